Background: an optimization exercise with open tools, aiming at small area, a short achievable clock period and few clock cycles. Do not read the settings as production practice.
RTL that was checked went through simulation tests only; none was proved equivalent to the original.
Order is by start time. A run may have started before the one above it ended, and the first run may already hold edits.
Not every run is shown, and edits may drop behaviour that the tests do not exercise.
For runs 3 and 4, only the layout was checked, not whether the RTL still works.

===== run.sh =====
#!/bin/bash
# synth_recipe.tcl (not shown) runs the flow's synth.tcl, then flattens the netlist and writes it again
# the make line also repeats each setting of config.mk as NAME=value (left out here)
make -C /OpenROAD-flow-scripts/flow DESIGN_CONFIG=/design/flow/config.mk WORK_HOME=/design/flow/orfs CLKGATE_MAP_FILE= SYNTH_SCRIPT=/design/flow/synth_recipe.tcl finish

===== config.mk =====
export PLATFORM = sky130hd
export DESIGN_NAME = ctp_framer
export DESIGN_NICKNAME = ctp_framer
export VERILOG_FILES = /design/flow/design.v
export SDC_FILE = /design/flow/constraint.sdc
export NUM_CORES = 4
export LEC_CHECK = 0
export CAP_MARGIN = 20
export CORE_MARGIN = 2
export CORE_UTILIZATION = 40
export SLEW_MARGIN = 20

===== constraint.sdc =====
create_clock -name core_clock -period 8.0 [get_ports {clk}]
set_input_delay 1.6000 -clock core_clock [delete_from_list [all_inputs] [get_ports {clk}]]
set_output_delay 1.6000 -clock core_clock [all_outputs]
set_load 0.01 [all_outputs]

===== design.v =====
module ctp_crc32_byte (
    input  wire [31:0] crc_in,
    input  wire [7:0]  data,
    output reg  [31:0] crc_out
);
    integer b;
    always @(*) begin
        crc_out = crc_in ^ {24'd0, data};
        for (b = 0; b < 8; b = b + 1) begin
            if (crc_out[0])
                crc_out = (crc_out >> 1) ^ 32'hEDB88320;
            else
                crc_out = crc_out >> 1;
        end
    end
endmodule
module ctp_framer (
    input  wire        clk,
    input  wire        rst_n,
    input  wire        bus_req,
    input  wire        bus_we,
    input  wire [11:0] bus_addr,
    input  wire [1:0]  bus_size,     
    input  wire [31:0] bus_wdata,
    output reg         bus_rvalid,
    output reg  [31:0] bus_rdata,
    output reg         bus_rerr,
    output wire        irq
);
    localparam MAX_PAYLOAD = 128;
    localparam PAY_WORDS   = 32;
    localparam TX_WORDS    = 36;
    localparam RX_WORDS    = 4;
    localparam [31:0] FRAMER_ID = 32'h43545001;
    localparam [2:0] OP_ILLEGAL = 3'd0, OP_ENC_DATA = 3'd1, OP_VERIFY = 3'd2,
                     OP_ENC_ACK = 3'd3, OP_CRC32 = 3'd4;
    localparam [3:0] E_NONE = 4'd0, E_PAYLOAD_TOO_LARGE = 4'd1, E_BUFFER_TOO_SMALL = 4'd2,
                     E_TOO_SHORT = 4'd3, E_WRONG_TYPE = 4'd4, E_INVALID_FLAG = 4'd5,
                     E_CHECKSUM_MISMATCH = 4'd6, E_ILLEGAL_COMMAND = 4'd7;
    localparam [2:0] S_IDLE = 3'd0, S_START = 3'd1, S_HDR = 3'd2, S_HCRC = 3'd3,
                     S_PAY = 3'd4, S_PCRC = 3'd5;
    reg [31:0] pay_mem [0:PAY_WORDS-1];
    reg [31:0] tx_mem  [0:TX_WORDS-1];
    reg [31:0] rx_mem  [0:RX_WORDS-1];
    reg        ctrl_ie;
    reg        st_done;
    reg [3:0]  st_err;
    reg [7:0]  seqnum_r;
    reg [7:0]  window_r;
    reg [15:0] plen_r;
    reg [31:0] tstamp_r;
    reg [15:0] txcap_r;
    reg [15:0] rxlen_r;
    reg [15:0] txlen_r;
    reg [31:0] hcrc_r;
    reg [31:0] pcrc_r;
    reg [4:0]  res_window;
    reg [7:0]  res_seqnum;
    reg [2:0]  state;
    reg [2:0]  op;
    reg [7:0]  idx;
    reg [31:0] crc;
    wire busy = (state != S_IDLE);
    assign irq = ctrl_ie & st_done;
    wire in_regs = (bus_addr < 12'h038);
    wire in_pay  = (bus_addr >= 12'h200) && (bus_addr < 12'h280);
    wire in_tx   = (bus_addr >= 12'h400) && (bus_addr < 12'h490);
    wire in_rx   = (bus_addr >= 12'h800) && (bus_addr < 12'h810);
    wire in_buf  = in_pay | in_tx | in_rx;
    wire reg_size_ok = (bus_size == 2'd2) && (bus_addr[1:0] == 2'b00);
    wire buf_size_ok = (bus_size == 2'd0) ||
                       (bus_size == 2'd1 && bus_addr[0] == 1'b0) ||
                       (bus_size == 2'd2 && bus_addr[1:0] == 2'b00);
    wire busy_ok     = !busy || (in_regs && bus_addr[5:0] <= 6'h08);
    wire bus_ok = ((in_regs && reg_size_ok) || (in_buf && buf_size_ok)) && busy_ok;
    wire host_wr = bus_req && bus_we && bus_ok;
    wire host_rd = bus_req && !bus_we && bus_ok;
    wire [11:0] pay_off = bus_addr - 12'h200;
    wire [11:0] tx_off  = bus_addr - 12'h400;
    wire [11:0] rx_off  = bus_addr - 12'h800;
    wire [5:0]  pay_wi  = pay_off[7:2];
    wire [5:0]  tx_wi   = tx_off[7:2];
    wire [1:0]  rx_wi   = rx_off[3:2];
    wire [1:0]  lane    = bus_addr[1:0];
    reg  [3:0]  host_be;
    always @(*) begin
        case (bus_size)
            2'd0:    host_be = 4'b0001 << lane;
            2'd1:    host_be = 4'b0011 << lane;
            default: host_be = 4'b1111;
        endcase
    end
    wire [31:0] host_wd = bus_wdata << {lane, 3'b000};
    wire soft_rst = host_wr && in_regs && bus_addr[5:0] == 6'h04 && bus_wdata[1];
    wire issue    = host_wr && in_regs && bus_addr[5:0] == 6'h0C;
    reg [2:0] issue_op;
    always @(*) begin
        if (bus_wdata[31:4] != 28'd0)
            issue_op = OP_ILLEGAL;
        else begin
            case (bus_wdata[3:0])
                4'h1:    issue_op = OP_ENC_DATA;
                4'h2:    issue_op = OP_VERIFY;
                4'h3:    issue_op = OP_ENC_ACK;
                4'h4:    issue_op = OP_CRC32;
                default: issue_op = OP_ILLEGAL;
            endcase
        end
    end
    reg [31:0] reg_rdata;
    always @(*) begin
        case (bus_addr[5:2])
            4'h0:    reg_rdata = FRAMER_ID;
            4'h1:    reg_rdata = {31'd0, ctrl_ie};
            4'h2:    reg_rdata = {20'd0, st_err, 6'd0, st_done, busy};
            4'h3:    reg_rdata = 32'd0;
            4'h4:    reg_rdata = {24'd0, seqnum_r};
            4'h5:    reg_rdata = {24'd0, window_r};
            4'h6:    reg_rdata = {16'd0, plen_r};
            4'h7:    reg_rdata = tstamp_r;
            4'h8:    reg_rdata = {16'd0, txcap_r};
            4'h9:    reg_rdata = {16'd0, rxlen_r};
            4'hA:    reg_rdata = {16'd0, txlen_r};
            4'hB:    reg_rdata = hcrc_r;
            4'hC:    reg_rdata = pcrc_r;
            4'hD:    reg_rdata = {16'd0, res_seqnum, 3'd0, res_window};
            default: reg_rdata = 32'd0;
        endcase
    end
    reg [31:0] buf_word;
    always @(*) begin
        if (in_pay)
            buf_word = pay_mem[pay_wi[4:0]];
        else if (in_tx)
            buf_word = tx_mem[tx_wi];
        else
            buf_word = rx_mem[rx_wi];
    end
    wire [31:0] buf_shifted = buf_word >> {lane, 3'b000};
    reg  [31:0] buf_rdata;
    always @(*) begin
        case (bus_size)
            2'd0:    buf_rdata = {24'd0, buf_shifted[7:0]};
            2'd1:    buf_rdata = {16'd0, buf_shifted[15:0]};
            default: buf_rdata = buf_shifted;
        endcase
    end
    always @(posedge clk) begin
        if (!rst_n) begin
            bus_rvalid <= 1'b0;
            bus_rerr   <= 1'b0;
            bus_rdata  <= 32'd0;
        end else begin
            bus_rvalid <= bus_req;
            bus_rerr   <= bus_req && !bus_ok;
            if (host_rd)
                bus_rdata <= in_regs ? reg_rdata : buf_rdata;
            else
                bus_rdata <= 32'd0;
        end
    end
    wire is_encode = (op == OP_ENC_DATA) || (op == OP_ENC_ACK);
    wire [1:0] seg_type = (op == OP_ENC_ACK) ? 2'd2 : 2'd1;
    wire [16:0] total = (plen_r == 16'd0) ? 17'd12 : ({1'b0, plen_r} + 17'd16);
    reg [7:0] enc_hdr_byte;
    always @(*) begin
        case (idx[2:0])
            3'd0: enc_hdr_byte = {seg_type, 1'b0, window_r[4:0]};
            3'd1: enc_hdr_byte = seqnum_r;
            3'd2: enc_hdr_byte = plen_r[15:8];
            3'd3: enc_hdr_byte = plen_r[7:0];
            3'd4: enc_hdr_byte = tstamp_r[31:24];
            3'd5: enc_hdr_byte = tstamp_r[23:16];
            3'd6: enc_hdr_byte = tstamp_r[15:8];
            default: enc_hdr_byte = tstamp_r[7:0];
        endcase
    end
    wire [31:0] rx_hdr_word = rx_mem[{1'b0, idx[2]}];
    wire [7:0]  rx_hdr_byte = rx_hdr_word[{idx[1:0], 3'b000} +: 8];
    wire [7:0]  rx_b0     = rx_mem[0][7:0];
    wire [7:0]  rx_b1     = rx_mem[0][15:8];
    wire [31:0] rx_stored = {rx_mem[2][7:0], rx_mem[2][15:8], rx_mem[2][23:16], rx_mem[2][31:24]};
    wire [31:0] pay_word = pay_mem[idx[6:2]];
    wire [7:0]  pay_byte = pay_word[{idx[1:0], 3'b000} +: 8];
    reg [7:0] crc_byte_in;
    always @(*) begin
        if (state == S_HDR) begin
            if (is_encode)
                crc_byte_in = enc_hdr_byte;
            else
                crc_byte_in = rx_hdr_byte;
            if (idx[2:0] == 3'd0)
                crc_byte_in = crc_byte_in & 8'hDF;     
        end else
            crc_byte_in = pay_byte;
    end
    wire [31:0] crc_next;
    ctp_crc32_byte u_crc (
        .crc_in  (crc),
        .data    (crc_byte_in),
        .crc_out (crc_next)
    );
    wire [31:0] crc_final = ~crc;               
    wire [31:0] crc_next_final = ~crc_next;
    wire [7:0] crc_out_byte = crc_final[{~idx[1:0], 3'b000} +: 8];
    reg        eng_we;
    reg [7:0]  eng_addr;
    reg [7:0]  eng_wd;
    always @(*) begin
        eng_we   = 1'b0;
        eng_addr = 8'd0;
        eng_wd   = 8'd0;
        case (state)
            S_HDR: if (is_encode) begin
                eng_we   = 1'b1;
                eng_addr = {5'd0, idx[2:0]};
                eng_wd   = enc_hdr_byte;
            end
            S_HCRC: begin
                eng_we   = 1'b1;
                eng_addr = 8'd8 + {6'd0, idx[1:0]};
                eng_wd   = crc_out_byte;
            end
            S_PAY: if (is_encode) begin
                eng_we   = 1'b1;
                eng_addr = 8'd12 + idx;
                eng_wd   = pay_byte;
            end
            S_PCRC: begin
                eng_we   = 1'b1;
                eng_addr = 8'd12 + plen_r[7:0] + {6'd0, idx[1:0]};
                eng_wd   = crc_out_byte;
            end
            default: ;
        endcase
    end
    integer k;
    always @(posedge clk) begin
        if (host_wr && in_pay) begin
            for (k = 0; k < 4; k = k + 1)
                if (host_be[k]) pay_mem[pay_wi[4:0]][8*k +: 8] <= host_wd[8*k +: 8];
        end
        if (host_wr && in_rx) begin
            for (k = 0; k < 4; k = k + 1)
                if (host_be[k]) rx_mem[rx_wi][8*k +: 8] <= host_wd[8*k +: 8];
        end
        if (host_wr && in_tx) begin
            for (k = 0; k < 4; k = k + 1)
                if (host_be[k]) tx_mem[tx_wi][8*k +: 8] <= host_wd[8*k +: 8];
        end else if (eng_we && rst_n && !soft_rst) begin
            tx_mem[eng_addr[7:2]][{eng_addr[1:0], 3'b000} +: 8] <= eng_wd;
        end
    end
    always @(posedge clk) begin
        if (!rst_n || soft_rst) begin
            ctrl_ie    <= 1'b0;
            st_done    <= 1'b0;
            st_err     <= E_NONE;
            seqnum_r   <= 8'h00;
            window_r   <= 8'h01;
            plen_r     <= 16'h0000;
            tstamp_r   <= 32'h0;
            txcap_r    <= 16'd144;
            rxlen_r    <= 16'h0000;
            txlen_r    <= 16'h0000;
            hcrc_r     <= 32'h0;
            pcrc_r     <= 32'h0;
            res_window <= 5'd0;
            res_seqnum <= 8'd0;
            state      <= S_IDLE;
            op         <= OP_ILLEGAL;
            idx        <= 8'd0;
            crc        <= 32'hFFFFFFFF;
        end else begin
            if (host_wr && in_regs) begin
                case (bus_addr[5:2])
                    4'h1: ctrl_ie  <= bus_wdata[0];
                    4'h2: if (bus_wdata[1]) st_done <= 1'b0;
                    4'h4: seqnum_r <= bus_wdata[7:0];
                    4'h5: window_r <= bus_wdata[7:0];
                    4'h6: plen_r   <= bus_wdata[15:0];
                    4'h7: tstamp_r <= bus_wdata;
                    4'h8: txcap_r  <= bus_wdata[15:0];
                    4'h9: rxlen_r  <= bus_wdata[15:0];
                    default: ;
                endcase
            end
            if (issue) begin
                op      <= issue_op;
                state   <= S_START;
                st_done <= 1'b0;
                st_err  <= E_NONE;
            end
            case (state)
                S_START: begin
                    idx <= 8'd0;
                    crc <= 32'hFFFFFFFF;
                    case (op)
                        OP_ENC_DATA, OP_ENC_ACK: begin
                            if (plen_r > MAX_PAYLOAD) begin
                                st_err <= E_PAYLOAD_TOO_LARGE; st_done <= 1'b1; state <= S_IDLE;
                            end else if (total > {1'b0, txcap_r}) begin
                                st_err <= E_BUFFER_TOO_SMALL; st_done <= 1'b1; state <= S_IDLE;
                            end else
                                state <= S_HDR;
                        end
                        OP_VERIFY: begin
                            if (rxlen_r < 16'd12) begin
                                st_err <= E_TOO_SHORT; st_done <= 1'b1; state <= S_IDLE;
                            end else if (rx_b0[7:6] != 2'd2) begin
                                st_err <= E_WRONG_TYPE; st_done <= 1'b1; state <= S_IDLE;
                            end else if (rx_b0[5]) begin
                                st_err <= E_INVALID_FLAG; st_done <= 1'b1; state <= S_IDLE;
                            end else
                                state <= S_HDR;
                        end
                        OP_CRC32: begin
                            if (plen_r > MAX_PAYLOAD) begin
                                st_err <= E_PAYLOAD_TOO_LARGE; st_done <= 1'b1; state <= S_IDLE;
                            end else if (plen_r == 16'd0) begin
                                pcrc_r <= 32'd0;
                                st_err <= E_NONE; st_done <= 1'b1; state <= S_IDLE;
                            end else
                                state <= S_PAY;
                        end
                        default: begin
                            st_err <= E_ILLEGAL_COMMAND; st_done <= 1'b1; state <= S_IDLE;
                        end
                    endcase
                end
                S_HDR: begin
                    crc <= crc_next;
                    idx <= idx + 8'd1;
                    if (idx[2:0] == 3'd7) begin
                        idx <= 8'd0;
                        if (is_encode)
                            state <= S_HCRC;
                        else begin
                            hcrc_r <= crc_next_final;
                            if (crc_next_final != rx_stored)
                                st_err <= E_CHECKSUM_MISMATCH;
                            else begin
                                st_err     <= E_NONE;
                                res_window <= rx_b0[4:0];
                                res_seqnum <= rx_b1;
                            end
                            st_done <= 1'b1;
                            state   <= S_IDLE;
                        end
                    end
                end
                S_HCRC: begin
                    idx <= idx + 8'd1;
                    if (idx[1:0] == 2'd3) begin
                        idx    <= 8'd0;
                        hcrc_r <= crc_final;
                        if (plen_r == 16'd0) begin
                            txlen_r <= 16'd12;
                            st_err  <= E_NONE; st_done <= 1'b1; state <= S_IDLE;
                        end else begin
                            crc   <= 32'hFFFFFFFF;
                            state <= S_PAY;
                        end
                    end
                end
                S_PAY: begin
                    crc <= crc_next;
                    idx <= idx + 8'd1;
                    if ({8'd0, idx} == plen_r - 16'd1) begin
                        idx <= 8'd0;
                        if (is_encode)
                            state <= S_PCRC;
                        else begin
                            pcrc_r <= crc_next_final;
                            st_err <= E_NONE; st_done <= 1'b1; state <= S_IDLE;
                        end
                    end
                end
                S_PCRC: begin
                    idx <= idx + 8'd1;
                    if (idx[1:0] == 2'd3) begin
                        idx     <= 8'd0;
                        pcrc_r  <= crc_final;
                        txlen_r <= total[15:0];
                        st_err  <= E_NONE; st_done <= 1'b1; state <= S_IDLE;
                    end
                end
                default: ;
            endcase
        end
    end
endmodule

==> summary.txt, run 1 <==
GRT Util Overall 27.0%; maximum buffer depth of the clock tree 4; Synth-to-Final Area Change 14.1%; routed vias 72,800; Hold Path Class reg -> reg; CTS Buf Count 282; H-tree depth 5; Async SR Flop Fraction 0%; Port Buffers 84; CTS sink cnt 2,584; post-synth top area share 59.6%; Synth warnings 2; Tcrit/Tclk final 83.2%; CTS tree built; post-CTS setup buffers 0; Die Footprint 294,000 um^2; post-synthesis area per instance 16.6 um^2; largest cells by area after synthesis edfxtp_1, mux4_2, dfxtp_1; clock root cell clkbuf_16; most instantiated cells after synthesis edfxtp_1, mux4_2, nand2_1; Reg2Reg Setup Slack 1350 ps; CP peak stage delay 1050 ps; DRC violations left 0; worst path arrival time 7320 ps; Min Hold Slack 455 ps; Max transition margin 14.2%; number of global-route vias before repair 69,400; Largest delay share family, worst path simple AND/OR/NAND/NOR gates; post-synthesis adder-cell area fraction 0.341%; Final Max Tran Viols 0; share of cells above drive strength 1 25.5%; nets 7,312; critical-path maximum fanout 23; FMAX 0.150 GHz; fin crit period 6650 ps; crit-path cells inv_2 > nand2_1 > buf_4 > a21oi_1 > nor4_1 > or4_1 > a22o_1 > xor2_2 > xnor2_4 > xor2_2 > xor2_1 > xor2_1 > nand4_1 > nor4_4 > buf_12 > mux2i_1 > nor2_1; GP Congestion 1.01; clock slew seen by the registers of the worst setup and hold paths 60 ps; CP startpoint kind register; post-CTS sizing 0; post-synthesis sequential area ratio 64.5%; Syn Std Cell Area 116,000 um^2; first-pass GRT wire length 559,000 um; cell row count 197; setup TNS 0 ps; count of cell types in the netlist 100; Max-cap violations 0; RSZ-0062 raised after global routing no; outcome finished clean; Final setup viols 0; Hold Buf Count CTS 0; post-synthesis compound-gate area fraction 5.44%; GRT Residual Overflow 0; mux contribution to synthesized area 20.6%; Pre-Repair DR Iteration Count 6; WP data required 8660 ps; wire length per cell 36.1 um; Fin Clk Skew 71.0 ps; core area 288,000 um^2; Syn Nets 7,079; largest family of logic cells by synthesized area multiplexers; worst-margin pin slew 1280 ps; number of synthesized flops with an enable pin 2,304; DRT iter0 DRCs 11,900; clk latency of the worst-skew pair 880 ps; largest net degree at the start of global routing 138; Yosys top cell by area edfxtp_1; crit path capture type register; critical path buffer and inverter count 3; simple-gate share of the synthesized area 5.40%; XOR/XNOR share of the synthesized area 1.36%; count leader, synth edfxtp_1; die width 543 um; Top Ports 85; Max stage delay cell, worst path nor4_1; Detail Route Antenna Nets 0; gate count of the mapped netlist 6,998; Crit Path Class reg -> reg; main flop type after synthesis edfxtp_1; Seq cells post-synth 2,584; Routed WL 406,000 um; initial antenna violation count 23; DIE HEIGHT 543 um; Final Hold Viols 0; DR vias/cell 6.48; Starting Density 40.2%; DP HPWL 274,000 um
==> state kept, by name, summed over array words and instances, names as in the netlist, 16 cells and up, named ones only <==
signal / count
pay_mem: 1024
crc: 32
pcrc_r: 32
tstamp_r: 32
plen_r: 16
rx_mem: 128
tx_mem: 1152
hcrc_r: 32
rxlen_r: 16
txcap_r: 16
txlen_r: 16
bus_rdata: 32
==> worst reg2reg max path: cells and delay by family, from the launching register on <==
kind            cells  cell delay (ps)
flops               1              620
compound gates      2              440
mux                 1              190
simple gates        6             2540
xor+xnor            5             1630
buf+inv             3             1050
==> cell type report <==
type,count,area [um^2]
Multi-Input combinational cell,3814,39300
Antenna cell,10,25.0
Tap cell,3781,4730
Inverter,60,225
Timing Repair Buffer,489,4200
Fill cell,24600,156000
Clock inverter,142,1610
Clock buffer,351,7530
Sequential cell,2584,74800
==> stage by stage <==
stage	setup slack [ps]	utilization (%)	instance area, um^2	std cells
floorplan	1280	-	116000	6998
finish	1350	45.9	132000	11200
global placement	451	42.6	123000	10700
detailed placement	396	42.6	123000	10700
global route	1200	45.9	132000	11200
CTS	1290	45.8	132000	11200
==> cells by family after synthesis <==
| kind of cell | after synthesis |
|---|---|
| flops | 2584 |
| simple gates | 1420 |
| mux | 1293 |
| compound gates | 926 |
| buf+inv | 600 |
| xor+xnor | 144 |
| fa+ha+maj | 31 |
==> final timing paths <==
path | cells after the start | endpoint | start
worst max register to register | 17 | res_seqnum[3] | register
worst max-delay path | 17 | res_seqnum[3] | register
worst min-delay path | 2 | hcrc_r[23] | hcrc_r[23]
worst min register to register | 2 | hcrc_r[23] | hcrc_r[23]
==> layout by cell type, fill, tap and decap left out, types with 22 or more instances in the layout <==
master	Yosys	final
inv_1	58	58
nand2_1	489	488
clkinv_1	1	44
nor2_1	449	432
buf_4	28	370
mux4_2	864	864
clkdlybuf4s50_1	0	76
mux2i_1	378	378
a22o_1	55	55
nand4_1	22	22
o221ai_1	61	61
ha_1	30	30
mux2_2	42	42
and2_1	26	23
nor3_1	199	134
o21ai_0	112	99
clkbuf_1	346	57
nand2b_1	35	34
edfxtp_1	2304	2304
a22oi_1	174	174
clkbuf_16	0	290
bufinv_16	0	30
xnor2_1	82	82
dfxtp_1	280	273
nor3_2	0	65
o22ai_1	63	61
xor2_1	40	40
buf_12	5	25
a211oi_1	31	30
a31oi_1	46	45
clkinv_2	0	31
a221oi_1	27	27
nor2b_1	31	27
nand3_1	79	77
a21oi_1	235	224
==> routing by layer <==
metal	vias up	wire [um]	GRT usage [%]
met3	891	47300	6.87
met2	5136	181000	40.5
met4	12	21000	12.2
li1	28800	-	-
met5	-	109	0
met1	38000	157000	37.1
Testbench counts, summed over its fixed seeds: cycles 44,711.
Power of run 1 is not shown: the default activity estimate is doubtful for this run.
==> inputs of run 2 (changes only) <==
==> design.v (replaced) <==
module ctp_crc32_byte (
    input  wire [31:0] crc_in,
    input  wire [7:0]  data,
    output reg  [31:0] crc_out
);
    integer b;
    always @(*) begin
        crc_out = crc_in ^ {24'd0, data};
        for (b = 0; b < 8; b = b + 1) begin
            if (crc_out[0])
                crc_out = (crc_out >> 1) ^ 32'hEDB88320;
            else
                crc_out = crc_out >> 1;
        end
    end
endmodule
module ctp_crc32_word (
    input  wire [31:0] crc_in,
    input  wire [31:0] data,
    input  wire [1:0]  nb,
    output reg  [31:0] crc_out
);
    wire [31:0] c1, c2, c3, c4;
    ctp_crc32_byte u0 (.crc_in(crc_in), .data(data[7:0]),   .crc_out(c1));
    ctp_crc32_byte u1 (.crc_in(c1),     .data(data[15:8]),  .crc_out(c2));
    ctp_crc32_byte u2 (.crc_in(c2),     .data(data[23:16]), .crc_out(c3));
    ctp_crc32_byte u3 (.crc_in(c3),     .data(data[31:24]), .crc_out(c4));
    always @(*) begin
        case (nb)
            2'd1:    crc_out = c1;
            2'd2:    crc_out = c2;
            2'd3:    crc_out = c3;
            default: crc_out = c4;
        endcase
    end
endmodule
module ctp_framer (
    input  wire        clk,
    input  wire        rst_n,
    input  wire        bus_req,
    input  wire        bus_we,
    input  wire [11:0] bus_addr,
    input  wire [1:0]  bus_size,     
    input  wire [31:0] bus_wdata,
    output reg         bus_rvalid,
    output reg  [31:0] bus_rdata,
    output reg         bus_rerr,
    output wire        irq
);
    localparam MAX_PAYLOAD = 128;
    localparam PAY_WORDS   = 32;
    localparam TX_WORDS    = 36;
    localparam RX_WORDS    = 4;
    localparam [31:0] FRAMER_ID = 32'h43545001;
    localparam [2:0] OP_ILLEGAL = 3'd0, OP_ENC_DATA = 3'd1, OP_VERIFY = 3'd2,
                     OP_ENC_ACK = 3'd3, OP_CRC32 = 3'd4;
    localparam [3:0] E_NONE = 4'd0, E_PAYLOAD_TOO_LARGE = 4'd1, E_BUFFER_TOO_SMALL = 4'd2,
                     E_TOO_SHORT = 4'd3, E_WRONG_TYPE = 4'd4, E_INVALID_FLAG = 4'd5,
                     E_CHECKSUM_MISMATCH = 4'd6, E_ILLEGAL_COMMAND = 4'd7;
    localparam [2:0] S_IDLE = 3'd0, S_ILL = 3'd1, S_HDR0 = 3'd2, S_HDR1 = 3'd3,
                     S_PAY = 3'd4, S_C2 = 3'd5, S_V0 = 3'd6, S_V1 = 3'd7;
    reg [31:0] pay_mem [0:PAY_WORDS-1];
    reg [31:0] tx_mem  [0:TX_WORDS-1];
    reg [31:0] rx_mem  [0:RX_WORDS-1];
    reg        ctrl_ie;
    reg        st_done;
    reg [3:0]  st_err;
    reg [7:0]  seqnum_r;
    reg [7:0]  window_r;
    reg [15:0] plen_r;
    reg [31:0] tstamp_r;
    reg [15:0] txcap_r;
    reg [15:0] rxlen_r;
    reg [15:0] txlen_r;
    reg [31:0] hcrc_r;       
    reg [31:0] pcrc_r;       
    reg [4:0]  res_window;
    reg [7:0]  res_seqnum;
    reg [2:0]  state;
    reg        op_ack;       
    reg        op_crc;       
    reg [4:0]  idx;          
    wire busy = (state != S_IDLE);
    assign irq = ctrl_ie & st_done;
    wire in_regs = (bus_addr < 12'h038);
    wire in_pay  = (bus_addr[11:7] == 5'b00100);
    wire in_tx   = (bus_addr[11:8] == 4'h4) && (bus_addr[7:4] <= 4'h8);
    wire in_rx   = (bus_addr[11:4] == 8'h80);
    wire in_buf  = in_pay | in_tx | in_rx;
    wire reg_size_ok = (bus_size == 2'd2) && (bus_addr[1:0] == 2'b00);
    wire buf_size_ok = (bus_size == 2'd0) ||
                       (bus_size == 2'd1 && bus_addr[0] == 1'b0) ||
                       (bus_size == 2'd2 && bus_addr[1:0] == 2'b00);
    wire busy_ok     = !busy || (in_regs && bus_addr[5:0] <= 6'h08);
    wire bus_ok = ((in_regs && reg_size_ok) || (in_buf && buf_size_ok)) && busy_ok;
    wire host_wr = bus_req && bus_we && bus_ok;
    wire host_rd = bus_req && !bus_we && bus_ok;
    wire [4:0]  pay_wi  = bus_addr[6:2];
    wire [5:0]  tx_wi   = bus_addr[7:2];
    wire [1:0]  rx_wi   = bus_addr[3:2];
    wire [1:0]  lane    = bus_addr[1:0];
    reg  [3:0]  host_be;
    always @(*) begin
        case (bus_size)
            2'd0:    host_be = 4'b0001 << lane;
            2'd1:    host_be = 4'b0011 << lane;
            default: host_be = 4'b1111;
        endcase
    end
    wire [31:0] host_wd = bus_wdata << {lane, 3'b000};
    wire soft_rst = host_wr && in_regs && bus_addr[5:0] == 6'h04 && bus_wdata[1];
    wire issue    = host_wr && in_regs && bus_addr[5:0] == 6'h0C;
    wire [4:0]  pay_ri   = busy ? idx : pay_wi;
    wire [31:0] pay_word = pay_mem[pay_ri];
    reg [31:0] reg_rdata;
    always @(*) begin
        case (bus_addr[5:2])
            4'h0:    reg_rdata = FRAMER_ID;
            4'h1:    reg_rdata = {31'd0, ctrl_ie};
            4'h2:    reg_rdata = {20'd0, st_err, 6'd0, st_done, busy};
            4'h3:    reg_rdata = 32'd0;
            4'h4:    reg_rdata = {24'd0, seqnum_r};
            4'h5:    reg_rdata = {24'd0, window_r};
            4'h6:    reg_rdata = {16'd0, plen_r};
            4'h7:    reg_rdata = tstamp_r;
            4'h8:    reg_rdata = {16'd0, txcap_r};
            4'h9:    reg_rdata = {16'd0, rxlen_r};
            4'hA:    reg_rdata = {16'd0, txlen_r};
            4'hB:    reg_rdata = hcrc_r;
            4'hC:    reg_rdata = pcrc_r;
            4'hD:    reg_rdata = {16'd0, res_seqnum, 3'd0, res_window};
            default: reg_rdata = 32'd0;
        endcase
    end
    reg [31:0] buf_word;
    always @(*) begin
        if (in_pay)
            buf_word = pay_word;
        else if (in_tx)
            buf_word = tx_mem[tx_wi];
        else
            buf_word = rx_mem[rx_wi];
    end
    wire [31:0] buf_shifted = buf_word >> {lane, 3'b000};
    reg  [31:0] buf_rdata;
    always @(*) begin
        case (bus_size)
            2'd0:    buf_rdata = {24'd0, buf_shifted[7:0]};
            2'd1:    buf_rdata = {16'd0, buf_shifted[15:0]};
            default: buf_rdata = buf_shifted;
        endcase
    end
    always @(posedge clk) begin
        if (!rst_n) begin
            bus_rvalid <= 1'b0;
            bus_rerr   <= 1'b0;
            bus_rdata  <= 32'd0;
        end else begin
            bus_rvalid <= bus_req;
            bus_rerr   <= bus_req && !bus_ok;
            if (host_rd)
                bus_rdata <= in_regs ? reg_rdata : buf_rdata;
            else
                bus_rdata <= 32'd0;
        end
    end
    wire [7:0]  plen8    = plen_r[7:0];            
    wire [16:0] total    = (plen_r == 16'd0) ? 17'd12 : ({1'b0, plen_r} + 17'd16);
    wire        too_large = (plen_r > MAX_PAYLOAD);
    wire [7:0]  plen_m1  = plen8 - 8'd1;
    wire        pay_last = (idx == plen_m1[6:2]);
    wire [7:0]  hdr_b0   = {op_ack ? 2'd2 : 2'd1, 1'b0, window_r[4:0]};
    wire [31:0] hdr_w0   = {plen_r[7:0], plen_r[15:8], seqnum_r, hdr_b0};
    wire [31:0] hdr_w1   = {tstamp_r[7:0], tstamp_r[15:8], tstamp_r[23:16], tstamp_r[31:24]};
    wire [7:0]  rx_b0     = rx_mem[0][7:0];
    wire [7:0]  rx_b1     = rx_mem[0][15:8];
    wire [31:0] rx_stored = {rx_mem[2][7:0], rx_mem[2][15:8], rx_mem[2][23:16], rx_mem[2][31:24]};
    reg  [31:0] cu_state;
    reg  [31:0] cu_data;
    reg  [1:0]  cu_nb;
    always @(*) begin
        cu_state = 32'hFFFFFFFF;
        cu_data  = pay_word;
        cu_nb    = 2'd0;
        case (state)
            S_HDR0: cu_data = hdr_w0;
            S_HDR1: begin cu_state = hcrc_r; cu_data = hdr_w1; end
            S_V0:   cu_data = rx_mem[0];
            S_V1:   begin cu_state = hcrc_r; cu_data = rx_mem[1]; end
            default: begin
                if (idx != 5'd0) cu_state = pcrc_r;
                if (pay_last) cu_nb = plen8[1:0];
            end
        endcase
    end
    wire [31:0] crc_next;
    ctp_crc32_word u_crc (
        .crc_in  (cu_state),
        .data    (cu_data),
        .nb      (cu_nb),
        .crc_out (crc_next)
    );
    wire [31:0] crc_next_final = ~crc_next;
    wire [31:0] c2_le  = {pcrc_r[7:0], pcrc_r[15:8], pcrc_r[23:16], pcrc_r[31:24]};
    wire [63:0] c2_dbl = {c2_le, c2_le} << {plen8[1:0], 3'b000};
    wire [31:0] c2_rot = c2_dbl[63:32];
    reg        eng_we;
    reg [5:0]  eng_word;
    reg [3:0]  eng_mlo;      
    reg [3:0]  eng_mhi;      
    reg [31:0] eng_wd;
    always @(*) begin
        eng_we   = 1'b0;
        eng_word = 6'd0;
        eng_mlo  = 4'b1111;
        eng_mhi  = 4'b0000;
        eng_wd   = pay_word;
        case (state)
            S_HDR0: begin
                eng_we = !too_large && !(total > {1'b0, txcap_r});
                eng_wd = hdr_w0;
            end
            S_HDR1: begin
                eng_we   = 1'b1;
                eng_word = 6'd1;
                eng_wd   = hdr_w1;
            end
            S_PAY: begin
                eng_we   = !op_crc;
                eng_word = 6'd3 + {1'b0, idx};
                if (pay_last)
                    case (plen8[1:0])
                        2'd1: eng_mlo = 4'b0001;
                        2'd2: eng_mlo = 4'b0011;
                        2'd3: eng_mlo = 4'b0111;
                        default: eng_mlo = 4'b1111;
                    endcase
            end
            S_C2: begin
                eng_we   = (plen8 != 8'd0);
                eng_word = 6'd3 + {1'b0, plen8[7:2]};
                eng_wd   = c2_rot;
                case (plen8[1:0])
                    2'd0: begin eng_mlo = 4'b1111; eng_mhi = 4'b0000; end
                    2'd1: begin eng_mlo = 4'b1110; eng_mhi = 4'b0001; end
                    2'd2: begin eng_mlo = 4'b1100; eng_mhi = 4'b0011; end
                    default: begin eng_mlo = 4'b1000; eng_mhi = 4'b0111; end
                endcase
            end
            default: ;
        endcase
    end
    wire        eng_w2_we = (state == S_PAY && !op_crc) || (state == S_C2);
    wire [31:0] c1_le     = {hcrc_r[7:0], hcrc_r[15:8], hcrc_r[23:16], hcrc_r[31:24]};
    wire [31:0] wbus = busy ? eng_wd : host_wd;
    integer k, w;
    always @(posedge clk) begin
        if (host_wr && in_pay) begin
            for (k = 0; k < 4; k = k + 1)
                if (host_be[k]) pay_mem[pay_wi][8*k +: 8] <= wbus[8*k +: 8];
        end
        if (host_wr && in_rx) begin
            for (k = 0; k < 4; k = k + 1)
                if (host_be[k]) rx_mem[rx_wi][8*k +: 8] <= wbus[8*k +: 8];
        end
        for (w = 0; w < TX_WORDS; w = w + 1) begin
            for (k = 0; k < 4; k = k + 1) begin
                if (w == 2 && eng_w2_we)
                    tx_mem[w][8*k +: 8] <= c1_le[8*k +: 8];
                else if ((host_wr && in_tx && tx_wi == w && host_be[k]) ||
                         (eng_we && eng_word == w && eng_mlo[k]) ||
                         (eng_we && eng_word + 6'd1 == w && eng_mhi[k]))
                    tx_mem[w][8*k +: 8] <= wbus[8*k +: 8];
            end
        end
    end
    always @(posedge clk) begin
        if (!rst_n || soft_rst) begin
            ctrl_ie    <= 1'b0;
            st_done    <= 1'b0;
            st_err     <= E_NONE;
            seqnum_r   <= 8'h00;
            window_r   <= 8'h01;
            plen_r     <= 16'h0000;
            tstamp_r   <= 32'h0;
            txcap_r    <= 16'd144;
            rxlen_r    <= 16'h0000;
            txlen_r    <= 16'h0000;
            hcrc_r     <= 32'h0;
            pcrc_r     <= 32'h0;
            res_window <= 5'd0;
            res_seqnum <= 8'd0;
            state      <= S_IDLE;
            op_ack     <= 1'b0;
            op_crc     <= 1'b0;
            idx        <= 5'd0;
        end else begin
            if (host_wr && in_regs) begin
                case (bus_addr[5:2])
                    4'h1: ctrl_ie  <= bus_wdata[0];
                    4'h2: if (bus_wdata[1]) st_done <= 1'b0;
                    4'h4: seqnum_r <= bus_wdata[7:0];
                    4'h5: window_r <= bus_wdata[7:0];
                    4'h6: plen_r   <= bus_wdata[15:0];
                    4'h7: tstamp_r <= bus_wdata;
                    4'h8: txcap_r  <= bus_wdata[15:0];
                    4'h9: rxlen_r  <= bus_wdata[15:0];
                    default: ;
                endcase
            end
            if (issue) begin
                st_done <= 1'b0;
                st_err  <= E_NONE;
                idx     <= 5'd0;
                op_ack  <= (bus_wdata == 32'd3);
                op_crc  <= (bus_wdata == 32'd4);
                case (bus_wdata)
                    32'd1, 32'd3: state <= S_HDR0;
                    32'd2:        state <= S_V0;
                    32'd4:        state <= S_PAY;
                    default:      state <= S_ILL;
                endcase
            end
            case (state)
                S_ILL: begin
                    st_err <= E_ILLEGAL_COMMAND; st_done <= 1'b1; state <= S_IDLE;
                end
                S_HDR0: begin
                    if (too_large) begin
                        st_err <= E_PAYLOAD_TOO_LARGE; st_done <= 1'b1; state <= S_IDLE;
                    end else if (total > {1'b0, txcap_r}) begin
                        st_err <= E_BUFFER_TOO_SMALL; st_done <= 1'b1; state <= S_IDLE;
                    end else begin
                        hcrc_r <= crc_next;
                        state  <= S_HDR1;
                    end
                end
                S_HDR1: begin
                    hcrc_r <= crc_next_final;
                    state  <= (plen8 == 8'd0) ? S_C2 : S_PAY;
                end
                S_PAY: begin
                    if (op_crc && idx == 5'd0 && too_large) begin
                        st_err <= E_PAYLOAD_TOO_LARGE; st_done <= 1'b1; state <= S_IDLE;
                    end else if (op_crc && plen8 == 8'd0) begin
                        pcrc_r <= 32'd0;
                        st_err <= E_NONE; st_done <= 1'b1; state <= S_IDLE;
                    end else begin
                        idx <= idx + 5'd1;
                        if (pay_last) begin
                            pcrc_r <= crc_next_final;
                            if (op_crc) begin
                                st_err <= E_NONE; st_done <= 1'b1; state <= S_IDLE;
                            end else
                                state <= S_C2;
                        end else
                            pcrc_r <= crc_next;
                    end
                end
                S_C2: begin
                    txlen_r <= total[15:0];
                    st_err  <= E_NONE; st_done <= 1'b1; state <= S_IDLE;
                end
                S_V0: begin
                    if (rxlen_r < 16'd12) begin
                        st_err <= E_TOO_SHORT; st_done <= 1'b1; state <= S_IDLE;
                    end else if (rx_b0[7:6] != 2'd2) begin
                        st_err <= E_WRONG_TYPE; st_done <= 1'b1; state <= S_IDLE;
                    end else if (rx_b0[5]) begin
                        st_err <= E_INVALID_FLAG; st_done <= 1'b1; state <= S_IDLE;
                    end else begin
                        hcrc_r <= crc_next;
                        state  <= S_V1;
                    end
                end
                S_V1: begin
                    hcrc_r <= crc_next_final;
                    if (crc_next_final != rx_stored)
                        st_err <= E_CHECKSUM_MISMATCH;
                    else begin
                        st_err     <= E_NONE;
                        res_window <= rx_b0[4:0];
                        res_seqnum <= rx_b1;
                    end
                    st_done <= 1'b1;
                    state   <= S_IDLE;
                end
                default: ;
            endcase
        end
    end
endmodule
==> run 2 against run 1 <==
The layout now fails its checks (setup timing). Via count is 28% higher. Register-to-register slack worse by 1400 ps. Global-route usage is 9.0 points higher. Setup slack worse by 1500 ps. Largest cell class unchanged.
==> summary.txt, run 2 <==
leading cell types in the layout, fill and taps excluded edfxtp_1, buf_4, nand2_1, nor2_1, mux2i_1; CTS tree built; most used cell, CP buf_12; clock slew seen by the registers of the worst setup and hold paths 60 ps (about the same); Async SR Flop Fraction 0% (unchanged); Port Buffers 84 (unchanged); grt met1 use 50.3% (+13 points); worst-margin pin slew 1250 ps (-24.1 ps); Hold Path Class reg -> reg; reg2reg start idx[0]; largest net degree at the start of global routing 108 (-22%); post-synthesis sequential area ratio 62.9% (-1.6 points); post-synthesis area per instance 13.0 um^2 (-22%); Reg2Reg Setup Slack -100 ps (-1450 ps); Min Hold Slack 458 ps (+3.12 ps); crit path capture type register; outcome failed layout checks; FF-to-FF End st_err[2]; Max-cap violations 0 (unchanged); met2 Resource Use GR 51.0% (+11 points); CTS Buf Count 281 (-0.35%); main flop type after synthesis edfxtp_1; DRT iter0 DRCs 15,400 (+30%); Seq cells post-synth 2,543 (-1.6%); Detail Route Antenna Nets 0 (unchanged); commonest non-fill, non-tap cell in the layout edfxtp_1; count leader, synth edfxtp_1; GP Congestion 1.05 (+3.2%); Syn Std Cell Area 118,000 um^2 (+1.4%); WP data required 8770 ps (+110 ps); Hold Path Origin txcap_r[10]; Final setup viols 15 (+15); Starting Density 40.1% (-0.11 points); clock root cell clkbuf_16; FMAX 0.122 GHz (-19%); setup TNS -1980 ps (-1980 ps); wire length per cell 38.6 um (+6.9%); Final Hold Viols 0 (unchanged); CP startpoint kind input pin; Die Footprint 298,000 um^2 (+1.3%); RSZ-0062 raised after global routing yes; share of cells above drive strength 1 22.9% (-2.6 points); first-pass GRT wire length 746,000 um (+33%); DR vias/cell 6.50 (+0.20%); CTS sink cnt 2,543 (-1.6%); routed vias 93,300 (+28%); Tcrit/Tclk final 103% (+19 points); most instantiated cells after synthesis edfxtp_1, nand2_1, nor2_1; Register-to-Register Path Depth 29 (+12); GRT Util Overall 36.1% (+9.0 points); worst path arrival time 8970 ps (+1650 ps); Pre-Repair DR Iteration Count 8 (+2); Final Max Tran Viols 0 (unchanged); cell row count 199 (+1.0%); fin crit period 8200 ps (+1550 ps); most flop-heavy register tx_mem; initial antenna violation count 60 (+160%); post-synth top area share 58.8% (-0.80 points); Synth-to-Final Area Change 21.9%; Top Ports 85 (unchanged); Crit Path Class in -> reg; DIE HEIGHT 546 um (+0.67%); DRC violations left 0 (unchanged); core area 293,000 um^2 (+1.6%); Max stage delay cell, worst path a222oi_1; gate count of the mapped netlist 9,066 (+30%); Largest register FFs 1,152 (unchanged); GRT Residual Overflow 0 (unchanged); critical-path maximum fanout 8 (-65%); GR Util met3 9.59% (+2.7 points); setup slack after layout -200 ps (-1550 ps); H-tree depth 5 (unchanged); SO Faults setup timing; die width 546 um (+0.67%); CP peak stage delay 810 ps (-240 ps); nets 10,300 (+41%); count of cell types in the netlist 109 (+9.0%); GRT Max-Usage Layer met2; number of global-route vias before repair 86,300 (+24%); worst hold stages 2 (unchanged); Synth warnings 4 (+2); maximum buffer depth of the clock tree 4 (unchanged); Hold Path End txcap_r[10]; Yosys top cell by area edfxtp_1; number of synthesized flops with an enable pin 2,304 (unchanged); Fin Clk Skew 82.9 ps (+11.9 ps); Routed WL 555,000 um (+37%); clk latency of the worst-skew pair 950 ps (+70 ps); Max transition margin 16.3% (+2.1 points); largest cells by area after synthesis edfxtp_1, dfxtp_1, mux2i_1; Syn Nets 9,142 (+29%); DP HPWL 401,000 um (+46%)
==> run 2: worst max path at each step <==
| stage | startpoint | to | slack [ps] |
|---|---|---|---|
| 5_1_grt | bus_addr[2] | res_seqnum[4] | -230 |
| 6_report | bus_addr[2] | st_err[2] | -200 |
| 3_5_place_dp | bus_addr[2] | st_err[2] | -1310 |
| 4_1_cts | bus_addr[3] | res_seqnum[1] | 6 |
| 2_1_floorplan | bus_addr[6] | res_seqnum[2] | 7 |
| 3_3_place_gp | bus_addr[2] | res_seqnum[0] | -1400 |
==> run 2: cell type report <==
type                    count  area (um^2)
diodes                     32         80.1
clock buffers             353         7640
clock inverters           145         1430
fillers                 25700       150000
inverters                  60          225
multi-input cells        5781        42000
flip-flops and latches   2543        74000
well taps                3919         4900
repair buffers           1536        13100
==> run 2: repair_timing <==
item / 4_1_cts / 5_1_grt
setup endpoints to repair: 15 / 75
hold buffers: 0 / 0
resized for setup: 42 / 56
setup buffers: 26 / 21
pin swaps: 12 / 31
gates cloned: 2 / 0
==> run 2: kinds of logic after synthesis <==
family	count (synthesis)	share of synthesized area, %
AO/OA/AOI/OAI	2113	12.7
XOR/XNOR	488	4.81
adder cells (fa/ha/maj)	26	0.277
buffers and inverters	742	2.76
flip-flops	2543	62.9
multiplexers	685	7.07
AND/OR/NAND/NOR	2469	9.52
==> run 2: worst max-delay path, delay by kind of cell <==
kind | cells | cell delay, ps
AO/OA/AOI/OAI | 8 | 2470
XOR/XNOR | 4 | 950
buffers and inverters | 13 | 2080
AND/OR/NAND/NOR | 7 | 1810
==> run 2: per-layer routing <==
metal	part of all wire (%)	vias up
met3	12	1118
li1	-	37600
met5	0.023	-
met1	39	47800
met2	42	6798
met4	6.4	18
==> run 2: stage by stage <==
| step | instance area [um^2] | worst slack, ps | instances | utilization (%) |
|---|---|---|---|---|
| global placement | 133000 | -1400 | 13800 | 45.4 |
| floorplan | 118000 | 6.94 | 9066 | - |
| finish | 143000 | -200 | 14400 | 48.9 |
| global route | 143000 | -234 | 14300 | 48.9 |
| CTS | 143000 | 6.40 | 14300 | 48.7 |
| detailed placement | 133000 | -1310 | 13800 | 45.4 |
Testbench counts for the RTL of run 2, summed over its fixed seeds: cycles 22,711.
Power of run 2 is not shown: the default activity estimate is doubtful for this run.
==> inputs of run 3 (changes only) <==
--- a/design.v
+++ b/design.v
@@ -50,8 +50,3 @@
     localparam MAX_PAYLOAD = 128;
-    localparam PAY_WORDS   = 32;
-    localparam TX_WORDS    = 36;
-    localparam RX_WORDS    = 4;
     localparam [31:0] FRAMER_ID = 32'h43545001;
-    localparam [2:0] OP_ILLEGAL = 3'd0, OP_ENC_DATA = 3'd1, OP_VERIFY = 3'd2,
-                     OP_ENC_ACK = 3'd3, OP_CRC32 = 3'd4;
     localparam [3:0] E_NONE = 4'd0, E_PAYLOAD_TOO_LARGE = 4'd1, E_BUFFER_TOO_SMALL = 4'd2,
@@ -59,7 +54,11 @@
                      E_CHECKSUM_MISMATCH = 4'd6, E_ILLEGAL_COMMAND = 4'd7;
-    localparam [2:0] S_IDLE = 3'd0, S_ILL = 3'd1, S_HDR0 = 3'd2, S_HDR1 = 3'd3,
-                     S_PAY = 3'd4, S_C2 = 3'd5, S_V0 = 3'd6, S_V1 = 3'd7;
-    reg [31:0] pay_mem [0:PAY_WORDS-1];
-    reg [31:0] tx_mem  [0:TX_WORDS-1];
-    reg [31:0] rx_mem  [0:RX_WORDS-1];
+    localparam [2:0] S_IDLE = 3'd0, S_FIN = 3'd1, S_PAY = 3'd2, S_H0 = 3'd3,
+                     S_H1 = 3'd4, S_V0 = 3'd5, S_V1 = 3'd6, S_PRE = 3'd7;
+    reg [31:0] bank_a [0:31];
+    reg [31:0] bank_b [0:31];
+    reg [31:0] hdr_mem [0:2];    
+    reg [31:0] tx35;             
+    reg [31:0] rx_mem [0:3];
+    reg [31:0] pm;               
+    reg [31:0] al;               
     reg        ctrl_ie;
@@ -81,3 +80,12 @@
     reg        op_crc;       
-    reg [4:0]  idx;          
+    reg        first;        
+    reg [5:0]  idx;          
+    reg [5:0]  fidx;         
+    reg [31:0] pay_q;        
+    reg [5:0]  pk;
+    reg [4:0]  pkm1;         
+    reg [31:0] acc;
+    reg [31:0] accp;
+    reg        hq_go;
+    reg        hq_init;
     wire busy = (state != S_IDLE);
@@ -112,4 +120,34 @@
     wire issue    = host_wr && in_regs && bus_addr[5:0] == 6'h0C;
-    wire [4:0]  pay_ri   = busy ? idx : pay_wi;
-    wire [31:0] pay_word = pay_mem[pay_ri];
+    wire [4:0] rp_idx = busy ? fidx[4:0] : in_pay ? pay_wi : pkm1;
+    wire       rp_on  = busy || in_pay || in_regs;
+    wire       rt_on  = !busy && in_tx;
+    reg [31:0] sel_p, sel_t, sel_a, sel_b;
+    reg [2:0]  sel_h;
+    reg        sel_35;
+    reg [3:0]  sel_r;
+    integer i;
+    always @(*) begin
+        for (i = 0; i < 32; i = i + 1) begin
+            sel_p[i] = rp_on && (rp_idx == i);
+            sel_t[i] = rt_on && (tx_wi == i + 3);
+            sel_a[i] = (sel_p[i] && !pm[i]) || (sel_t[i] && (al[i] ? !pm[i] : pm[i]));
+            sel_b[i] = (sel_p[i] &&  pm[i]) || (sel_t[i] && (al[i] ?  pm[i] : !pm[i]));
+        end
+        for (i = 0; i < 3; i = i + 1)
+            sel_h[i] = rt_on && (tx_wi == i);
+        sel_35 = rt_on && (tx_wi == 6'd35);
+        for (i = 0; i < 4; i = i + 1)
+            sel_r[i] = !busy && in_rx && (rx_wi == i);
+    end
+    reg [31:0] buf_word;
+    always @(*) begin
+        buf_word = 32'd0;
+        for (i = 0; i < 32; i = i + 1)
+            buf_word = buf_word | ({32{sel_a[i]}} & bank_a[i]) | ({32{sel_b[i]}} & bank_b[i]);
+        for (i = 0; i < 3; i = i + 1)
+            buf_word = buf_word | ({32{sel_h[i]}} & hdr_mem[i]);
+        buf_word = buf_word | ({32{sel_35}} & tx35);
+        for (i = 0; i < 4; i = i + 1)
+            buf_word = buf_word | ({32{sel_r[i]}} & rx_mem[i]);
+    end
     reg [31:0] reg_rdata;
@@ -119,3 +157,3 @@
             4'h1:    reg_rdata = {31'd0, ctrl_ie};
-            4'h2:    reg_rdata = {20'd0, st_err, 6'd0, st_done, busy};
+            4'h2:    reg_rdata = {20'd0, busy ? 4'd0 : st_err, 6'd0, st_done, busy};
             4'h3:    reg_rdata = 32'd0;
@@ -134,11 +172,2 @@
     end
-    reg [31:0] buf_word;
-    always @(*) begin
-        if (in_pay)
-            buf_word = pay_word;
-        else if (in_tx)
-            buf_word = tx_mem[tx_wi];
-        else
-            buf_word = rx_mem[rx_wi];
-    end
     wire [31:0] buf_shifted = buf_word >> {lane, 3'b000};
@@ -166,7 +195,11 @@
     end
-    wire [7:0]  plen8    = plen_r[7:0];            
-    wire [16:0] total    = (plen_r == 16'd0) ? 17'd12 : ({1'b0, plen_r} + 17'd16);
+    wire [7:0]  plen8     = plen_r[7:0];           
+    wire [16:0] total     = (plen_r == 16'd0) ? 17'd12 : ({1'b0, plen_r} + 17'd16);
     wire        too_large = (plen_r > MAX_PAYLOAD);
-    wire [7:0]  plen_m1  = plen8 - 8'd1;
-    wire        pay_last = (idx == plen_m1[6:2]);
+    wire        too_small = (total > {1'b0, txcap_r});
+    wire [7:0]  plen_m1   = plen8 - 8'd1;
+    wire [5:0]  wlast     = {1'b0, plen_m1[6:2]};  
+    wire        pay_last  = (idx == wlast);
+    wire [1:0]  nr        = plen8[1:0];
+    wire [5:0]  cw        = {1'b0, plen8[7:2]};    
     wire [7:0]  hdr_b0   = {op_ack ? 2'd2 : 2'd1, 1'b0, window_r[4:0]};
@@ -177,2 +210,5 @@
     wire [31:0] rx_stored = {rx_mem[2][7:0], rx_mem[2][15:8], rx_mem[2][23:16], rx_mem[2][31:24]};
+    wire        pk_hit  = (pk == wlast + 6'd1);
+    wire        pk_part = (pk != 6'd0) && (pk <= wlast);
+    wire [5:0]  j0      = pk_hit ? wlast : pk_part ? pk : 6'd0;
     reg  [31:0] cu_state;
@@ -182,7 +218,10 @@
         cu_state = 32'hFFFFFFFF;
-        cu_data  = pay_word;
+        cu_data  = pay_q;
         cu_nb    = 2'd0;
         case (state)
-            S_HDR0: cu_data = hdr_w0;
-            S_HDR1: begin cu_state = hcrc_r; cu_data = hdr_w1; end
+            S_IDLE: begin
+                if (!hq_init) cu_state = acc;
+            end
+            S_H0:   cu_data = hdr_w0;
+            S_H1:   begin cu_state = hcrc_r; cu_data = hdr_w1; end
             S_V0:   cu_data = rx_mem[0];
@@ -190,4 +229,6 @@
             default: begin
-                if (idx != 5'd0) cu_state = pcrc_r;
-                if (pay_last) cu_nb = plen8[1:0];
+                if (!first)       cu_state = pcrc_r;
+                else if (pk_hit)  cu_state = accp;
+                else if (pk_part) cu_state = acc;
+                if (pay_last) cu_nb = nr;
             end
@@ -204,5 +245,6 @@
     wire [31:0] c2_le  = {pcrc_r[7:0], pcrc_r[15:8], pcrc_r[23:16], pcrc_r[31:24]};
-    wire [63:0] c2_dbl = {c2_le, c2_le} << {plen8[1:0], 3'b000};
+    wire [63:0] c2_dbl = {c2_le, c2_le} << {nr, 3'b000};
     wire [31:0] c2_rot = c2_dbl[63:32];
     reg        eng_we;
+    reg        eng_c2;       
     reg [5:0]  eng_word;
@@ -210,35 +252,18 @@
     reg [3:0]  eng_mhi;      
-    reg [31:0] eng_wd;
     always @(*) begin
         eng_we   = 1'b0;
-        eng_word = 6'd0;
+        eng_c2   = 1'b0;
+        eng_word = idx;
         eng_mlo  = 4'b1111;
         eng_mhi  = 4'b0000;
-        eng_wd   = pay_word;
         case (state)
-            S_HDR0: begin
-                eng_we = !too_large && !(total > {1'b0, txcap_r});
-                eng_wd = hdr_w0;
-            end
-            S_HDR1: begin
-                eng_we   = 1'b1;
-                eng_word = 6'd1;
-                eng_wd   = hdr_w1;
-            end
-            S_PAY: begin
-                eng_we   = !op_crc;
-                eng_word = 6'd3 + {1'b0, idx};
-                if (pay_last)
-                    case (plen8[1:0])
-                        2'd1: eng_mlo = 4'b0001;
-                        2'd2: eng_mlo = 4'b0011;
-                        2'd3: eng_mlo = 4'b0111;
-                        default: eng_mlo = 4'b1111;
-                    endcase
-            end
-            S_C2: begin
+            S_PAY:  
+                eng_we = !op_crc && pay_last && (nr != 2'd0);
+            S_H0:   
+                eng_we = (plen8 != 8'd0) && (nr != 2'd0) && (idx != 6'd32) && al[idx[4:0]];
+            S_H1: begin
                 eng_we   = (plen8 != 8'd0);
-                eng_word = 6'd3 + {1'b0, plen8[7:2]};
-                eng_wd   = c2_rot;
-                case (plen8[1:0])
+                eng_c2   = 1'b1;
+                eng_word = cw;
+                case (nr)
                     2'd0: begin eng_mlo = 4'b1111; eng_mhi = 4'b0000; end
@@ -252,23 +277,105 @@
     end
-    wire        eng_w2_we = (state == S_PAY && !op_crc) || (state == S_C2);
-    wire [31:0] c1_le     = {hcrc_r[7:0], hcrc_r[15:8], hcrc_r[23:16], hcrc_r[31:24]};
-    wire [31:0] wbus = busy ? eng_wd : host_wd;
-    integer k, w;
+    reg [31:0] wbus;
+    integer k;
+    always @(*) begin
+        for (k = 0; k < 4; k = k + 1) begin
+            if (busy)
+                wbus[8*k +: 8] = eng_c2 ? c2_rot[8*k +: 8] : pay_q[8*k +: 8];
+            else
+                wbus[8*k +: 8] = host_be[k] ? host_wd[8*k +: 8] : buf_word[8*k +: 8];
+        end
+    end
+    wire host_pay = host_wr && in_pay;
+    wire host_tx  = host_wr && in_tx;
+    wire host_rx  = host_wr && in_rx;
+    reg [3:0] we_a [0:31];
+    reg [3:0] we_b [0:31];
+    reg       hit_p, hit_t, hit_e0, hit_e1;
+    always @(*) begin
+        for (i = 0; i < 32; i = i + 1) begin
+            hit_p  = host_pay && (pay_wi == i);
+            hit_t  = host_tx && (tx_wi == i + 3);
+            hit_e0 = eng_we && (eng_word == i);
+            hit_e1 = eng_we && (eng_word + 6'd1 == i);
+            for (k = 0; k < 4; k = k + 1) begin
+                we_a[i][k] = ((hit_p && !(pm[i] ^ al[i])) || (hit_t && pm[i])) && (host_be[k] || al[i]) ||
+                             pm[i]  && ((hit_e0 && eng_mlo[k]) || (hit_e1 && eng_mhi[k]));
+                we_b[i][k] = ((hit_p &&  (pm[i] ^ al[i])) || (hit_t && !pm[i])) && (host_be[k] || al[i]) ||
+                             !pm[i] && ((hit_e0 && eng_mlo[k]) || (hit_e1 && eng_mhi[k]));
+            end
+        end
+    end
+    integer w;
     always @(posedge clk) begin
-        if (host_wr && in_pay) begin
-            for (k = 0; k < 4; k = k + 1)
-                if (host_be[k]) pay_mem[pay_wi][8*k +: 8] <= wbus[8*k +: 8];
+        for (w = 0; w < 32; w = w + 1)
+            for (k = 0; k < 4; k = k + 1) begin
+                if (we_a[w][k]) bank_a[w][8*k +: 8] <= wbus[8*k +: 8];
+                if (we_b[w][k]) bank_b[w][8*k +: 8] <= wbus[8*k +: 8];
+            end
+        for (k = 0; k < 4; k = k + 1) begin
+            if (host_rx && rx_wi == 2'd0 && host_be[k]) rx_mem[0][8*k +: 8] <= wbus[8*k +: 8];
+            if (host_rx && rx_wi == 2'd1 && host_be[k]) rx_mem[1][8*k +: 8] <= wbus[8*k +: 8];
+            if (host_rx && rx_wi == 2'd2 && host_be[k]) rx_mem[2][8*k +: 8] <= wbus[8*k +: 8];
+            if (host_rx && rx_wi == 2'd3 && host_be[k]) rx_mem[3][8*k +: 8] <= wbus[8*k +: 8];
+            if ((host_tx && tx_wi == 6'd35 && host_be[k]) ||
+                (eng_we && eng_word == 6'd32 && eng_mlo[k]) ||
+                (eng_we && eng_word == 6'd31 && eng_mhi[k]))
+                tx35[8*k +: 8] <= wbus[8*k +: 8];
         end
-        if (host_wr && in_rx) begin
+        if (state == S_H0)
+            hdr_mem[0] <= hdr_w0;
+        else
             for (k = 0; k < 4; k = k + 1)
-                if (host_be[k]) rx_mem[rx_wi][8*k +: 8] <= wbus[8*k +: 8];
-        end
-        for (w = 0; w < TX_WORDS; w = w + 1) begin
+                if (host_tx && tx_wi == 6'd0 && host_be[k]) hdr_mem[0][8*k +: 8] <= wbus[8*k +: 8];
+        if (state == S_H1) begin
+            hdr_mem[1] <= hdr_w1;
+            hdr_mem[2] <= {crc_next_final[7:0], crc_next_final[15:8],
+                           crc_next_final[23:16], crc_next_final[31:24]};
+        end else
             for (k = 0; k < 4; k = k + 1) begin
-                if (w == 2 && eng_w2_we)
-                    tx_mem[w][8*k +: 8] <= c1_le[8*k +: 8];
-                else if ((host_wr && in_tx && tx_wi == w && host_be[k]) ||
-                         (eng_we && eng_word == w && eng_mlo[k]) ||
-                         (eng_we && eng_word + 6'd1 == w && eng_mhi[k]))
-                    tx_mem[w][8*k +: 8] <= wbus[8*k +: 8];
+                if (host_tx && tx_wi == 6'd1 && host_be[k]) hdr_mem[1][8*k +: 8] <= wbus[8*k +: 8];
+                if (host_tx && tx_wi == 6'd2 && host_be[k]) hdr_mem[2][8*k +: 8] <= wbus[8*k +: 8];
+            end
+    end
+    always @(posedge clk) begin
+        if (!rst_n) begin
+            al <= 32'd0;
+        end else begin
+            for (w = 0; w < 32; w = w + 1) begin
+                if ((host_pay && pay_wi == w) || (host_tx && tx_wi == w + 3)) begin
+                    al[w] <= 1'b0;
+                    if (host_pay && al[w]) pm[w] <= !pm[w];
+                end
+                if ((we_a[w] != 4'd0 || we_b[w] != 4'd0) && busy)
+                    al[w] <= 1'b0;
+                if (state == S_H1 && plen8 != 8'd0 && w < cw)
+                    al[w] <= 1'b1;
+            end
+        end
+    end
+    always @(posedge clk)
+        pay_q <= (host_pay && bus_size == 2'd2) ? bus_wdata : buf_word;
+    always @(posedge clk) begin
+        if (!rst_n) begin
+            pk    <= 6'd0;
+            hq_go <= 1'b0;
+        end else begin
+            hq_go <= 1'b0;
+            if (host_pay) begin
+                if (bus_size == 2'd2 && pay_wi == 5'd0) begin
+                    pk      <= 6'd1;
+                    pkm1    <= 5'd0;
+                    hq_go   <= 1'b1;
+                    hq_init <= 1'b1;
+                end else if (bus_size == 2'd2 && {1'b0, pay_wi} == pk) begin
+                    pk      <= pk + 6'd1;
+                    pkm1    <= pk[4:0];
+                    hq_go   <= 1'b1;
+                    hq_init <= 1'b0;
+                end else if ({1'b0, pay_wi} < pk)
+                    pk <= 6'd0;
+            end
+            if (hq_go) begin
+                acc  <= crc_next;
+                accp <= hq_init ? 32'hFFFFFFFF : acc;
             end
@@ -295,3 +402,5 @@
             op_crc     <= 1'b0;
-            idx        <= 5'd0;
+            first      <= 1'b0;
+            idx        <= 6'd0;
+            fidx       <= 6'd0;
         end else begin
@@ -313,10 +422,27 @@
                 st_err  <= E_NONE;
-                idx     <= 5'd0;
                 op_ack  <= (bus_wdata == 32'd3);
                 op_crc  <= (bus_wdata == 32'd4);
+                first   <= 1'b1;
+                idx     <= j0;
+                fidx    <= pk_hit ? j0 + 6'd1 : j0;
+                state   <= S_FIN;
                 case (bus_wdata)
-                    32'd1, 32'd3: state <= S_HDR0;
-                    32'd2:        state <= S_V0;
-                    32'd4:        state <= S_PAY;
-                    default:      state <= S_ILL;
+                    32'd1, 32'd3: begin
+                        if (too_large)           st_err <= E_PAYLOAD_TOO_LARGE;
+                        else if (too_small)      st_err <= E_BUFFER_TOO_SMALL;
+                        else if (plen8 == 8'd0)  state  <= S_H0;
+                        else                     state  <= pk_hit ? S_PAY : S_PRE;
+                    end
+                    32'd2: begin
+                        if (rxlen_r < 16'd12)         st_err <= E_TOO_SHORT;
+                        else if (rx_b0[7:6] != 2'd2)  st_err <= E_WRONG_TYPE;
+                        else if (rx_b0[5])            st_err <= E_INVALID_FLAG;
+                        else                          state  <= S_V0;
+                    end
+                    32'd4: begin
+                        if (too_large)           st_err <= E_PAYLOAD_TOO_LARGE;
+                        else if (plen8 == 8'd0)  pcrc_r <= 32'd0;
+                        else                     state  <= pk_hit ? S_PAY : S_PRE;
+                    end
+                    default: st_err <= E_ILLEGAL_COMMAND;
                 endcase
@@ -324,52 +450,34 @@
             case (state)
-                S_ILL: begin
-                    st_err <= E_ILLEGAL_COMMAND; st_done <= 1'b1; state <= S_IDLE;
+                S_FIN: begin
+                    st_done <= 1'b1; state <= S_IDLE;
                 end
-                S_HDR0: begin
-                    if (too_large) begin
-                        st_err <= E_PAYLOAD_TOO_LARGE; st_done <= 1'b1; state <= S_IDLE;
-                    end else if (total > {1'b0, txcap_r}) begin
-                        st_err <= E_BUFFER_TOO_SMALL; st_done <= 1'b1; state <= S_IDLE;
-                    end else begin
-                        hcrc_r <= crc_next;
-                        state  <= S_HDR1;
-                    end
-                end
-                S_HDR1: begin
-                    hcrc_r <= crc_next_final;
-                    state  <= (plen8 == 8'd0) ? S_C2 : S_PAY;
+                S_PRE: begin
+                    fidx  <= fidx + 6'd1;
+                    state <= S_PAY;
                 end
                 S_PAY: begin
-                    if (op_crc && idx == 5'd0 && too_large) begin
-                        st_err <= E_PAYLOAD_TOO_LARGE; st_done <= 1'b1; state <= S_IDLE;
-                    end else if (op_crc && plen8 == 8'd0) begin
-                        pcrc_r <= 32'd0;
-                        st_err <= E_NONE; st_done <= 1'b1; state <= S_IDLE;
-                    end else begin
-                        idx <= idx + 5'd1;
-                        if (pay_last) begin
-                            pcrc_r <= crc_next_final;
-                            if (op_crc) begin
-                                st_err <= E_NONE; st_done <= 1'b1; state <= S_IDLE;
-                            end else
-                                state <= S_C2;
+                    first <= 1'b0;
+                    idx   <= idx + 6'd1;
+                    fidx  <= fidx + 6'd1;
+                    if (pay_last) begin
+                        pcrc_r <= crc_next_final;
+                        if (op_crc) begin
+                            st_done <= 1'b1; state <= S_IDLE;
                         end else
-                            pcrc_r <= crc_next;
-                    end
+                            state <= S_H0;
+                    end else
+                        pcrc_r <= crc_next;
+                end
+                S_H0: begin
+                    hcrc_r <= crc_next;
+                    state  <= S_H1;
                 end
-                S_C2: begin
+                S_H1: begin
+                    hcrc_r  <= crc_next_final;
                     txlen_r <= total[15:0];
-                    st_err  <= E_NONE; st_done <= 1'b1; state <= S_IDLE;
+                    st_done <= 1'b1; state <= S_IDLE;
                 end
                 S_V0: begin
-                    if (rxlen_r < 16'd12) begin
-                        st_err <= E_TOO_SHORT; st_done <= 1'b1; state <= S_IDLE;
-                    end else if (rx_b0[7:6] != 2'd2) begin
-                        st_err <= E_WRONG_TYPE; st_done <= 1'b1; state <= S_IDLE;
-                    end else if (rx_b0[5]) begin
-                        st_err <= E_INVALID_FLAG; st_done <= 1'b1; state <= S_IDLE;
-                    end else begin
-                        hcrc_r <= crc_next;
-                        state  <= S_V1;
-                    end
+                    hcrc_r <= crc_next;
+                    state  <= S_V1;
                 end
@@ -380,3 +488,2 @@
                     else begin
-                        st_err     <= E_NONE;
                         res_window <= rx_b0[4:0];
==> run 3 against run 2 <==
The layout still fails its checks (setup timing). Maximum frequency fell by 0.26%. Core utilization rose by 2.3 points. Cell count rose by 7.9%. Critical path depth is 5 lower. Clock skew decreased by 12 ps. Worst hold slack hardly changed. First-iteration DRC count grew 34%. Sequential cell count up 180. Area after synthesis increased by 3.7%. Critical path type unchanged. Final area rose by 8.3%. Global-route usage grew 8.9 points. Via count increased by 14%.
==> summary.txt, run 3 <==
main flop type after synthesis edfxtp_1; commonest non-fill, non-tap cell in the layout edfxtp_1; Max stage delay cell, worst path or4_4; most used cell, CP buf_4; Reg2Reg Setup Slack -100 ps (about the same); Tcrit/Tclk final 103% (+0.27 points); Synth warnings 9 (+5); clock root cell clkbuf_16; non-filler instance count after layout 15,500 (+7.9%); Final Max Tran Viols 0 (unchanged); GRT Util Overall 44.9% (+8.9 points); CTS tree built; wire length per cell 45.9 um (+19%); nets 11,300 (+10%); post-synthesis sequential area ratio 64.5% (+1.6 points); SO Faults setup timing; Die Footprint 309,000 um^2 (+3.6%); Fin Clk Skew 71.2 ps (-11.7 ps); Largest delay share family, worst path buffers and inverters; WP data required 8650 ps (-120 ps); routed vias 106,000 (+14%); worst path arrival time 8870 ps (-100 ps); setup slack after layout -222 ps (-21.4 ps); GP Congestion 1.10 (+5.7%); leading cell types in the layout, fill and taps excluded edfxtp_1, buf_4, nand2_1, nor2_1, a22oi_1; RSZ-0062 raised after global routing yes; Crit Path Class in -> reg; Placement Setup Slack -1560 ps (-252 ps); FF-to-FF End res_window[4]; DRT iter0 DRCs 20,700 (+34%); outcome failed layout checks; critical path buffer and inverter count 11 (-2); Syn Std Cell Area 122,000 um^2 (+3.7%); Port Buffers 84 (unchanged); number of global-route vias before repair 97,900 (+13%); fin crit period 8220 ps (+21.4 ps); worst hold stages 2 (unchanged); worst-margin pin slew 1370 ps (+117 ps); CP peak stage delay 740 ps (-70 ps); first-pass GRT wire length 923,000 um (+24%); gate count of the mapped netlist 9,441 (+4.1%); Syn Nets 9,528 (+4.2%); clk latency of the worst-skew pair 970 ps (+20 ps); crit path capture type register; Synth-to-Final Area Change 27.3%; largest cells by area after synthesis edfxtp_1, dfxtp_1, a22oi_1; count leader, synth edfxtp_1; Max transition margin 7.82% (-8.5 points); number of synthesized flops with an enable pin 2,405 (+4.4%); H-tree depth 5 (unchanged); post-synth top area share 59.3% (+0.42 points); most instantiated cells after synthesis edfxtp_1, nand2_1, nor2_1; count of cell types in the netlist 108 (-0.92%); Routed WL 712,000 um (+28%); share of cells above drive strength 1 26.3% (+3.4 points); Starting Density 40.2% (+0.096 points); GRT Residual Overflow 0 (unchanged); critical-path maximum fanout 30 (+22); DRC violations left 0 (unchanged); Async SR Flop Fraction 0% (unchanged); CTS sink cnt 2,723 (+7.1%); cell row count 202 (+1.5%); CP startpoint kind input pin; Max-cap violations 0 (unchanged); Hold Path Class reg -> reg; CTS Buf Count 306 (+8.9%); placed insts 14,800 (+7.4%); Top Ports 85 (unchanged); Hold Path End txcap_r[8]; Final setup viols 261 (+246); FMAX 0.122 GHz (-0.26%); Register-to-Register Path Depth 31 (+6.9%); maximum buffer depth of the clock tree 4 (unchanged); core area 303,000 um^2 (+3.4%); post-synthesis area per instance 12.9 um^2 (-0.47%); reg2reg start plen_r[0]; initial antenna violation count 81 (+35%); Seq cells post-synth 2,723 (+7.1%); Detail Route Antenna Nets 0 (unchanged); die width 556 um (+1.8%); Pre-Repair DR Iteration Count 10 (+2); clock slew seen by the registers of the worst setup and hold paths 60 ps (about the same); Final Hold Viols 0 (unchanged); DP HPWL 541,000 um (+35%); fillers 26,100 (+1.8%); DR vias/cell 6.86 (+5.6%); Min Hold Slack 458 ps (+0.494 ps); DIE HEIGHT 556 um (+1.8%); largest net degree at the start of global routing 70 (-35%); Yosys top cell by area edfxtp_1; Hold Path Origin txcap_r[8]
==> run 3: cell types whose count changed after synthesis, moves of 87 or more <==
cell / delta
mux2i_1: -347
a22oi_1: +270
nand2_1: -205
nand3_1: -199
o22ai_1: +140
inv_1: +136
a222oi_1: +112
o21ai_0: +106
a22o_1: +104
edfxtp_1: +101
clkbuf_1: +92
buf_2: -91
a221oi_1: +87
==> run 3: logic make-up (layout without fill, tap and decap cells) <==
group                    after synthesis  after routing  share of synthesized area, %
AO/OA/AOI/OAI                       2833           2833                          16.6
flip-flops                          2723           2723                          64.5
AND/OR/NAND/NOR                     2322           2323                          8.86
buffers and inverters                868           2913                          2.82
XOR/XNOR                             449            449                          4.59
multiplexers                         209            209                          2.24
adder cells (fa/ha/maj)               37             37                         0.380
other                                  0             37                             0
==> run 3: worst max-delay path by stage <==
stage	startpoint	to	cells after the start	slack [ps]
after floorplan	plen_r[0]	res_seqnum[1]	29	40
after global placement	bus_addr[7]	bank_b[10][27]	27	-1540
after detailed placement	bus_addr[7]	bank_b[8][27]	27	-1560
after CTS	plen_r[0]	st_err[3]	37	8
after global routing	plen_r[1]	res_seqnum[1]	35	-280
final	bus_addr[7]	bank_a[31][27]	27	-220
==> run 3: layout make-up <==
cell class              count  area [um^2]  area share, %
flip-flops and latches   2723        78600           50.6
multi-input cells        5851        42100           27.1
repair buffers           2175        19200           12.4
clock buffers             393         8130           5.24
well taps                3978         4980           3.21
clock inverters           152         1380          0.886
inverters                 193          724          0.467
diodes                     37         92.6         0.0597
==> run 3: what timing repair did <==
item | in CTS | in global routing
endpoints found under the setup margin | 204 | 852
pin swaps | 66 | 78
setup buffers | 58 | 48
hold buffers | 0 | 0
resized for setup | 111 | 127
gates cloned | 3 | 0
==> run 3: routing by layer <==
layer / track usage [%] / share of wire [%] / vias to the layer above
met1: 58.9 / 37 / 53900
met4: 31.9 / 8.7 / 38
met2: 61.9 / 40 / 9329
met3: 15.2 / 14 / 1955
li1: - / - / 41200
met5: 0.484 / 0.036 / -
==> run 3: per-stage QoR <==
stage | util, % | area (um^2) | TNS, ps
finish | 51.2 | 155000 | -22950
global route | 51.2 | 155000 | -3570
CTS | 50.8 | 154000 | 0
detailed placement | 47.3 | 143000 | -1232600
global placement | 47.3 | 143000 | -1484970
floorplan | - | 122000 | 0
==> run 3: worst reg2reg max path: cells and delay by family, from the launching register on <==
family          cells  cell delay (ps)
simple gates        6             2490
buf+inv            12             1850
flops               1              320
compound gates      5              750
xor+xnor            8             2610
Power of run 3 is not shown: the default activity estimate is doubtful for this run.
==> inputs of run 4 (changes only) <==
--- a/design.v
+++ b/design.v
@@ -54,4 +54,5 @@
                      E_CHECKSUM_MISMATCH = 4'd6, E_ILLEGAL_COMMAND = 4'd7;
-    localparam [2:0] S_IDLE = 3'd0, S_FIN = 3'd1, S_PAY = 3'd2, S_H0 = 3'd3,
-                     S_H1 = 3'd4, S_V0 = 3'd5, S_V1 = 3'd6, S_PRE = 3'd7;
+    localparam [3:0] S_IDLE = 4'd0, S_FIN = 4'd1, S_PAY = 4'd2, S_H0 = 4'd3,
+                     S_H1 = 4'd4, S_V0 = 4'd5, S_V1 = 4'd6, S_PRE = 4'd7,
+                     S_V2 = 4'd8;
     reg [31:0] bank_a [0:31];
@@ -72,3 +73,3 @@
     reg [15:0] rxlen_r;
-    reg [15:0] txlen_r;
+    reg [7:0]  txlen_r;      
     reg [31:0] hcrc_r;       
@@ -77,3 +78,3 @@
     reg [7:0]  res_seqnum;
-    reg [2:0]  state;
+    reg [3:0]  state;
     reg        op_ack;       
@@ -81,2 +82,5 @@
     reg        first;        
+    reg        last;         
+    reg        st_hit;       
+    reg        st_part;      
     reg [5:0]  idx;          
@@ -165,3 +169,3 @@
             4'h9:    reg_rdata = {16'd0, rxlen_r};
-            4'hA:    reg_rdata = {16'd0, txlen_r};
+            4'hA:    reg_rdata = {24'd0, txlen_r};
             4'hB:    reg_rdata = hcrc_r;
@@ -201,3 +205,2 @@
     wire [5:0]  wlast     = {1'b0, plen_m1[6:2]};  
-    wire        pay_last  = (idx == wlast);
     wire [1:0]  nr        = plen8[1:0];
@@ -230,5 +233,5 @@
                 if (!first)       cu_state = pcrc_r;
-                else if (pk_hit)  cu_state = accp;
-                else if (pk_part) cu_state = acc;
-                if (pay_last) cu_nb = nr;
+                else if (st_hit)  cu_state = accp;
+                else if (st_part) cu_state = acc;
+                if (last) cu_nb = nr;
             end
@@ -260,3 +263,3 @@
             S_PAY:  
-                eng_we = !op_crc && pay_last && (nr != 2'd0);
+                eng_we = !op_crc && last && (nr != 2'd0);
             S_H0:   
@@ -394,3 +397,3 @@
             rxlen_r    <= 16'h0000;
-            txlen_r    <= 16'h0000;
+            txlen_r    <= 8'h00;
             hcrc_r     <= 32'h0;
@@ -403,2 +406,5 @@
             first      <= 1'b0;
+            last       <= 1'b0;
+            st_hit     <= 1'b0;
+            st_part    <= 1'b0;
             idx        <= 6'd0;
@@ -425,2 +431,5 @@
                 first   <= 1'b1;
+                last    <= (j0 == wlast);
+                st_hit  <= pk_hit;
+                st_part <= pk_part;
                 idx     <= j0;
@@ -461,3 +470,4 @@
                     fidx  <= fidx + 6'd1;
-                    if (pay_last) begin
+                    last  <= (idx + 6'd1 == wlast);
+                    if (last) begin
                         pcrc_r <= crc_next_final;
@@ -476,3 +486,3 @@
                     hcrc_r  <= crc_next_final;
-                    txlen_r <= total[15:0];
+                    txlen_r <= total[7:0];
                     st_done <= 1'b1; state <= S_IDLE;
@@ -485,3 +495,6 @@
                     hcrc_r <= crc_next_final;
-                    if (crc_next_final != rx_stored)
+                    state  <= S_V2;
+                end
+                S_V2: begin
+                    if (hcrc_r != rx_stored)
                         st_err <= E_CHECKSUM_MISMATCH;
--- a/config.mk
+++ b/config.mk
@@ -9,3 +9,5 @@
 export CORE_MARGIN = 2
-export CORE_UTILIZATION = 40
+export CORE_UTILIZATION = 50
+export SETUP_SLACK_MARGIN = 2.5
 export SLEW_MARGIN = 20
+export TNS_END_PERCENT = 5
==> run 4 against run 3 <==
Cell count down 11%. Wire length shrank 2.9%. Critical endpoint is now hdr_mem[2][11]. The run now finishes clean. Non-clock buffer count decreased by 740. Die area down 21%. Register-to-register slack better by 2000 ps.
==> summary.txt, run 4 <==
CTS tree built; first-pass GRT wire length 892,000 um (-3.4%); maximum buffer depth of the clock tree 4 (unchanged); CP startpoint kind register; Yosys top cell by area edfxtp_1; cell row count 179 (-11%); GRT Residual Overflow 0 (unchanged); worst path arrival time 6730 ps (-2140 ps); WP data required 8640 ps (about the same); post-synthesis area per instance 13.0 um^2 (+0.56%); RSZ-0062 raised after global routing yes; fillers 18,000 (-31%); Syn Nets 9,330 (-2.1%); DRC violations left 0 (unchanged); Register-to-Register Path Depth 19 (-39%); die width 494 um (-11%); routed vias 106,000 (-0.76%); Synth warnings 9 (unchanged); largest family of logic cells by synthesized area compound AO/OA/AOI/OAI gates; DR vias/cell 7.68 (+12%); post-synth top area share 60.2% (+0.93 points); Max-cap violations 0 (unchanged); Crit Path Class reg -> reg; Hold Path Class reg -> reg; Final setup viols 0 (-100%); Top Ports 85 (unchanged); Max stage delay cell, worst path nand4_1; nets 10,400 (-8.3%); multi-input logic area 42,900 um^2 (+2.0%); count of cell types in the netlist 102 (-5.6%); Final Hold Viols 0 (unchanged); post-synthesis compound-gate area fraction 16.5% (-0.11 points); GRT Util Overall 55.2% (+10 points); count leader, synth edfxtp_1; Routed WL 691,000 um (-2.9%); number of global-route vias before repair 95,800 (-2.1%); worst-margin pin slew 1410 ps (+44.1 ps); mux contribution to synthesized area 2.15% (-0.090 points); FMAX 0.164 GHz (+35%); CP peak stage delay 840 ps (+100 ps); fin crit period 6090 ps (-2140 ps); H-tree depth 5 (unchanged); Max transition margin 5.85% (-2.0 points); Hold Path Origin txcap_r[10]; outcome finished clean; largest net degree at the start of global routing 110 (+57%); share of cells above drive strength 1 24.0% (-2.4 points); number of synthesized flops with an enable pin 2,405 (unchanged); Final Max Tran Viols 0 (unchanged); Async SR Flop Fraction 0% (unchanged); Pre-Repair DR Iteration Count 9 (-1); leading cell types in the layout, fill and taps excluded edfxtp_1, buf_4, nand2_1, nor2_1, a22oi_1; DP HPWL 477,000 um (-12%); gate count of the mapped netlist 9,243 (-2.1%); CTS sink cnt 2,719 (-0.15%); XOR/XNOR share of the synthesized area 4.10% (-0.49 points); main flop type after synthesis edfxtp_1; post-synthesis sequential area ratio 65.4% (+0.95 points); most instantiated cells after synthesis edfxtp_1, nand2_1, nor2_1; Seq cells post-synth 2,719 (-0.15%); post-synthesis adder-cell area fraction 0.386% (+0.0060 points); crit-path cells buf_8 > and4bb_2 > buf_4 > buf_8 > nand2_2 > nand4_1 > xor2_2 > xnor3_2 > buf_8 > xnor3_2 > buf_12 > xor2_4 > xor2_4 > xnor3_1 > xnor2_2 > xnor2_2 > a22oi_2 > buf_6 > o21ai_0; critical-path maximum fanout 31 (+3.3%); Starting Density 50.3% (+10 points); DIE HEIGHT 494 um (-11%); simple-gate share of the synthesized area 8.94% (+0.080 points); CTS Buf Count 299 (-2.3%); core area 238,000 um^2 (-21%); Fin Clk Skew 94.2 ps (+23.0 ps); Synth-to-Final Area Change 24.7%; FF-to-FF End hdr_mem[2][11]; largest cells by area after synthesis edfxtp_1, dfxtp_1, a22oi_1; Detail Route Antenna Nets 0 (unchanged); Tcrit/Tclk final 76.1% (-27 points); Setup crit start state[2]; wire length per cell 50.3 um (+9.5%); DRT iter0 DRCs 21,900 (+5.9%); Die Footprint 244,000 um^2 (-21%); clock slew seen by the registers of the worst setup and hold paths 60 ps (about the same); commonest non-fill, non-tap cell in the layout edfxtp_1; clk latency of the worst-skew pair 1000 ps (+30 ps); Hold Buf Count CTS 0 (unchanged); Syn Std Cell Area 120,000 um^2 (-1.5%); critical path endpoint hdr_mem[2][11]; Port Buffers 84 (unchanged); Reg2Reg Setup Slack 1910 ps (+2010 ps); initial antenna violation count 64 (-21%); Reg area 78,500 um^2 (about the same); fin util 62.8% (+12 points); crit path capture type register; most used cell, CP buf_8; clock root cell clkbuf_16; reg2reg start state[2]; GP Congestion 1.16 (+5.3%)
run 4: cell count changes after synthesis, sizes merged, moves of 47 or more:
cell	previous run	this run
nand3	184	236
xnor2	279	219
o22ai	293	121
o21ai	385	338
a221oi	271	331
or3	63	14
a21oi	451	516
a22o	226	279
xor2	76	140
nor2	701	581
nand2	704	825
a22oi	582	516
inv	191	92
run 4: layer usage:
layer	global-route usage, %	wire (um)	vias to the layer above	part of all wire, %
li1	-	-	38800	-
met2	75.8	276000	11700	40
met4	50.3	81400	28	12
met1	64.7	216000	51600	31
met3	24.5	117000	3364	17
met5	0.998	745	-	0.11
run 4: through the flow:
step	instances	TNS, ps	worst slack [ps]	instance area, um^2	hold WS (ps)
final	13700	0	1910	150000	455
after global routing	13700	0	2040	149000	480
after global placement	12800	-3390	-62.1	133000	429
after CTS	13500	0	2300	147000	451
after floorplan	9243	0	2240	121000	410
after detailed placement	12800	-2570	-51.2	133000	438
run 4: final cells by class:
| class | count | area share (%) |
|---|---|---|
| Sequential cell | 2719 | 52.5 |
| Antenna cell | 52 | 0.0870 |
| Tap cell | 3167 | 2.65 |
| Multi-Input combinational cell | 5746 | 28.7 |
| Timing Repair Buffer | 1435 | 9.34 |
| Clock inverter | 152 | 1.18 |
| Clock buffer | 362 | 5.28 |
| Inverter | 104 | 0.266 |
run 4: worst min-delay path by stage:
| stage | endpoint | slack (ps) | depth (start not counted) |
|---|---|---|---|
| 2_1_floorplan | st_err[3] | 410 | 2 |
| 3_3_place_gp | st_err[3] | 430 | 2 |
| 3_5_place_dp | st_err[3] | 440 | 2 |
| 4_1_cts | st_err[3] | 450 | 2 |
| 5_1_grt | st_err[3] | 480 | 2 |
| 6_report | txcap_r[10] | 450 | 2 |
run 4: logic make-up after synthesis:
family | after synthesis
AOI/OAI and AO/OA | 2745
DFF | 2719
and+or+nand+nor | 2316
buffers and inverters | 779
xor gates and xnor gates | 422
muxes | 225
adders and majority gates | 37
run 4: worst max-delay path: cells and delay by family (launching register included):
kind | cells | cell delay, ps
AOI/OAI and AO/OA | 2 | 370
and+or+nand+nor | 3 | 1290
buffers and inverters | 6 | 1050
DFF | 1 | 440
xor gates and xnor gates | 8 | 2560
run 4: what timing repair did:
item,4_1_cts,5_1_grt
resized for setup,420,195
endpoints found under the setup margin,2886,2424
gates cloned,20,12
setup buffers,243,121
pin swaps,143,116
Power of run 4 is not shown: the default activity estimate is doubtful for this run.
==> inputs of run 5 (changes only) <==
--- a/design.v
+++ b/design.v
@@ -81,6 +81,3 @@
     reg        op_crc;       
-    reg        first;        
     reg        last;         
-    reg        st_hit;       
-    reg        st_part;      
     reg [5:0]  idx;          
@@ -93,3 +90,2 @@
     reg        hq_go;
-    reg        hq_init;
     wire busy = (state != S_IDLE);
@@ -176,11 +172,14 @@
     end
-    wire [31:0] buf_shifted = buf_word >> {lane, 3'b000};
-    reg  [31:0] buf_rdata;
-    always @(*) begin
-        case (bus_size)
-            2'd0:    buf_rdata = {24'd0, buf_shifted[7:0]};
-            2'd1:    buf_rdata = {16'd0, buf_shifted[15:0]};
-            default: buf_rdata = buf_shifted;
-        endcase
-    end
+    wire rd_buf = host_rd && !in_regs;
+    wire rd_reg = host_rd && in_regs;
+    wire [3:0] ls0 = {4{rd_buf}} & (4'b0001 << lane);
+    wire [1:0] ls1 = {2{rd_buf && bus_size != 2'd0}} & {lane[1], !lane[1]};    
+    wire       ls2 = rd_buf && bus_size == 2'd2;
+    wire [31:0] rdata_next;
+    assign rdata_next[7:0]   = ({8{ls0[0]}} & buf_word[7:0])   | ({8{ls0[1]}} & buf_word[15:8]) |
+                               ({8{ls0[2]}} & buf_word[23:16]) | ({8{ls0[3]}} & buf_word[31:24]) |
+                               ({8{rd_reg}} & reg_rdata[7:0]);
+    assign rdata_next[15:8]  = ({8{ls1[0]}} & buf_word[15:8])  | ({8{ls1[1]}} & buf_word[31:24]) |
+                               ({8{rd_reg}} & reg_rdata[15:8]);
+    assign rdata_next[31:16] = ({16{ls2}} & buf_word[31:16])   | ({16{rd_reg}} & reg_rdata[31:16]);
     always @(posedge clk) begin
@@ -193,6 +192,3 @@
             bus_rerr   <= bus_req && !bus_ok;
-            if (host_rd)
-                bus_rdata <= in_regs ? reg_rdata : buf_rdata;
-            else
-                bus_rdata <= 32'd0;
+            bus_rdata  <= rdata_next;
         end
@@ -216,25 +212,10 @@
     wire [5:0]  j0      = pk_hit ? wlast : pk_part ? pk : 6'd0;
-    reg  [31:0] cu_state;
-    reg  [31:0] cu_data;
-    reg  [1:0]  cu_nb;
-    always @(*) begin
-        cu_state = 32'hFFFFFFFF;
-        cu_data  = pay_q;
-        cu_nb    = 2'd0;
-        case (state)
-            S_IDLE: begin
-                if (!hq_init) cu_state = acc;
-            end
-            S_H0:   cu_data = hdr_w0;
-            S_H1:   begin cu_state = hcrc_r; cu_data = hdr_w1; end
-            S_V0:   cu_data = rx_mem[0];
-            S_V1:   begin cu_state = hcrc_r; cu_data = rx_mem[1]; end
-            default: begin
-                if (!first)       cu_state = pcrc_r;
-                else if (st_hit)  cu_state = accp;
-                else if (st_part) cu_state = acc;
-                if (last) cu_nb = nr;
-            end
-        endcase
-    end
+    wire [31:0] accp_now   = hq_go ? acc : accp;
+    wire [31:0] acc_now    = hq_go ? crc_next : acc;
+    wire [31:0] pcrc_start = pk_hit ? accp_now : pk_part ? acc_now : 32'hFFFFFFFF;
+    wire        cu_pay   = (state == S_PAY);
+    wire        cu_hdr   = (state == S_H0) || (state == S_H1) || (state == S_V0) || (state == S_V1);
+    wire [31:0] cu_state = cu_pay ? pcrc_r : cu_hdr ? hcrc_r : acc;
+    wire [31:0] cu_data  = pay_q;
+    wire [1:0]  cu_nb    = (cu_pay && last) ? nr : 2'd0;
     wire [31:0] crc_next;
@@ -285,3 +266,4 @@
             if (busy)
-                wbus[8*k +: 8] = eng_c2 ? c2_rot[8*k +: 8] : pay_q[8*k +: 8];
+                wbus[8*k +: 8] = eng_c2 ? c2_rot[8*k +: 8] :
+                                 (state == S_H0) ? buf_word[8*k +: 8] : pay_q[8*k +: 8];
             else
@@ -358,4 +340,18 @@
     end
-    always @(posedge clk)
-        pay_q <= (host_pay && bus_size == 2'd2) ? bus_wdata : buf_word;
+    wire [31:0] hdr_w0_issue = {plen_r[7:0], plen_r[15:8], seqnum_r,
+                                bus_wdata[1] ? 2'd2 : 2'd1, 1'b0, window_r[4:0]};
+    always @(posedge clk) begin
+        if (issue && bus_wdata == 32'd2)
+            pay_q <= rx_mem[0];
+        else if (issue && plen8 == 8'd0 && (bus_wdata == 32'd1 || bus_wdata == 32'd3))
+            pay_q <= hdr_w0_issue;
+        else if (state == S_PAY && last && !op_crc)
+            pay_q <= hdr_w0;
+        else if (state == S_H0)
+            pay_q <= hdr_w1;
+        else if (state == S_V0)
+            pay_q <= rx_mem[1];
+        else
+            pay_q <= (host_pay && bus_size == 2'd2) ? bus_wdata : buf_word;
+    end
     always @(posedge clk) begin
@@ -366,2 +362,6 @@
             hq_go <= 1'b0;
+            if (hq_go) begin
+                acc  <= crc_next;
+                accp <= acc;
+            end
             if (host_pay) begin
@@ -371,3 +371,3 @@
                     hq_go   <= 1'b1;
-                    hq_init <= 1'b1;
+                    acc     <= 32'hFFFFFFFF;     
                 end else if (bus_size == 2'd2 && {1'b0, pay_wi} == pk) begin
@@ -376,3 +376,2 @@
                     hq_go   <= 1'b1;
-                    hq_init <= 1'b0;
                 end else if ({1'b0, pay_wi} < pk)
@@ -380,6 +379,2 @@
             end
-            if (hq_go) begin
-                acc  <= crc_next;
-                accp <= hq_init ? 32'hFFFFFFFF : acc;
-            end
         end
@@ -405,6 +400,3 @@
             op_crc     <= 1'b0;
-            first      <= 1'b0;
             last       <= 1'b0;
-            st_hit     <= 1'b0;
-            st_part    <= 1'b0;
             idx        <= 6'd0;
@@ -430,6 +422,3 @@
                 op_crc  <= (bus_wdata == 32'd4);
-                first   <= 1'b1;
                 last    <= (j0 == wlast);
-                st_hit  <= pk_hit;
-                st_part <= pk_part;
                 idx     <= j0;
@@ -441,4 +430,10 @@
                         else if (too_small)      st_err <= E_BUFFER_TOO_SMALL;
-                        else if (plen8 == 8'd0)  state  <= S_H0;
-                        else                     state  <= pk_hit ? S_PAY : S_PRE;
+                        else begin
+                            hcrc_r <= 32'hFFFFFFFF;
+                            if (plen8 == 8'd0)   state  <= S_H0;
+                            else begin
+                                pcrc_r <= pcrc_start;
+                                state  <= pk_hit ? S_PAY : S_PRE;
+                            end
+                        end
                     end
@@ -448,3 +443,6 @@
                         else if (rx_b0[5])            st_err <= E_INVALID_FLAG;
-                        else                          state  <= S_V0;
+                        else begin
+                            hcrc_r <= 32'hFFFFFFFF;
+                            state  <= S_V0;
+                        end
                     end
@@ -453,3 +451,6 @@
                         else if (plen8 == 8'd0)  pcrc_r <= 32'd0;
-                        else                     state  <= pk_hit ? S_PAY : S_PRE;
+                        else begin
+                            pcrc_r <= pcrc_start;
+                            state  <= pk_hit ? S_PAY : S_PRE;
+                        end
                     end
@@ -467,5 +468,4 @@
                 S_PAY: begin
-                    first <= 1'b0;
                     idx   <= idx + 6'd1;
-                    fidx  <= fidx + 6'd1;
+                    if (!last) fidx <= fidx + 6'd1;    
                     last  <= (idx + 6'd1 == wlast);
--- a/config.mk
+++ b/config.mk
@@ -9,4 +9,4 @@
 export CORE_MARGIN = 2
-export CORE_UTILIZATION = 50
-export SETUP_SLACK_MARGIN = 2.5
+export CORE_UTILIZATION = 42
+export SETUP_SLACK_MARGIN = 3.0
 export SLEW_MARGIN = 20
==> run 5 against run 4 <==
Worst hold slack improved by 1.5 ps. Non-clock buffer count is 161 higher. Sequential share of layout area shrank 1.7 points. Cell count is 7.5% higher. Sequential cell count decreased by 4. Synthesized cell count is 2.8% higher. Register-to-register slack got worse by 180 ps. Critical path depth is 5 higher. First-iteration DRC count fell by 3.2%. Critical path type is now in -> reg. Highest routed layer unchanged.
==> summary.txt, run 5 <==
Yosys top cell by area edfxtp_1; WP data required 8680 ps (+40 ps); worst path arrival time 7010 ps (+280 ps); Max transition margin 7.18% (+1.3 points); FMAX 0.158 GHz (-3.9%); RSZ-0062 raised after global routing yes; fin crit period 6330 ps (+246 ps); DR vias/cell 7.23 (-6.0%); Tcrit/Tclk final 79.1% (+3.1 points); largest cells by area after synthesis edfxtp_1, dfxtp_1, a22oi_1; die width 542 um (+9.8%); critical path buffer and inverter count 12 (+6); cell row count 197 (+10%); first-pass GRT wire length 947,000 um (+6.2%); wire length per cell 50.5 um (+0.34%); Final setup viols 0 (unchanged); post-synthesis sequential area ratio 64.4% (-1.0 points); worst-margin pin slew 1380 ps (-29.4 ps); DRC violations left 0 (unchanged); maximum buffer depth of the clock tree 4 (unchanged); Hold Path Class reg -> reg; Routed WL 745,000 um (+7.8%); core area 288,000 um^2 (+21%); Setup crit start bus_addr[7]; GP Congestion 1.10 (-5.4%); GRT Residual Overflow 0 (unchanged); critical-path maximum fanout 34 (+9.7%); share of cells above drive strength 1 24.9% (+0.95 points); Async SR Flop Fraction 0% (unchanged); Syn Nets 9,594 (+2.8%); non-filler instance count after layout 14,800 (+7.5%); Detail Route Antenna Nets 0 (unchanged); clock root cell clkbuf_16; post-synth top area share 59.3% (-0.90 points); CTS tree built; DRT iter0 DRCs 21,200 (-3.2%); clock slew seen by the registers of the worst setup and hold paths 60 ps (about the same); Min Hold Slack 456 ps (+1.50 ps); CP peak stage delay 590 ps (-250 ps); count of cell types in the netlist 110 (+7.8%); gate count of the mapped netlist 9,503 (+2.8%); Syn Std Cell Area 122,000 um^2 (+1.5%); crit-path cells buf_12 > or4b_4 > buf_12 > o21ai_4 > buf_4 > buf_4 > a31o_4 > nand4_1 > buf_6 > buf_4 > o31ai_4 > clkbuf_16 > buf_4 > buf_4 > a221oi_2 > o21ai_0 > nor4_1 > and2_4 > buf_12 > a211oi_4 > a21oi_2 > a21oi_4 > buf_12 > buf_6; post-synthesis area per instance 12.8 um^2 (-1.3%); Starting Density 42.3% (-8.1 points); count leader, synth edfxtp_1; Largest delay share family, worst path buffers and inverters; DIE HEIGHT 542 um (+9.8%); routed vias 107,000 (+1.1%); Fin Clk Skew 117 ps (+23.0 ps); DP HPWL 526,000 um (+10%); Max-cap violations 0 (unchanged); Top Ports 85 (unchanged); CTS Buf Count 301 (+0.67%); GRT Util Overall 48.9% (-6.3 points); most used cell, CP buf_4; nets 10,800 (+3.9%); Die Footprint 294,000 um^2 (+21%); fillers 24,100 (+33%); fin util 53.6% (-9.1 points); outcome finished clean; Final Max Tran Viols 0 (unchanged); Final Hold Viols 0 (unchanged); clk latency of the worst-skew pair 1010 ps (about the same); commonest non-fill, non-tap cell in the layout edfxtp_1; number of synthesized flops with an enable pin 2,404 (-0.042%); initial antenna violation count 57 (-11%); main flop type after synthesis edfxtp_1; number of global-route vias before repair 97,100 (+1.3%); CTS sink cnt 2,715 (-0.15%); CP startpoint kind input pin; crit path capture type register; Crit Path Class in -> reg; Seq cells post-synth 2,715 (-0.15%); Hold Buf Count CTS 0 (unchanged); Synth-to-Final Area Change 27.0%; Pre-Repair DR Iteration Count 10 (+1); Port Buffers 84 (unchanged); leading cell types in the layout, fill and taps excluded edfxtp_1, buf_4, nor2_1, nand2_1, a21oi_1; H-tree depth 5 (unchanged); reg2reg start state[0]; placed insts 13,700 (+7.5%); Synth warnings 9 (unchanged); Hold Path Origin st_err[3]; setup TNS 0 ps (unchanged); largest net degree at the start of global routing 79 (-28%); Max stage delay cell, worst path o31ai_4; most instantiated cells after synthesis edfxtp_1, nor2_1, nand2_1
[run 5: cell count changes after synthesis, sizes merged, moves of 33 or more]
cell / change
a21oi: +49
a221oi: +38
a22o: -33
a22oi: -51
clkbuf: +45
nand2: -140
nand3: -36
nor2: +149
o21ai: +114
o22ai: +203
o32ai: -34
or2: -37
[run 5: layer usage]
metal  GRT usage [%]  part of all wire, %
met5          0.0164                0.032
met4            43.4                   11
met3            15.1                   14
met2            70.4                   41
met1            59.1                   33
[run 5: what timing repair did]
item                       4_1_cts  5_1_grt
gates cloned                    42       37
setup buffers                  285       86
pin swaps                      170       71
setup endpoints to repair     4836     4693
resized for setup              555      252
[run 5: worst min-delay path: cells and delay by family (launching register included)]
family / cells / cell delay, ps
flip-flops: 1 / 320
AND/OR/NAND/NOR: 2 / 90
[run 5: path summary, 6_finish.rpt]
check | depth (start not counted) | slack, ps | end
hold / removal | 2 | 460 | st_err[3]
setup / recovery | 24 | 1670 | rx_mem[0][1]
setup reg to reg | 19 | 1730 | bank_b[20][8]
hold reg to reg | 2 | 460 | st_err[3]
[run 5: cells by family after synthesis]
family | count (synthesis) | synth area share [%]
flops | 2715 | 64.4
simple gates | 2259 | 8.49
mux | 251 | 2.59
xor+xnor | 413 | 4.27
compound gates | 2995 | 17.2
buf+inv | 829 | 2.61
fa+ha+maj | 41 | 0.421
[run 5: through the flow]
stage	worst slack (ps)	cell area [um^2]
after floorplan	1960	123000
after global placement	-830	135000
after detailed placement	-635	136000
after CTS	2040	152000
after global routing	1780	155000
final	1670	155000
[run 5: final cells by class]
cell class | count | area (um^2) | share of cell area (%)
Tap cell | 3781 | 4730 | 3.06
Clock inverter | 185 | 2050 | 1.32
Inverter | 133 | 562 | 0.363
Multi-Input combinational cell | 5961 | 44200 | 28.6
Sequential cell | 2715 | 78500 | 50.8
Timing Repair Buffer | 1596 | 16700 | 10.8
Antenna cell | 29 | 72.6 | 0.0469
Clock buffer | 362 | 7900 | 5.11
Testbench counts for the RTL of run 5, summed over its fixed seeds: cycles 17,070.
Power of run 5 is not shown: the default activity estimate is doubtful for this run.

-- re-timing with driven ports --
Ports are ideal in the flow. The routed layouts listed here were re-timed in OpenROAD. Step 1 assumes that a clkbuf_16 drives the clock port and a buf_2 every other input. Step 2 times the ports against the registers' clock, not the clock port: input delays grow and output delays shrink by t, the midpoint of the rising clock arrivals with the driver on. Slacks: ideal ports / drivers / drivers and shift; pairs: ideal ports / drivers.
| run | shift t [ns] | setup WS [ns] | hold slack, ns | worst data-port slew with drivers (ns) | cell pins on the clock port's net |
|---|---|---|---|---|---|
| run 1 | 0.934 | 1.347 / 1.347 / 0.495 | 0.455 / 0.455 / 0.455 | 0.21 | 1 |
| run 2 | 1.004 | -0.200 / -0.162 / -1.167 | 0.458 / 0.458 / 0.458 | 0.21 | 1 |
| run 3 | 1.038 | -0.222 / -0.158 / -1.196 | 0.458 / 0.458 / 0.458 | 0.10 | 1 |
| run 4 | 1.075 | 1.915 / 1.915 / 1.028 | 0.455 / 0.455 / 0.455 | 0.06 | 1 |
| run 5 | 1.054 | 1.669 / 1.726 / 0.673 | 0.456 / 0.456 / 0.456 | 0.08 | 1 |
For run 5, which loses most, drivers alone change the setup slack by +0.057 ns; drivers and shift together by -0.996 ns.
